Context: an optimization exercise on an open-source flow, tuned for small area. The choices shown serve that exercise and are no tape-out recipe. Function was checked by simulation only, so behaviour that the tests miss may differ from the original. The runs stand in the order in which they began. Some may have run side by side, so a run need not build on the results above it, and the first need not be the original design. Some runs may be left out. An edit can pass the tests and still lose a function that they never use. Power is estimated from default activity; no workload was simulated.

==> flow/design.v <==
module rcpwm_ctrl (
    input  wire        clk,
    input  wire        rst,            
    input  wire        tick,           
    input  wire        pin,            
    input  wire [1:0]  mode_in,        
    input  wire [11:0] bit_cycles,     
    input  wire        map_cont,       
    input  wire        oor_default,    
    input  wire [7:0]  default_duty,
    input  wire [7:0]  oor_char,       
    input  wire [15:0] supply_mv,
    input  wire [15:0] b0_center,      
    input  wire [15:0] b0_ltol,
    input  wire [15:0] b0_utol,
    input  wire        b0_is_mv,
    input  wire [15:0] b0_value,       
    input  wire [7:0]  b0_code,
    input  wire [15:0] b1_center,
    input  wire [15:0] b1_ltol,
    input  wire [15:0] b1_utol,
    input  wire        b1_is_mv,
    input  wire [15:0] b1_value,
    input  wire [7:0]  b1_code,
    input  wire [15:0] b2_center,
    input  wire [15:0] b2_ltol,
    input  wire [15:0] b2_utol,
    input  wire        b2_is_mv,
    input  wire [15:0] b2_value,
    input  wire [7:0]  b2_code,
    input  wire [15:0] in_min,         
    input  wire [15:0] in_max,         
    output reg  [7:0]  duty,
    output reg         txd
);
    localparam [1:0] S_IDLE = 2'd0, S_CALC = 2'd1, S_SEND = 2'd2;
    localparam [7:0] CH_TAB = 8'h09, CH_CR = 8'h0D, CH_LF = 8'h0A,
                     CH_MINUS = 8'h2D, CH_ZERO = 8'h30;
    reg [1:0]  state;
    reg [1:0]  mode_r;
    reg [15:0] cnt;
    reg        pin_q;
    reg [15:0] t_start;
    reg [15:0] w_r;
    reg [111:0] line_r;       
    reg [3:0]  len_r;
    reg [3:0]  byte_idx;
    reg [3:0]  bit_idx;       
    reg [11:0] bit_cnt;
    wire signed [15:0] x = w_r;
    function automatic in_band(input signed [15:0] xv, input [15:0] center,
                               input [15:0] ltol, input [15:0] utol);
        reg signed [17:0] lo_b, hi_b;
        begin
            lo_b = $signed({{2{center[15]}}, center}) - $signed({2'b00, ltol});
            hi_b = $signed({{2{center[15]}}, center}) + $signed({2'b00, utol});
            in_band = ($signed({{2{xv[15]}}, xv}) > lo_b) &&
                      ($signed({{2{xv[15]}}, xv}) < hi_b);
        end
    endfunction
    function automatic [7:0] duty_from_mv(input [15:0] t, input [15:0] s);
        reg [23:0] num;
        reg [23:0] q;
        begin
            num = t * 24'd255 + {9'd0, s[15:1]};
            q = num / {8'd0, s};
            duty_from_mv = q[7:0];
        end
    endfunction
    wire m0 = in_band(x, b0_center, b0_ltol, b0_utol);
    wire m1 = in_band(x, b1_center, b1_ltol, b1_utol);
    wire m2 = in_band(x, b2_center, b2_ltol, b2_utol);
    reg        sel_is_mv;
    reg [15:0] sel_value;
    reg [7:0]  sel_code;
    always @(*) begin
        if (m0) begin
            sel_is_mv = b0_is_mv; sel_value = b0_value; sel_code = b0_code;
        end else if (m1) begin
            sel_is_mv = b1_is_mv; sel_value = b1_value; sel_code = b1_code;
        end else begin
            sel_is_mv = b2_is_mv; sel_value = b2_value; sel_code = b2_code;
        end
    end
    wire band_hit = m0 | m1 | m2;
    wire [7:0] band_duty = sel_is_mv ? duty_from_mv(sel_value, supply_mv)
                                     : sel_value[7:0];
    wire signed [15:0] smin = in_min;
    wire signed [15:0] smax = in_max;
    wire signed [15:0] xc = (x < smin) ? smin : ((x > smax) ? smax : x);
    wire [16:0] span = {smax[15], smax} - {smin[15], smin};
    wire [16:0] dx   = {xc[15], xc} - {smin[15], smin};
    wire [24:0] rnum = dx * 25'd255 + {9'd0, span[16:1]};
    wire [24:0] rq   = rnum / {8'd0, span};
    wire [7:0] remap_duty = rq[7:0];
    reg [7:0] new_duty;
    reg       duty_wr;
    always @(*) begin
        if (map_cont) begin
            new_duty = remap_duty;  duty_wr = 1'b1;
        end else if (band_hit) begin
            new_duty = band_duty;   duty_wr = 1'b1;
        end else begin
            new_duty = default_duty; duty_wr = oor_default;
        end
    end
    wire [15:0] absx = x[15] ? (~w_r + 16'd1) : w_r;
    wire [3:0] wd4 = absx / 16'd10000;
    wire [3:0] wd3 = (absx / 16'd1000) % 16'd10;
    wire [3:0] wd2 = (absx / 16'd100) % 16'd10;
    wire [3:0] wd1 = (absx / 16'd10) % 16'd10;
    wire [3:0] wd0 = absx % 16'd10;
    wire [3:0] dd2 = remap_duty / 8'd100;
    wire [3:0] dd1 = (remap_duty / 8'd10) % 8'd10;
    wire [3:0] dd0 = remap_duty % 8'd10;
    reg [111:0] line;
    reg [3:0]   len;
    always @(*) begin
        line = 112'd0;
        len = 4'd0;
        line[len*8 +: 8] = CH_ZERO + {6'd0, mode_r}; len = len + 4'd1;
        line[len*8 +: 8] = CH_TAB;                   len = len + 4'd1;
        if (x[15]) begin
            line[len*8 +: 8] = CH_MINUS;             len = len + 4'd1;
        end
        if (absx >= 16'd10000) begin
            line[len*8 +: 8] = CH_ZERO + {4'd0, wd4}; len = len + 4'd1;
        end
        if (absx >= 16'd1000) begin
            line[len*8 +: 8] = CH_ZERO + {4'd0, wd3}; len = len + 4'd1;
        end
        if (absx >= 16'd100) begin
            line[len*8 +: 8] = CH_ZERO + {4'd0, wd2}; len = len + 4'd1;
        end
        if (absx >= 16'd10) begin
            line[len*8 +: 8] = CH_ZERO + {4'd0, wd1}; len = len + 4'd1;
        end
        line[len*8 +: 8] = CH_ZERO + {4'd0, wd0};   len = len + 4'd1;
        line[len*8 +: 8] = CH_TAB;                   len = len + 4'd1;
        if (map_cont) begin
            if (remap_duty >= 8'd100) begin
                line[len*8 +: 8] = CH_ZERO + {4'd0, dd2}; len = len + 4'd1;
            end
            if (remap_duty >= 8'd10) begin
                line[len*8 +: 8] = CH_ZERO + {4'd0, dd1}; len = len + 4'd1;
            end
            line[len*8 +: 8] = CH_ZERO + {4'd0, dd0}; len = len + 4'd1;
        end else if (band_hit) begin
            line[len*8 +: 8] = sel_code;             len = len + 4'd1;
        end else begin
            line[len*8 +: 8] = oor_char;             len = len + 4'd1;
        end
        line[len*8 +: 8] = CH_CR;                    len = len + 4'd1;
        line[len*8 +: 8] = CH_LF;                    len = len + 4'd1;
    end
    wire [7:0] cur_byte = line_r[byte_idx*8 +: 8];
    always @(posedge clk) begin
        pin_q <= pin;
        if (rst) begin
            state    <= S_IDLE;
            mode_r   <= mode_in;
            cnt      <= 16'd0;
            t_start  <= 16'd0;
            duty     <= 8'd0;
            txd      <= 1'b1;
            byte_idx <= 4'd0;
            bit_idx  <= 4'd0;
            bit_cnt  <= 12'd0;
        end else begin
            cnt <= cnt + {15'd0, tick};
            case (state)
                S_IDLE: begin
                    if (pin != pin_q) begin
                        if (!pin) begin
                            t_start <= cnt;                  
                        end else begin
                            w_r     <= cnt - t_start;        
                            t_start <= 16'd0;
                            state   <= S_CALC;
                        end
                    end
                end
                S_CALC: begin
                    line_r   <= line;
                    len_r <= len;
                    if (duty_wr)
                        duty <= new_duty;
                    byte_idx <= 4'd0;
                    bit_idx  <= 4'd0;
                    bit_cnt  <= 12'd0;
                    txd      <= 1'b0;                        
                    state    <= S_SEND;
                end
                S_SEND: begin
                    if (bit_cnt == bit_cycles - 12'd1) begin
                        bit_cnt <= 12'd0;
                        if (bit_idx == 4'd9) begin
                            bit_idx <= 4'd0;
                            if (byte_idx == len_r - 4'd1) begin
                                state <= S_IDLE;
                            end else begin
                                byte_idx <= byte_idx + 4'd1;
                                txd      <= 1'b0;            
                            end
                        end else begin
                            bit_idx <= bit_idx + 4'd1;
                            txd     <= (bit_idx == 4'd8) ? 1'b1 : cur_byte[bit_idx[2:0]];
                        end
                    end else begin
                        bit_cnt <= bit_cnt + 12'd1;
                    end
                end
                default: state <= S_IDLE;
            endcase
        end
    end
endmodule
==> flow/run.sh <==
#!/bin/bash
# synth_recipe.tcl (not shown) runs the flow's synth.tcl, then flattens the netlist and writes it again
# the make line also repeats each setting of config.mk as NAME=value (left out here)
make -C /OpenROAD-flow-scripts/flow DESIGN_CONFIG=/design/flow/config.mk WORK_HOME=/design/flow/orfs CLKGATE_MAP_FILE= SYNTH_SCRIPT=/design/flow/synth_recipe.tcl finish
==> flow/config.mk <==
export PLATFORM = sky130hd
export DESIGN_NAME = rcpwm_ctrl
export DESIGN_NICKNAME = rcpwm_ctrl
export VERILOG_FILES = /design/flow/design.v
export SDC_FILE = /design/flow/constraint.sdc
export NUM_CORES = 4
export LEC_CHECK = 0
export CAP_MARGIN = 20
export CORE_MARGIN = 2
export CORE_UTILIZATION = 40
export SLEW_MARGIN = 20
==> flow/constraint.sdc <==
create_clock -name core_clock -period 120.0 [get_ports {clk}]
set_input_delay 24.0000 -clock core_clock [delete_from_list [all_inputs] [get_ports {clk}]]
set_output_delay 24.0000 -clock core_clock [all_outputs]
set_load 0.01 [all_outputs]
==> results of run 1 <==
[kinds of logic (layout without fill, tap and decap cells)]
kind of cell / Yosys count / count (layout) / share of synthesized area
fa+ha+maj: 1198 / 1198 / 0.243
flops: 198 / 198 / 0.0792
simple gates: 3094 / 3094 / 0.223
buf+inv: 948 / 1179 / 0.0548
mux: 281 / 281 / 0.0513
xor+xnor: 497 / 497 / 0.0653
other cells: 1 / 2 / 0.0000560
compound gates: 2810 / 2810 / 0.283
[placed cells by master (no fill, tap or decap), drive strengths merged, types with 136 or more instances in the layout]
cell,Yosys,final
ha,1015,1015
nor2,826,826
nand2,739,739
inv,680,686
a21oi,673,673
o21ai,544,544
nor3,431,431
o21a,331,331
xnor2,317,317
clkdlybuf4s50,0,309
nand3,220,220
a21o,219,219
xor2,180,180
fa,174,174
buf,62,153
nand2b,150,150
o31ai,141,141
mux2,136,136
[layer usage]
metal,share of wire,track usage,routed length (um)
met1,0.46,0.406,118000
met2,0.44,0.475,115000
met3,0.065,0.0289,16800
met4,0.033,0.0857,8590
met5,0.00010,0,27
[sequential cells by signal (all words and copies together) (netlist names)]
register,flops
t_start,16
duty,8
line_r,112
state,2
mode_r,2
byte_idx,4
txd,1
bit_cnt,12
cnt,16
len_r,4
pin_q,1
w_r,16
bit_idx,4
[cell type report]
type                            instances  area [um2]
Fill cell                           16900       93000
Multi-Input combinational cell       7881       58200
Sequential cell                       198        5310
Timing Repair Buffer                  462        4250
Tap cell                             2204        2760
Inverter                              685        2570
Clock buffer                           17         425
Clock inverter                         15         180
Antenna cell                            1        2.50
[cell usage after synthesis (24+ instances only)]
| cell type | number | area, um2 |
|---|---|---|
| a211o_1 | 31 | 272 |
| a211oi_1 | 76 | 571 |
| a21boi_0 | 33 | 248 |
| a21o_1 | 218 | 1640 |
| a21oi_1 | 668 | 3340 |
| a221oi_1 | 29 | 254 |
| a22oi_1 | 24 | 180 |
| a31oi_1 | 93 | 582 |
| and2_1 | 70 | 438 |
| and3_1 | 75 | 469 |
| buf_1 | 26 | 97.6 |
| clkbuf_1 | 201 | 754 |
| dfxtp_1 | 64 | 1280 |
| edfxtp_1 | 134 | 4020 |
| fa_1 | 174 | 3480 |
| ha_1 | 1015 | 12700 |
| inv_1 | 667 | 2500 |
| mux2_2 | 134 | 1510 |
| mux2i_1 | 108 | 1080 |
| mux4_2 | 34 | 766 |
| nand2_1 | 736 | 2760 |
| nand2b_1 | 150 | 938 |
| nand3_1 | 220 | 1100 |
| nand3b_1 | 27 | 203 |
| nand4_1 | 96 | 601 |
| nor2_1 | 825 | 3100 |
| nor2b_1 | 90 | 563 |
| nor3_1 | 425 | 2130 |
| nor4_1 | 74 | 463 |
| o211ai_1 | 89 | 668 |
| o21a_1 | 331 | 2480 |
| o21ai_0 | 516 | 2580 |
| o21bai_1 | 68 | 510 |
| o221ai_1 | 28 | 245 |
| o22ai_1 | 44 | 275 |
| o31a_1 | 28 | 245 |
| o31ai_1 | 136 | 1020 |
| or2_2 | 87 | 544 |
| or3_1 | 94 | 588 |
| or4_1 | 24 | 180 |
| xnor2_1 | 315 | 2760 |
| xor2_1 | 179 | 1570 |
[through the flow]
step           std cells  hold WS (ns)
6_report           11500         0.482
5_1_grt            11500         0.512
4_1_cts            11500         0.495
3_5_place_dp       11400         0.465
3_3_place_gp       11400         0.448
2_1_floorplan       9027         0.454
[path summary, 6_finish.rpt]
kind | slack, ns | cells past startpoint | end
setup / recovery | 11.04 | 348 | line_r[83]
hold / removal | 0.48 | 1 | txd
setup reg to reg | 34.65 | 347 | line_r[83]
hold reg to reg | 0.48 | 1 | txd
==> impl_metrics.csv, run 1 <==
group,metric,value,unit
drt,vias,70200,
worst_setup_path,worstSetupEndpointType,"flop",
drt,drt_iter0_drc,6341,
cts,clk_pin_slew_worst_paths,0.08,ns
worst_setup_path,cp_slowest_stage_delay,0.83,ns
grt,grt_pass1_vias,66200,
synth,synth_warnings,1,
timing,fmax,9.18,MHz
floorplanning,core_region_area,0.167,mm2
cts,postCtsHoldBufs,0,
synth,syn-cell-area,0.0670,mm2
cts,cts.sinks,198,
worst_setup_path,critical_path_class,"in -> reg",
timing,hold_viol_final,0,
layout,fin_util,0.442,
synth,async_flop_share,0,
timing,tightest_slew,1.22,ns
synth,ys_types,130,
cts,clockRootBuffer,"clkbuf_16",
timing,rsz0062_at_grt,"false",
layout,nets,10700,
timing,period_share,0.908,
grt,antenna_found_initial,7,
drt,ant_nets,0,
grt,track_usage,0.292,
cts,htreeDepth,4,
cts,clock_latency,0.48,ns
floorplanning,start_util,0.402,
worst_hold_path,hold_class,"reg -> reg",
drt,avgRoutedWirePerCell,22.6,um
grt,grt_pass1_wl,392,mm
worst_setup_path,path_buf_inv,22,
floorplanning,die_area,0.171,mm2
layout,drive_gt1_frac,0.0655,
cts,post_cts_buffers,0,
worst_setup_path,cp.arrival,109.19,ns
worst_setup_path,cp_max_fo,36,
placement,pre_cts_slack,12.00,ns
synth,synth_edf_count,134,
cts,cts_resized,0,
drt,drt-total-wl,259,mm
drt,drt-vias-per-instance,6.12,
timing,setup_slack,11.04,ns
placement,gp_congestion,0.999,
drt,drc,0,
layout,syn_to_final_growth,10.0,%
synth,syn-instance-count,9027,
worst_setup_path,crit_start,"in_min[1]",
worst_setup_path,cp.required,120.22,ns
placement,place_area,0.0731,mm2
synth,syn_area_per_cell,7.42,um2
worst_setup_path,slowest_stage,"and4_1",
outcome,status,"finished clean",
worst_setup_path,cp_top_family,"compound AO/OA/AOI/OAI gates",
worst_setup_path,r2r-start,"w_r[1]",
grt,overflow,0,
synth,synth-main-ff-cell,"edfxtp_1",
cts,cts_buffer_depth,2,
floorplanning,ioPinCount,312,
worst_hold_path,min-delay-start,"txd",
timing,final.setup_skew,0.0358,ns
drt,dr.pass1.iters,6,
floorplanning,fp.dieW,413,um
grt,grt_max_degree,107,
worst_setup_path,cp-start-kind,"primary input",
timing,setup_violations,0,
synth,synth_nets,10500,
cts,cts_made_buffers,17,
placement,dp_hpwl,209,mm
timing,post-route-min-period,108.96,ns
layout,stdcell_area,0.0737,mm2
synth,ys_seq_area_frac,0.0792,
floorplanning,die_y,413,um
synth,ys_ff_latch,198,
timing,relSlewSlack,0.178,
cts,cts_tree,"done",
floorplanning,rows,150,
job,maxCapViolCount,0,
timing,fin_setup_tns,0,ns
timing,slew_violations,0,
placement,io_buffers,311,
Power of run 1 is not shown: default switching activity piles up to over one toggle a cycle in this logic, so the estimate is an artifact.
==> run 2, diff against run 1 <==
==> flow/design.v (replaced) <==
module rcpwm_ctrl (
    input  wire        clk,
    input  wire        rst,            
    input  wire        tick,           
    input  wire        pin,            
    input  wire [1:0]  mode_in,        
    input  wire [11:0] bit_cycles,     
    input  wire        map_cont,       
    input  wire        oor_default,    
    input  wire [7:0]  default_duty,
    input  wire [7:0]  oor_char,       
    input  wire [15:0] supply_mv,
    input  wire [15:0] b0_center,      
    input  wire [15:0] b0_ltol,
    input  wire [15:0] b0_utol,
    input  wire        b0_is_mv,
    input  wire [15:0] b0_value,       
    input  wire [7:0]  b0_code,
    input  wire [15:0] b1_center,
    input  wire [15:0] b1_ltol,
    input  wire [15:0] b1_utol,
    input  wire        b1_is_mv,
    input  wire [15:0] b1_value,
    input  wire [7:0]  b1_code,
    input  wire [15:0] b2_center,
    input  wire [15:0] b2_ltol,
    input  wire [15:0] b2_utol,
    input  wire        b2_is_mv,
    input  wire [15:0] b2_value,
    input  wire [7:0]  b2_code,
    input  wire [15:0] in_min,         
    input  wire [15:0] in_max,         
    output reg  [7:0]  duty,
    output reg         txd
);
    localparam [1:0] P_COMP = 2'd0, P_WAIT = 2'd1, P_SEND = 2'd2;
    localparam [2:0] K_MODE = 3'd0, K_TAB1 = 3'd1, K_MINUS = 3'd2, K_XDIG = 3'd3,
                     K_TAB2 = 3'd4, K_FIELD = 3'd5, K_CR = 3'd6, K_LF = 3'd7;
    reg [15:0] cnt;        
    reg        pin_q;
    reg [1:0]  mode_r;
    reg [15:0] T;          
    reg [18:0] R;          
    reg [7:0]  Q;          
    reg        busy;       
    reg [1:0]  ph;
    reg [11:0] bcnt;       
    reg [3:0]  bidx;       
    reg [2:0]  kind;       
    reg [2:0]  k;          
    reg        run;        
    reg        skip;       
    reg        hneg;       
    reg        lt_min, gt_max;
    reg [1:0]  sel;        
    wire [6:0] S   = bcnt[6:0];
    wire [1:0] bnd = S[4:3];
    wire [2:0] op  = S[2:0];
    wire       comp = busy & (ph == P_COMP);
    wire [18:0] x_s   = {{3{T[15]}}, T};
    wire [18:0] min_s = {{3{in_min[15]}}, in_min};
    wire [18:0] max_s = {{3{in_max[15]}}, in_max};
    reg [15:0] v_sel;
    reg        mv_sel;
    reg [7:0]  code_sel;
    always @(*) begin
        case (sel)
            2'd0: begin v_sel = b0_value; mv_sel = b0_is_mv; code_sel = b0_code; end
            2'd1: begin v_sel = b1_value; mv_sel = b1_is_mv; code_sel = b1_code; end
            2'd2: begin v_sel = b2_value; mv_sel = b2_is_mv; code_sel = b2_code; end
            default: begin v_sel = b2_value; mv_sel = b2_is_mv; code_sel = oor_char; end
        endcase
    end
    reg [15:0] c_b, l_b, u_b;
    always @(*) begin
        case (bnd)
            2'd0: begin c_b = b0_center; l_b = b0_ltol; u_b = b0_utol; end
            2'd1: begin c_b = b1_center; l_b = b1_ltol; u_b = b1_utol; end
            default: begin c_b = b2_center; l_b = b2_ltol; u_b = b2_utol; end
        endcase
    end
    reg [16:0] pow10;
    always @(*) begin
        case (k)
            3'd0: pow10 = 17'd1;
            3'd1: pow10 = 17'd10;
            3'd2: pow10 = 17'd100;
            3'd3: pow10 = 17'd1000;
            default: pow10 = 17'd10000;
        endcase
    end
    wire [18:0] P_op = map_cont ? max_s : {3'd0, supply_mv};
    wire [18:0] M_op = map_cont ? min_s : 19'd0;
    wire [18:0] X_op = map_cont ? (lt_min ? min_s : (gt_max ? max_s : x_s))
                                : {3'd0, v_sel};
    localparam [3:0] B_ZERO = 4'd0, B_CNT = 4'd1, B_X = 4'd2, B_C = 4'd3,
                     B_U = 4'd4, B_L = 4'd5, B_MIN = 4'd6, B_MAX = 4'd7,
                     B_P = 4'd8, B_M = 4'd9, B_XO = 4'd10, B_POW = 4'd11,
                     B_DUTY = 4'd12, B_V = 4'd13, B_DEF = 4'd14;
    reg [3:0] bsrc;
    reg [1:0] asel;        
    reg       inv;         
    reg       r_we;        
    reg       r_cond;      
    wire divs_first = (S[3:1] == 3'd0);
    wire div_s0 = divs_first | Q[0];    
    wire div_s1 = divs_first | Q[1];
    always @(*) begin
        bsrc = B_ZERO; asel = 2'd1; inv = 1'b0; r_we = 1'b0; r_cond = 1'b0;
        if (comp) begin
            case (S[6:4])
                3'd0: if (S[3:0] == 4'd0) begin
                          asel = 2'd1; bsrc = B_X; inv = 1'b1;     
                      end
                3'd2, 3'd3: begin                                 
                    r_we = 1'b1;
                    case (op)
                        3'd0: begin asel = 2'd0; bsrc = B_X; end
                        3'd1: begin bsrc = (bnd == 2'd3) ? B_MIN : B_C; inv = 1'b1; end
                        3'd2: begin bsrc = (bnd == 2'd3) ? B_ZERO : B_U; inv = 1'b1; end
                        3'd3: begin asel = 2'd0; bsrc = (bnd == 2'd3) ? B_MAX : B_C; end
                        3'd4: begin bsrc = (bnd == 2'd3) ? B_ZERO : B_L; inv = 1'b1; end
                        3'd5: begin bsrc = B_X; inv = 1'b1; end
                        default: r_we = 1'b0;
                    endcase
                end
                3'd4: begin                                       
                    r_we = 1'b1;
                    if (S[3]) begin
                        asel = 2'd3;
                    end else begin
                        case (op)
                            3'd0: begin asel = 2'd0; bsrc = B_P; end
                            3'd1: begin bsrc = B_M; inv = 1'b1; end
                            3'd2: begin asel = 2'd3; end
                            3'd3: begin bsrc = B_XO; inv = 1'b1; end
                            3'd4: begin bsrc = B_M; end
                            default: r_we = 1'b0;
                        endcase
                    end
                end
                3'd5: begin
                    case (S[3:0])
                        4'd0: begin r_we = 1'b1; bsrc = B_XO; end
                        4'd1: begin r_we = 1'b1; bsrc = B_M; inv = 1'b1; end
                        default: ;
                    endcase
                end
                3'd6: begin                                       
                    r_we = 1'b1;
                    if (!S[0]) begin
                        asel = 2'd2; bsrc = B_P; inv = div_s0;
                    end else begin
                        bsrc = B_M; inv = ~div_s1;
                    end
                end
                default: begin                                    
                    if (S[0] == 1'b0) begin
                        bsrc = (sel == 2'd3) ? B_DEF : B_V;
                    end else begin
                        r_we = 1'b1; asel = 2'd0; bsrc = B_X; inv = T[15];
                    end
                end
            endcase
        end else if (run) begin                                   
            bsrc = B_POW; inv = 1'b1; r_we = 1'b1; r_cond = 1'b1;
        end else begin                                            
            asel = 2'd0; bsrc = B_DUTY;
        end
    end
    reg [18:0] B;
    always @(*) begin
        case (bsrc)
            B_CNT:  B = {3'd0, cnt};
            B_X:    B = x_s;
            B_C:    B = {{3{c_b[15]}}, c_b};
            B_U:    B = {3'd0, u_b};
            B_L:    B = {3'd0, l_b};
            B_MIN:  B = min_s;
            B_MAX:  B = max_s;
            B_P:    B = P_op;
            B_M:    B = M_op;
            B_XO:   B = X_op;
            B_POW:  B = {2'd0, pow10};
            B_DUTY: B = {11'd0, duty};
            B_V:    B = {3'd0, v_sel};
            B_DEF:  B = {11'd0, default_duty};
            default: B = 19'd0;
        endcase
    end
    reg [18:0] A;
    always @(*) begin
        case (asel)
            2'd0: A = 19'd0;
            2'd1: A = R;
            2'd2: A = {R[17:0], Q[7]};
            default: A = {R[18], R[18:1]};
        endcase
    end
    wire [18:0] sum = A + (B ^ {19{inv}}) + {18'd0, inv};
    wire        neg = sum[18];
    wire [7:0] digit_ch = {4'h3, Q[3:0]};
    reg  [7:0] cur_byte;
    always @(*) begin
        case (kind)
            K_MODE:  cur_byte = {6'b001100, mode_r};
            K_TAB1:  cur_byte = 8'h09;
            K_MINUS: cur_byte = 8'h2D;
            K_XDIG:  cur_byte = digit_ch;
            K_TAB2:  cur_byte = 8'h09;
            K_FIELD: cur_byte = map_cont ? digit_ch : code_sel;
            K_CR:    cur_byte = 8'h0D;
            default: cur_byte = 8'h0A;
        endcase
    end
    reg [2:0] next_kind;
    always @(*) begin
        case (kind)
            K_MODE:  next_kind = K_TAB1;
            K_TAB1:  next_kind = T[15] ? K_MINUS : K_XDIG;
            K_MINUS: next_kind = K_XDIG;
            K_XDIG:  next_kind = (k == 3'd7) ? K_TAB2 : K_XDIG;
            K_TAB2:  next_kind = K_FIELD;
            K_FIELD: next_kind = (map_cont && k != 3'd7) ? K_FIELD : K_CR;
            default: next_kind = K_LF;       
        endcase
    end
    wire [11:0] bcnt_inc = bcnt + 12'd1;
    wire        bit_end  = (bcnt_inc == bit_cycles);
    wire        digits   = (kind == K_XDIG) || (kind == K_FIELD && map_cont);
    always @(posedge clk) begin
        pin_q <= pin;
        bcnt  <= bcnt_inc;
        if (r_we && !(r_cond && neg))
            R <= sum;
        if (run && !comp) begin
            if (!neg) begin
                Q[3:0] <= Q[3:0] + 4'd1;
            end else if (skip && Q[3:0] == 4'd0 && k != 3'd0) begin
                k <= k - 3'd1;
            end else begin
                run <= 1'b0;
            end
        end
        if (rst) begin
            busy   <= 1'b0;
            mode_r <= mode_in;
            cnt    <= 16'd0;
            T      <= 16'd0;
            duty   <= 8'd0;
            txd    <= 1'b1;
        end else begin
            cnt <= cnt + {15'd0, tick};
            if (!busy) begin
                if (pin != pin_q) begin
                    if (!pin) begin
                        T <= cnt;                             
                    end else begin
                        R    <= {3'd0, cnt};                  
                        busy <= 1'b1;
                        ph   <= P_COMP;
                        bcnt <= 12'd0;
                        sel  <= 2'd3;
                    end
                end
            end else if (ph == P_COMP) begin
                case (S[6:4])
                    3'd0: if (S[3:0] == 4'd0) T <= sum[15:0];
                    3'd2, 3'd3: begin
                        if (op == 3'd2) hneg <= neg;
                        if (op == 3'd5) begin
                            if (bnd == 2'd3) begin
                                lt_min <= hneg;
                                gt_max <= neg;
                            end else if (hneg && neg && sel == 2'd3) begin
                                sel <= bnd;
                            end
                        end
                    end
                    3'd4: if (S[3]) Q <= {R[0], Q[7:1]};
                    3'd6: begin
                        if (!S[0]) Q <= {Q[6:0], 1'b0};
                        else       Q[0] <= ~neg;
                    end
                    3'd7: begin
                        if (!S[0]) begin
                            if (map_cont || (sel != 2'd3 && mv_sel))
                                duty <= Q;
                            else if (sel != 2'd3 || oor_default)
                                duty <= B[7:0];
                        end else begin
                            Q[3:0] <= 4'd0;
                            k      <= 3'd4;
                            run    <= 1'b1;
                            skip   <= 1'b1;
                            ph     <= P_WAIT;
                        end
                    end
                    default: ;
                endcase
            end else if (ph == P_WAIT) begin
                if (!run) begin
                    ph   <= P_SEND;
                    kind <= K_MODE;
                    bidx <= 4'd0;
                    bcnt <= 12'd0;
                    txd  <= 1'b0;                             
                end
            end else begin
                if (bit_end) begin
                    bcnt <= 12'd0;
                    if (bidx == 4'd9) begin
                        if (kind == K_LF) begin
                            busy <= 1'b0;
                            T    <= 16'd0;
                        end else begin
                            kind <= next_kind;
                            bidx <= 4'd0;
                            txd  <= 1'b0;                     
                            if (next_kind == K_TAB2) begin
                                R      <= sum;                
                                Q[3:0] <= 4'd0;
                                k      <= 3'd2;
                                run    <= 1'b1;
                                skip   <= 1'b1;
                            end
                        end
                    end else begin
                        bidx <= bidx + 4'd1;
                        txd  <= (bidx == 4'd8) ? 1'b1 : cur_byte[bidx[2:0]];
                        if (bidx == 4'd3 && digits) begin
                            k <= k - 3'd1;
                            if (k != 3'd0) begin
                                Q[3:0] <= 4'd0;
                                run    <= 1'b1;
                                skip   <= 1'b0;
                            end
                        end
                    end
                end
            end
        end
    end
endmodule
==> run 2 against run 1 <==
Compared with the run above: still clean; clock skew fell by 0.019 ns; die area fell by 83%; count of clock-buffer cells in the layout fell by 6; non-clock buffer count fell by 123; synthesized cell count fell by 84%; flip-flop and latch count fell by 95; critical path depth fell by 327; cell count fell by 82%; global-route usage rose by 4.3 points; first-iteration DRC count fell by 78%; hold slack got worse by 0.011 ns; critical path type unchanged; largest cell class unchanged.
==> impl_metrics.csv, run 2 <==
group,metric,value,unit
layout,stdcell_count,2052,
grt,grt_pass1_wl,72.4,mm
worst_hold_path,hold_class,"reg -> reg",
job,maxCapViolCount,0,
synth,synth-xor-area-share,0.0632,
worst_setup_path,r2r-start,"bcnt[2]",
synth,ys_types,86,
timing,final.setup_skew,0.0167,ns
timing,relSlewSlack,0.262,
drt,drc,0,
layout,largest-register,"R",
pwr,power_density,13.9,mW/mm2
floorplanning,fp.dieW,168,um
synth,synth-main-ff-cell,"dfxtp_1",
layout,biggestRegsByFlops,"R (19), T (16), cnt (16)",
placement,io_buffers,311,
timing,holdWs,0.471,ns
timing,post-route-min-period,29.81,ns
timing,fin_setup_tns,0,ns
pwr,p_leak,5.44,nW
grt,antenna_found_initial,7,
layout,final_common_cell,"clkdlybuf4s50_1",
worst_setup_path,cp.required,120.22,ns
placement,place_area,0.0140,mm2
worst_setup_path,r2r_cells,23,
floorplanning,start_util,0.410,
drt,vias,12600,
grt,track_usage,0.335,
grt,grt_pass1_vias,11600,
cts,cts_made_buffers,9,
worst_setup_path,rr_endpoint,"R[12]",
cts,clk_pin_slew_worst_paths,0.08,ns
grt,grt_max_degree,93,
timing,rsz0062_at_grt,"false",
worst_setup_path,crit_end,"R[12]",
worst_setup_path,crit_start,"map_cont",
synth,syn_area_per_cell,7.34,um2
placement,pre_cts_slack,90.04,ns
pwr,p_total,0.200,mW
layout,stdcell_area,0.0144,mm2
outcome,status,"finished clean",
synth,synth_area_leaders,"dfxtp_1 15%, mux2i_1 11%, nor2_1 6.8%",
synth,ys_seq_area_frac,0.212,
synth,synth_compound_area_frac,0.277,
worst_setup_path,cp.arrival,30.04,ns
layout,nets,2044,
layout,fin_util,0.548,
worst_setup_path,cp-start-kind,"primary input",
cts,clock_latency,0.37,ns
cts,htreeDepth,3,
drt,drt-total-wl,49.1,mm
placement,place_inst,2028,
cts,post_cts_buffers,0,
placement,gp_congestion,0.969,
synth,ys_top_cells_by_count,"194 x nor2_1, 133 x a21oi_1, 129 x nand2_1",
pwr,ir_drop,0.0000151,V
timing,period_share,0.248,
layout,largest_reg_flops,19,
synth,synth_top_area_share,0.153,
timing,hold_viol_final,0,
worst_setup_path,worstSetupEndpointType,"flop",
synth,synth_fa_ha_area_frac,0.0438,
synth,synth_most_common_cell,"nor2_1",
drt,drt-vias-per-instance,6.14,
synth,synth_edf_count,21,
drt,dr.pass1.iters,6,
timing,tightest_slew,1.11,ns
floorplanning,die_y,168,um
drt,ant_nets,0,
cts,postCtsHoldBufs,0,
timing,fmax,33.5,MHz
floorplanning,core_region_area,0.0262,mm2
synth,synth_comb_area_leader,"compound AO/OA/AOI/OAI gates",
cts,cts_tree,"done",
timing,setup_slack,90.19,ns
layout,register_area,0.00228,mm2
floorplanning,die_area,0.0282,mm2
drt,drt_iter0_drc,1396,
layout,drive_gt1_frac,0.0486,
synth,async_flop_share,0,
grt,overflow,0,
synth,muxShareOfSynthArea,0.127,
synth,synthSimpleGateAreaFrac,0.226,
cts,cts_resized,0,
synth,synth_nets,1804,
layout,multi_input_area,0.00792,mm2
cts,cts_buffer_depth,2,
synth,synth_largest_area_cell,"dfxtp_1",
worst_setup_path,cp_max_fo,42,
placement,dp_hpwl,38.9,mm
worst_hold_path,worstHoldPathCells,2,
cts,clockRootBuffer,"clkbuf_16",
layout,syn_to_final_growth,33.8,%
worst_setup_path,r2r_slack,111.48,ns
layout,final_cell_mix,"309 x clkdlybuf4s50_1, 194 x nor2_1, 132 x a21oi_1",
worst_setup_path,critical_path_class,"in -> reg",
synth,ys_ff_latch,103,
timing,slew_violations,0,
timing,setup_violations,0,
synth,syn-cell-area,0.0107,mm2
drt,avgRoutedWirePerCell,23.9,um
synth,synth_warnings,1,
floorplanning,ioPinCount,312,
synth,syn-instance-count,1464,
layout,fillers,2575,
cts,cts.sinks,103,
floorplanning,rows,59,
## run 2: power breakdown
group	switching, mW	internal (mW)	total (mW)
clock network	0.0156	0.0159	0.0315
logic	0.0712	0.0486	0.120
registers	0.00848	0.0405	0.0490
## run 2: how the worst min path moves through the flow
stage	start	to
after floorplan	hneg	lt_min
after detailed placement	duty[3]	duty[3]
after global routing	duty[3]	duty[3]
after CTS	duty[3]	duty[3]
after global placement	duty[4]	duty[4]
final	duty[3]	duty[3]
## run 2: worst max-delay path: stages
cell	delay (ns)
buf_2	0.08
buf_4	0.43
nand4_2	0.19
o22ai_2	0.72
a22oi_1	0.20
nand3_1	0.23
xor2_1	0.20
ha_1	0.29
nor2b_1	0.15
o21ai_0	0.25
a21boi_0	0.21
nor2_1	0.29
o311ai_0	0.17
buf_4	0.17
a311oi_1	0.47
xnor3_1	0.47
and2_1	0.28
nor2_2	0.51
nand2_1	0.29
o22ai_1	0.29
a21oi_1	0.09
## run 2: cell type report
| type | instances | area share |
|---|---|---|
| Antenna cell | 8 | 0.00139 |
| Clock buffer | 11 | 0.0177 |
| Clock inverter | 5 | 0.00322 |
| Inverter | 30 | 0.00784 |
| Multi-Input combinational cell | 1221 | 0.551 |
| Sequential cell | 103 | 0.159 |
| Tap cell | 335 | 0.0292 |
| Timing Repair Buffer | 339 | 0.231 |
## run 2: routing by layer
metal  vias to the layer above  global-route usage  wire length [um]
li1                       5918                   -                 -
met1                      5943               0.443             20400
met2                       666               0.559             23300
met3                        72              0.0503              4110
met4                         0               0.113              1260
met5                         -                   0                 0
## run 2: logic make-up after synthesis
family          after synthesis
flops                       103
buf+inv                     140
compound gates              460
fa+ha+maj                    37
xor+xnor                     76
simple gates                520
mux                         128
==> run 3, diff against run 2 <==
--- a/flow/design.v
+++ b/flow/design.v
@@ -41,5 +41,5 @@
     reg [1:0]  mode_r;
     reg [15:0] T;          
-    reg [18:0] R;          
+    reg [17:0] R;          
     reg [7:0]  Q;          
     reg        busy;       
@@ -54,11 +54,33 @@
     reg        lt_min, gt_max;
     reg [1:0]  sel;        
+    function automatic [17:0] radd18(input [17:0] a, input [17:0] b, input ci);
+        integer i;
+        reg c;
+        begin
+            c = ci;
+            for (i = 0; i < 18; i = i + 1) begin
+                radd18[i] = a[i] ^ b[i] ^ c;
+                c = (a[i] & b[i]) | (c & (a[i] ^ b[i]));
+            end
+        end
+    endfunction
+    function automatic [15:0] rinc16(input [15:0] a, input ci);
+        integer i;
+        reg c;
+        begin
+            c = ci;
+            for (i = 0; i < 16; i = i + 1) begin
+                rinc16[i] = a[i] ^ c;
+                c = c & a[i];
+            end
+        end
+    endfunction
     wire [6:0] S   = bcnt[6:0];
     wire [1:0] bnd = S[4:3];
     wire [2:0] op  = S[2:0];
     wire       comp = busy & (ph == P_COMP);
-    wire [18:0] x_s   = {{3{T[15]}}, T};
-    wire [18:0] min_s = {{3{in_min[15]}}, in_min};
-    wire [18:0] max_s = {{3{in_max[15]}}, in_max};
+    wire [17:0] x_s   = {{2{T[15]}}, T};
+    wire [17:0] min_s = {{2{in_min[15]}}, in_min};
+    wire [17:0] max_s = {{2{in_max[15]}}, in_max};
     reg [15:0] v_sel;
     reg        mv_sel;
@@ -90,8 +112,8 @@
         endcase
     end
-    wire [18:0] P_op = map_cont ? max_s : {3'd0, supply_mv};
-    wire [18:0] M_op = map_cont ? min_s : 19'd0;
-    wire [18:0] X_op = map_cont ? (lt_min ? min_s : (gt_max ? max_s : x_s))
-                                : {3'd0, v_sel};
+    wire [17:0] P_op = map_cont ? max_s : {2'd0, supply_mv};
+    wire [17:0] M_op = map_cont ? min_s : 18'd0;
+    wire [17:0] X_op = map_cont ? (lt_min ? min_s : (gt_max ? max_s : x_s))
+                                : {2'd0, v_sel};
     localparam [3:0] B_ZERO = 4'd0, B_CNT = 4'd1, B_X = 4'd2, B_C = 4'd3,
                      B_U = 4'd4, B_L = 4'd5, B_MIN = 4'd6, B_MAX = 4'd7,
@@ -169,35 +191,59 @@
         end
     end
-    reg [18:0] B;
-    always @(*) begin
-        case (bsrc)
-            B_CNT:  B = {3'd0, cnt};
-            B_X:    B = x_s;
-            B_C:    B = {{3{c_b[15]}}, c_b};
-            B_U:    B = {3'd0, u_b};
-            B_L:    B = {3'd0, l_b};
-            B_MIN:  B = min_s;
-            B_MAX:  B = max_s;
-            B_P:    B = P_op;
-            B_M:    B = M_op;
-            B_XO:   B = X_op;
-            B_POW:  B = {2'd0, pow10};
-            B_DUTY: B = {11'd0, duty};
-            B_V:    B = {3'd0, v_sel};
-            B_DEF:  B = {11'd0, default_duty};
-            default: B = 19'd0;
-        endcase
-    end
-    reg [18:0] A;
+    wire mc = map_cont;
+    wire sel_ne3 = (sel != 2'd3);
+    wire s_cnt  = (bsrc == B_CNT);
+    wire s_T    = (bsrc == B_X) | (bsrc == B_XO & mc & ~lt_min & ~gt_max);
+    wire s_min  = (bsrc == B_MIN) | (bsrc == B_M & mc) | (bsrc == B_XO & mc & lt_min);
+    wire s_max  = (bsrc == B_MAX) | (bsrc == B_P & mc) | (bsrc == B_XO & mc & gt_max);
+    wire s_sup  = (bsrc == B_P & ~mc);
+    wire s_vs   = (bsrc == B_V) | (bsrc == B_XO & ~mc);
+    wire s_v0   = s_vs & (sel == 2'd0);
+    wire s_v1   = s_vs & (sel == 2'd1);
+    wire s_v2   = s_vs & sel[1];
+    wire s_c0   = (bsrc == B_C) & (bnd == 2'd0);
+    wire s_c1   = (bsrc == B_C) & (bnd == 2'd1);
+    wire s_c2   = (bsrc == B_C) & (bnd == 2'd2);
+    wire s_u0   = (bsrc == B_U) & (bnd == 2'd0);
+    wire s_u1   = (bsrc == B_U) & (bnd == 2'd1);
+    wire s_u2   = (bsrc == B_U) & (bnd == 2'd2);
+    wire s_l0   = (bsrc == B_L) & (bnd == 2'd0);
+    wire s_l1   = (bsrc == B_L) & (bnd == 2'd1);
+    wire s_l2   = (bsrc == B_L) & (bnd == 2'd2);
+    wire s_pow  = (bsrc == B_POW);
+    wire s_duty = (bsrc == B_DUTY);
+    wire s_def  = (bsrc == B_DEF);
+    wire [17:0] B =
+          ({18{s_cnt}} & {2'd0, cnt})
+        | ({18{s_T}}   & x_s)
+        | ({18{s_min}} & min_s)
+        | ({18{s_max}} & max_s)
+        | ({18{s_sup}} & {2'd0, supply_mv})
+        | ({18{s_v0}}  & {2'd0, b0_value})
+        | ({18{s_v1}}  & {2'd0, b1_value})
+        | ({18{s_v2}}  & {2'd0, b2_value})
+        | ({18{s_c0}}  & {{2{b0_center[15]}}, b0_center})
+        | ({18{s_c1}}  & {{2{b1_center[15]}}, b1_center})
+        | ({18{s_c2}}  & {{2{b2_center[15]}}, b2_center})
+        | ({18{s_u0}}  & {2'd0, b0_utol})
+        | ({18{s_u1}}  & {2'd0, b1_utol})
+        | ({18{s_u2}}  & {2'd0, b2_utol})
+        | ({18{s_l0}}  & {2'd0, b0_ltol})
+        | ({18{s_l1}}  & {2'd0, b1_ltol})
+        | ({18{s_l2}}  & {2'd0, b2_ltol})
+        | ({18{s_pow}} & {1'b0, pow10})
+        | ({18{s_duty}} & {10'd0, duty})
+        | ({18{s_def}} & {10'd0, default_duty});
+    reg [17:0] A;
     always @(*) begin
         case (asel)
-            2'd0: A = 19'd0;
+            2'd0: A = 18'd0;
             2'd1: A = R;
-            2'd2: A = {R[17:0], Q[7]};
-            default: A = {R[18], R[18:1]};
+            2'd2: A = {R[16:0], Q[7]};
+            default: A = {R[17], R[17:1]};
         endcase
     end
-    wire [18:0] sum = A + (B ^ {19{inv}}) + {18'd0, inv};
-    wire        neg = sum[18];
+    wire [17:0] sum = radd18(A, B ^ {18{inv}}, inv);
+    wire        neg = sum[17];
     wire [7:0] digit_ch = {4'h3, Q[3:0]};
     reg  [7:0] cur_byte;
@@ -226,5 +272,6 @@
         endcase
     end
-    wire [11:0] bcnt_inc = bcnt + 12'd1;
+    wire [15:0] bcnt_inc16 = rinc16({4'd0, bcnt}, 1'b1);
+    wire [11:0] bcnt_inc = bcnt_inc16[11:0];
     wire        bit_end  = (bcnt_inc == bit_cycles);
     wire        digits   = (kind == K_XDIG) || (kind == K_FIELD && map_cont);
@@ -251,5 +298,5 @@
             txd    <= 1'b1;
         end else begin
-            cnt <= cnt + {15'd0, tick};
+            cnt <= rinc16(cnt, tick);
             if (!busy) begin
                 if (pin != pin_q) begin
@@ -257,5 +304,5 @@
                         T <= cnt;                             
                     end else begin
-                        R    <= {3'd0, cnt};                  
+                        R    <= {2'd0, cnt};                  
                         busy <= 1'b1;
                         ph   <= P_COMP;
==> flow/flow/run.sh (new file) <==
#!/bin/bash
set -euo pipefail
bash standard.sh 'BUFFER_PORTS_ARGS=-buffer_cell sky130_fd_sc_hd__buf_1' finish > standard_flow.log 2>&1
==> flow/standard.sh (new file) <==
#!/bin/bash
# synth_recipe.tcl (not shown) runs the flow's synth.tcl, then flattens the netlist and writes it again
# the make line also repeats each setting of config.mk as NAME=value (left out here)
make -C /OpenROAD-flow-scripts/flow DESIGN_CONFIG=/design/flow/config.mk WORK_HOME=/design/flow/orfs CLKGATE_MAP_FILE= SYNTH_SCRIPT=/design/flow/synth_recipe.tcl "${@:-finish}"
--- a/flow/config.mk
+++ b/flow/config.mk
@@ -6,4 +6,5 @@
 export NUM_CORES = 4
 export LEC_CHECK = 0
+export ABC_AREA = 1
 export CAP_MARGIN = 20
 export CORE_MARGIN = 2
removed: flow/run.sh
==> run 3 against run 2 <==
Compared with the run above: cell area is 23% lower; sequential power hardly changed; register-to-register slack worse by 4.5 ns.
==> impl_metrics.csv, run 3 <==
group,metric,value,unit
cts,clockRootBuffer,"clkbuf_16",
grt,grt_pass1_vias,10500,
placement,gp_congestion,0.996,
synth,synth_area_leaders,"nand2_1 18%, dfxtp_1 17%, inv_1 6.8%",
drt,drt-total-wl,44.6,mm
layout,biggestRegsByFlops,"R (18), T (16), cnt (16)",
layout,largest_reg_flops,18,
worst_hold_path,hold_class,"reg -> reg",
grt,grt_pass1_wl,63.2,mm
cts,postCtsHoldBufs,0,
cts,clock_latency,0.36,ns
synth,syn-cell-area,0.00936,mm2
grt,overflow,0,
timing,final.setup_skew,0.00875,ns
synth,synth_largest_area_cell,"nand2_1",
timing,slew_violations,0,
worst_setup_path,cp.required,120.25,ns
drt,dr.pass1.iters,6,
synth,synth_nets,1812,
timing,setup_violations,0,
worst_setup_path,crit_end,"k[2]",
synth,async_flop_share,0,
layout,final_cell_mix,"442 x nand2_1, 311 x buf_1, 169 x inv_1",
worst_setup_path,cp.arrival,34.60,ns
synth,ys_ff_latch,102,
pwr,p_leak,4.97,nW
timing,tightest_slew,1.07,ns
grt,antenna_found_initial,8,
worst_setup_path,cp_max_fo,16,
placement,dp_hpwl,36.9,mm
worst_setup_path,r2r-start,"busy",
drt,drc,0,
timing,period_share,0.286,
worst_setup_path,r2r_slack,106.95,ns
worst_setup_path,critical_path_class,"in -> reg",
floorplanning,core_region_area,0.0228,mm2
layout,drive_gt1_frac,0.0438,
drt,drt_iter0_drc,1189,
grt,track_usage,0.347,
drt,wl_met1,18.3,mm
job,maxCapViolCount,0,
layout,largest-register,"R",
timing,fin_setup_tns,0,ns
layout,final_common_cell,"nand2_1",
pwr,p_total,0.183,mW
cts,cts_resized,0,
timing,rsz0062_at_grt,"false",
floorplanning,ioPinCount,312,
timing,hold_viol_final,0,
worst_setup_path,rr_endpoint,"k[2]",
floorplanning,die_area,0.0246,mm2
pwr,power_density,16.5,mW/mm2
drt,dr.max_layer_used,"met5",
worst_setup_path,cp_slowest_stage_delay,0.48,ns
drt,met2_length,19.7,mm
layout,nets,2088,
floorplanning,die_y,157,um
synth,ys_types,53,
floorplanning,rows,55,
cts,cts_made_buffers,9,
worst_setup_path,r2r_cells,38,
cts,clk_pin_slew_worst_paths,0.07,ns
synth,synth_top_area_share,0.177,
worst_setup_path,crit_start,"map_cont",
placement,io_buffers,311,
synth,synth-main-ff-cell,"dfxtp_1",
cts,cts.sinks,102,
synth,synth_edf_count,21,
worst_setup_path,cp-start-kind,"primary input",
timing,relSlewSlack,0.284,
synth,synth_most_common_cell,"nand2_1",
synth,synth_warnings,1,
drt,vias,11500,
pwr,ir_drop,0.0000108,V
worst_setup_path,worstSetupEndpointType,"flop",
drt,wl_met3,4.40,mm
floorplanning,start_util,0.411,
floorplanning,fp.dieW,157,um
synth,ys_top_cells_by_count,"442 x nand2_1, 169 x inv_1, 132 x nor2_1",
cts,htreeDepth,3,
timing,fmax,29.1,MHz
cts,cts_tree,"done",
worst_setup_path,cpMostUsedCell,"fa_1",
cts,post_cts_buffers,0,
drt,drt-vias-per-instance,5.59,
drt,avgRoutedWirePerCell,21.7,um
grt,grt_max_degree,36,
layout,fin_util,0.486,
worst_hold_path,min-delay-start,"txd",
drt,ant_nets,0,
timing,post-route-min-period,34.34,ns
worst_setup_path,slowest_stage,"fa_1",
outcome,status,"finished clean",
synth,ys_seq_area_frac,0.241,
cts,cts_buffer_depth,2,
synth,syn_area_per_cell,6.44,um2
layout,syn_to_final_growth,18.3,%
synth,syn-instance-count,1453,
## run 3: cell types whose count changed after synthesis, sizes merged, moves of 22 or more
| cell | previous run | this run |
|---|---|---|
| nand4 | 17 | 39 |
| nor2 | 196 | 149 |
| nand2 | 129 | 456 |
| mux2i | 116 | 0 |
| nand3 | 45 | 112 |
| inv | 30 | 177 |
| clkbuf | 84 | 37 |
| a21oi | 133 | 55 |
| a22o | 3 | 27 |
| xnor2 | 39 | 8 |
| a22oi | 28 | 2 |
| o21ai | 93 | 68 |
## run 3: area by class of cell
cell class              count  area (um2)
fillers                  2585       11700
clock buffers               9         225
well taps                 313         392
flip-flops and latches    102        2250
inverters                 177         667
multi-input cells        1124        6230
repair buffers            315        1200
clock inverters             7        81.3
diodes                     10        25.0
## run 3: report_power, final
group	internal (mW)	switching, mW	total (mW)
clock	0.0165	0.0145	0.0310
sequential	0.0412	0.00763	0.0488
combinational	0.0343	0.0691	0.103
## run 3: worst min path at each step
stage / end / cells after the start / slack, ns
2_1_floorplan: lt_min / 0 / 0.43
3_3_place_gp: txd / 2 / 0.46
3_5_place_dp: txd / 2 / 0.47
4_1_cts: txd / 2 / 0.49
5_1_grt: duty[5] / 2 / 0.52
6_report: txd / 2 / 0.49
## run 3: cell families (layout without fill, tap and decap cells)
group	count (synthesis)	in the layout	synth area share
simple gates	785	785	0.369
compound gates	253	253	0.179
buf+inv	227	508	0.0957
flops	102	102	0.241
fa+ha+maj	56	56	0.0877
xor+xnor	30	30	0.0281
other cells	0	10	0
## run 3: metal layers
metal / vias to the layer above / GRT usage
met5: - / 0
met4: 4 / 0.180
met3: 96 / 0.0735
met2: 599 / 0.538
met1: 5365 / 0.455
li1: 5437 / -
## run 3: through the flow
stage	instances	cell area (um2)	hold WS [ns]	setup slack (ns)
after floorplan	1453	9360	0.427	86.24
after global placement	2031	10700	0.459	85.64
after detailed placement	2031	10700	0.470	85.32
after CTS	2047	11000	0.492	85.70
after global routing	2052	11100	0.521	84.98
final	2057	11100	0.491	85.66
## run 3: worst max-delay path: cells and delay by family
family | cells | cell delay, ns
AOI/OAI and AO/OA | 1 | 0.13
xor gates and xnor gates | 2 | 0.44
adders and majority gates | 16 | 7.36
buffers and inverters | 5 | 0.93
and+or+nand+nor | 13 | 1.72
==> run 4, diff against run 3 <==
==> flow/flow/run.sh (replaced) <==
#!/bin/bash
# The standard layout (standard.sh), with two changes:
#  - synthesis: the standard flow's own synthesis script, but abc maps the logic with an
#    area-oriented script (flow/area.abc) instead of ORFS's abc_area.script;
#    registers, flattening and renaming are unchanged;
#  - the port buffers are sky130_fd_sc_hd__buf_1 cells.
set -euo pipefail
W=$PWD
{
  cat <<EOF
proc abc {args} {
  set i [lsearch -exact \$args -script]
  if {\$i >= 0} { set args [lreplace \$args [expr {\$i+1}] [expr {\$i+1}] $W/flow/area.abc] }
  yosys abc {*}\$args
}
EOF
  cat synth_recipe.tcl
} > my_synth.tcl
bash standard.sh SYNTH_SCRIPT=$W/my_synth.tcl \
  'BUFFER_PORTS_ARGS=-buffer_cell sky130_fd_sc_hd__buf_1' finish > standard_flow.log 2>&1
==> flow/flow/area.abc (new file) <==
strash
&get -n
&deepsyn -T 60
&put
dch
amap
--- a/flow/config.mk
+++ b/flow/config.mk
@@ -6,5 +6,4 @@
 export NUM_CORES = 4
 export LEC_CHECK = 0
-export ABC_AREA = 1
 export CAP_MARGIN = 20
 export CORE_MARGIN = 2
==> run 4 against run 3 <==
Compared with the run above: still clean; via count shrank 16%; cell area shrank 13%; clock power is essentially flat; core utilization grew 3.1 points.
==> impl_metrics.csv, run 4 <==
group,metric,value,unit
outcome,status,"finished clean",
layout,register_area,0.00225,mm2
synth,syn-instance-count,956,
layout,final_cell_mix,"311 x buf_1, 135 x clkinv_1, 108 x nor2_1",
timing,fmax,27.6,MHz
cts,htreeDepth,3,
worst_setup_path,cp_top_family,"adder cells",
floorplanning,core_region_area,0.0187,mm2
worst_setup_path,cp.arrival,36.48,ns
timing,hold_viol_final,0,
placement,place_area,0.00935,mm2
timing,final.setup_skew,0.0141,ns
cts,cts_buffer_depth,2,
worst_hold_path,hold_class,"reg -> reg",
grt,overflow,0,
cts,clock_latency,0.37,ns
synth,synth_warnings,1,
worst_setup_path,path_buf_inv,5,
cts,clk_pin_slew_worst_paths,0.08,ns
worst_hold_path,min_to,"lt_min",
grt,grt_max_degree,32,
placement,pre_cts_slack,83.43,ns
synth,synth_edf_count,21,
layout,drive_gt1_frac,0.0435,
drt,vias,9699,
drt,ant_nets,0,
synth,async_flop_share,0,
synth,syn_area_per_cell,7.96,um2
drt,drc,0,
job,maxCapViolCount,0,
cts,cts_resized,0,
synth,synth_largest_area_cell,"dfxtp_1",
layout,stdcell_area,0.00968,mm2
cts,post_cts_buffers,0,
placement,dp_hpwl,30.9,mm
timing,post-route-min-period,36.25,ns
worst_setup_path,slowest_stage,"clkinv_1",
worst_setup_path,worstSetupEndpointType,"flop",
drt,drt-vias-per-instance,6.27,
drt,drt-total-wl,37.8,mm
cts,cts.sinks,102,
layout,fillers,1950,
placement,io_buffers,311,
cts,cts_made_buffers,9,
timing,fin_setup_tns,0,ns
cts,cts_tree,"done",
worst_setup_path,r2r-start,"bcnt[4]",
pwr,ir_drop,0.00000847,V
worst_setup_path,critical_path_class,"in -> reg",
drt,drt_iter0_drc,1295,
worst_setup_path,cp_max_fo,15,
layout,biggestRegsByFlops,"R (18), T (16), cnt (16)",
synth,synth_top_area_share,0.213,
grt,track_usage,0.361,
timing,relSlewSlack,0.304,
synth,synth_area_leaders,"dfxtp_1 21%, a222oi_1 8.4%, edfxtp_1 8.3%",
worst_setup_path,rr_endpoint,"R[3]",
synth,synth-main-ff-cell,"dfxtp_1",
timing,rsz0062_at_grt,"false",
pwr,p_leak,3.43,nW
floorplanning,die_y,142,um
timing,period_share,0.302,
worst_setup_path,cp_slowest_stage_delay,0.58,ns
layout,largest-register,"R",
drt,avgRoutedWirePerCell,24.4,um
cts,postCtsHoldBufs,0,
worst_setup_path,cp.required,120.23,ns
timing,tightest_slew,1.04,ns
grt,grt_pass1_wl,54.0,mm
placement,gp_congestion,1.02,
floorplanning,fp.dieW,142,um
floorplanning,die_area,0.0201,mm2
synth,ys_seq_area_frac,0.296,
worst_hold_path,worstHoldPathCells,0,
grt,antenna_found_initial,2,
worst_setup_path,cpMostUsedCell,"fa_1",
layout,nets,1664,
synth,ys_ff_latch,102,
pwr,power_density,11.5,mW/mm2
floorplanning,rows,50,
grt,grt_pass1_vias,8698,
synth,synth_most_common_cell,"clkinv_1",
synth,ys_types,46,
drt,dr.pass1.iters,9,
timing,setup_slack,83.75,ns
worst_setup_path,cp-start-kind,"primary input",
floorplanning,ioPinCount,312,
layout,largest_reg_flops,18,
synth,synth_nets,1315,
pwr,p_total,0.111,mW
synth,ys_top_cells_by_count,"135 x clkinv_1, 109 x nor2_1, 84 x nand2_1",
worst_setup_path,r2r_slack,103.79,ns
timing,setup_violations,0,
layout,multi_input_area,0.00493,mm2
worst_setup_path,r2r_cells,42,
floorplanning,start_util,0.407,
layout,syn_to_final_growth,27.1,%
worst_hold_path,min-delay-start,"hneg",
cts,clockRootBuffer,"clkbuf_16",
timing,slew_violations,0,
synth,syn-cell-area,0.00761,mm2
layout,final_common_cell,"buf_1",
run 4: final cells by class:
| class | count | share of cell area |
|---|---|---|
| diodes | 4 | 0.00103 |
| clock buffers | 9 | 0.0233 |
| clock inverters | 7 | 0.00918 |
| inverters | 135 | 0.0524 |
| multi-input cells | 719 | 0.510 |
| flip-flops and latches | 102 | 0.233 |
| well taps | 234 | 0.0303 |
| repair buffers | 338 | 0.142 |
run 4: per-layer routing:
metal  GRT usage  wire, um
met5           0         0
met4       0.168      1780
met3      0.0905      4250
met2       0.520     15700
met1       0.507     16000
run 4: stage by stage:
step | hold WS [ns] | cells | utilization
after floorplan | 0.426 | 956 | -
after global placement | 0.433 | 1528 | 0.500
after detailed placement | 0.443 | 1528 | 0.500
after CTS | 0.460 | 1544 | 0.517
after global routing | 0.475 | 1545 | 0.517
final | 0.469 | 1548 | 0.517
run 4: report_power, final:
part | internal, mW | switching (mW) | total [mW]
Clock | 0.0152 | 0.0157 | 0.0309
Sequential | 0.0384 | 0.00341 | 0.0418
Combinational | 0.0131 | 0.0255 | 0.0386
Total | 0.0667 | 0.0446 | 0.111
run 4: worst max path at each step:
stage              from    end  slack (ns)  depth (start not counted)
6_report       map_cont   R[3]       83.75                         37
5_1_grt        map_cont   R[6]       82.94                         37
4_1_cts        map_cont   R[3]       83.83                         37
3_5_place_dp   map_cont   R[3]       83.43                         37
3_3_place_gp   map_cont   R[1]       83.77                         37
2_1_floorplan  map_cont  R[10]       84.60                         35
run 4: cell families (layout without fill, tap and decap cells):
group,after synthesis,after routing,synth area share
buffers and inverters,135,489,0.0666
AOI/OAI and AO/OA,326,326,0.321
xor gates and xnor gates,1,1,0.00115
other,0,4,0
and+or+nand+nor,336,336,0.208
DFF,102,102,0.296
adders and majority gates,56,56,0.108
run 4: worst register-to-register path, delay by kind of cell (launching register included):
family          cells  cell delay (ns)
flops               1             0.49
simple gates        8             2.03
fa+ha+maj          16             7.36
compound gates     11             3.52
buf+inv             6             2.49
xor+xnor            1             0.19
==> run 5, diff against run 4 <==
==> flow/flow/run.sh (replaced) <==
#!/bin/bash
# The standard layout (standard.sh), with these changes:
#  - synthesis: the standard flow's own synthesis script, but abc maps the logic with an
#    area-oriented script (flow/area.abc) instead of ORFS's abc_area.script;
#    registers, flattening and renaming are unchanged;
#  - the port buffers are sky130_fd_sc_hd__buf_1 cells;
#  - clock tree: clkbuf_8 buffers, clusters of at most 10 sinks, no dummy loads.
set -euo pipefail
W=$PWD
{
  cat <<EOF
proc abc {args} {
  set i [lsearch -exact \$args -script]
  if {\$i >= 0} { set args [lreplace \$args [expr {\$i+1}] [expr {\$i+1}] $W/flow/area.abc] }
  yosys abc {*}\$args
}
EOF
  cat synth_recipe.tcl
} > my_synth.tcl
bash standard.sh SYNTH_SCRIPT=$W/my_synth.tcl \
  'BUFFER_PORTS_ARGS=-buffer_cell sky130_fd_sc_hd__buf_1' \
  'CTS_ARGS=-sink_clustering_enable -repair_clock_nets -dont_use_dummy_load -buf_list sky130_fd_sc_hd__clkbuf_8 -sink_clustering_size 10' \
  finish > standard_flow.log 2>&1
==> flow/flow/area.abc (replaced) <==
strash
&get -n
&deepsyn -T 60
&put
dch
amap
topo
buffer -N 12
dnsize -c
==> run 5 against run 4 <==
Compared with the run above: cell count grew 3.7%; hold slack gained 0.0039 ns; routed wire length grew 5.1%; die area grew 2.6%; synthesized cell count grew 6.8%; area after synthesis grew 2.7%; sequential share of layout area grew 0.23 points; count of clock-buffer cells in the layout is the same; largest cell class unchanged; largest power group unchanged.
==> impl_metrics.csv, run 5 <==
group,metric,value,unit
synth,synth_most_common_cell,"inv_1",
placement,io_buffers,311,
pwr,ir_drop,0.00000859,V
synth,synth_nets,1380,
worst_setup_path,cp_max_fo,19,
worst_setup_path,r2r_slack,105.71,ns
timing,fmax,28.2,MHz
synth,syn-instance-count,1021,
drt,ant_nets,0,
layout,biggestRegsByFlops,"R (18), T (16), cnt (16)",
cts,clock_latency,0.41,ns
cts,postCtsHoldBufs,0,
cts,post_cts_buffers,0,
layout,drive_gt1_frac,0.0412,
synth,ys_ff_latch,102,
synth,synth-main-ff-cell,"dfxtp_1",
synth,syn_area_per_cell,7.66,um2
layout,fillers,2034,
cts,clockRootBuffer,"clkbuf_8",
floorplanning,fp.dieW,144,um
layout,register_area,0.00225,mm2
cts,cts_buffer_depth,2,
cts,clk_pin_slew_worst_paths,0.10,ns
cts,cts.sinks,102,
synth,synth_edf_count,21,
worst_setup_path,slowest_stage,"nor2_1",
cts,htreeDepth,3,
pwr,power_density,9.95,mW/mm2
placement,dp_hpwl,32.7,mm
layout,largest-register,"R",
grt,track_usage,0.374,
timing,relSlewSlack,0.205,
synth,syn-cell-area,0.00782,mm2
floorplanning,start_util,0.404,
layout,fin_util,0.496,
drt,drc,0,
worst_setup_path,worstSetupEndpointType,"flop",
synth,synth_top_area_share,0.207,
synth,synth_area_leaders,"dfxtp_1 21%, edfxtp_1 8.1%, inv_1 6.5%",
placement,gp_congestion,1.03,
grt,antenna_found_initial,2,
drt,drt-vias-per-instance,6.06,
drt,dr.pass1.iters,7,
worst_setup_path,cp_top_family,"adder cells",
worst_setup_path,cpMostUsedCell,"fa_1",
synth,async_flop_share,0,
layout,final_cell_mix,"311 x buf_1, 135 x inv_1, 128 x nor2_1",
layout,final_common_cell,"buf_1",
timing,post-route-min-period,35.49,ns
worst_setup_path,cp.required,120.33,ns
synth,synth_largest_area_cell,"dfxtp_1",
pwr,p_leak,3.66,nW
drt,avgRoutedWirePerCell,24.7,um
worst_setup_path,cp.arrival,35.82,ns
grt,grt_pass1_vias,8868,
worst_setup_path,crit_start,"map_cont",
worst_setup_path,critical_path_class,"in -> reg",
synth,ys_seq_area_frac,0.288,
timing,hold_viol_final,0,
layout,largest_reg_flops,18,
drt,drt_iter0_drc,1201,
timing,slew_violations,0,
grt,grt_pass1_wl,56.2,mm
worst_setup_path,r2r-start,"bcnt[0]",
worst_setup_path,cp_slowest_stage_delay,0.82,ns
cts,cts_made_buffers,9,
drt,drt-total-wl,39.7,mm
timing,rsz0062_at_grt,"false",
floorplanning,die_y,144,um
layout,nets,1697,
grt,grt_max_degree,32,
floorplanning,ioPinCount,312,
timing,period_share,0.296,
layout,syn_to_final_growth,22.5,%
layout,multi_input_area,0.00498,mm2
synth,ys_types,59,
grt,overflow,0,
outcome,status,"finished clean",
worst_hold_path,hold_class,"reg -> reg",
worst_setup_path,path_buf_inv,4,
cts,cts_tree,"done",
synth,synth_warnings,1,
floorplanning,die_area,0.0207,mm2
floorplanning,core_region_area,0.0193,mm2
cts,cts_resized,0,
worst_hold_path,min-delay-start,"run",
floorplanning,rows,51,
timing,final.setup_skew,0.0404,ns
drt,vias,9740,
timing,setup_violations,0,
worst_setup_path,cp-start-kind,"primary input",
timing,tightest_slew,1.16,ns
job,maxCapViolCount,0,
synth,ys_top_cells_by_count,"135 x inv_1, 128 x nor2_1, 111 x nand2_1",
timing,fin_setup_tns,0,ns
-- run 5: changes by cell type in the layout (fill, tap and decap cells not counted), sizes merged, moves of 10 or more --
cell    change
a21oi      -13
a221oi     +31
a222oi     -39
clkinv    -135
inv       +130
nand2      +27
nor2       +19
nor4       -11
o21ai      +22
o22ai      -10
-- run 5: final timing paths --
check,cells past startpoint,end
max,34,R[16]
min,1,run
min reg2reg,1,run
max reg2reg,44,R[16]
-- run 5: logic make-up (layout without fill, tap and decap cells) --
| family | count (synthesis) | after routing | synth area share |
|---|---|---|---|
| AOI/OAI and AO/OA | 335 | 335 | 0.318 |
| adders and majority gates | 56 | 56 | 0.105 |
| buffers and inverters | 169 | 484 | 0.0816 |
| DFF | 102 | 102 | 0.288 |
| other | 0 | 5 | 0 |
| and+or+nand+nor | 359 | 359 | 0.207 |
-- run 5: cell type report --
cell class                 count  share of cell area
timing repair buffer         338               0.143
sequential                   102               0.235
antenna                        5             0.00131
tap                          265              0.0346
inverter                     137              0.0537
multi-input combinational    750               0.519
clock buffer                   9              0.0129
-- run 5: where the power goes --
group | total, mW | leakage, nW | internal, mW | switching, mW
Combinational | 0.0360 | 2.74 | 0.0124 | 0.0236
Sequential | 0.0410 | 0.854 | 0.0383 | 0.00272
Clock | 0.0183 | 0.0647 | 0.00676 | 0.0116
-- run 5: routing by layer --
metal | GRT usage | part of all wire | routed length [um] | up-vias
met2 | 0.525 | 0.42 | 16500 | 622
met5 | 0 | 0 | 0 | -
met3 | 0.0906 | 0.12 | 4590 | 85
li1 | - | - | - | 4437
met1 | 0.525 | 0.42 | 16600 | 4596
met4 | 0.202 | 0.051 | 2010 | 0
-- run 5: per-stage QoR --
stage	worst slack, ns	std cells	power [mW]	instance area (um2)	hold WS (ns)
4_1_cts	84.56	1601	0.0941	9570	0.466
6_report	84.51	1606	0.0953	9580	0.473
5_1_grt	83.72	1602	0.100	9570	0.493
2_1_floorplan	85.84	1021	0.0614	7820	0.426
3_5_place_dp	84.12	1592	0.0762	9450	0.449
3_3_place_gp	84.24	1592	0.0766	9450	0.435
==> run 6, diff against run 5 <==
==> flow/flow/area.abc (replaced) <==
strash
&get -n
&deepsyn -T 60
&put
dch
amap
==> run 6 against run 5 <==
Compared with the run above: sequential power about the same; clock skew decreased by 0.0035 ns; hold slack got worse by 0.0082 ns; core utilization increased by 1.2 points; cell count decreased by 2.2%; critical path type unchanged; highest routed layer is now met5.
==> impl_metrics.csv, run 6 <==
group,metric,value,unit
worst_setup_path,cp.required,120.30,ns
synth,async_flop_share,0,
drt,avgRoutedWirePerCell,23.6,um
layout,drive_gt1_frac,0.0337,
layout,syn_to_final_growth,23.9,%
grt,grt_max_degree,32,
timing,setup_violations,0,
layout,largest_reg_flops,18,
layout,nets,1697,
grt,track_usage,0.348,
synth,ys_types,54,
pwr,p_comb_frac,0.371,
cts,cts_resized,0,
pwr,switching_share,0.394,
grt,grt_pass1_vias,8739,
timing,tightest_slew,1.14,ns
layout,largest-register,"R",
synth,synth_warnings,1,
floorplanning,fp.dieW,143,um
cts,cts_made_buffers,9,
timing,relSlewSlack,0.233,
synth,synth_most_common_cell,"clkinv_1",
worst_hold_path,min-delay-start,"run",
worst_setup_path,cp_max_fo,19,
pwr,p_leak,3.40,nW
timing,final.setup_skew,0.0369,ns
floorplanning,start_util,0.410,
outcome,status,"finished clean",
synth,synth_edf_count,21,
floorplanning,rows,50,
drt,vias,9590,
floorplanning,die_area,0.0204,mm2
worst_hold_path,hold_class,"reg -> reg",
worst_setup_path,r2r-start,"bcnt[4]",
pwr,cell_internal_pwr,0.0573,mW
synth,synth_nets,1348,
synth,syn-cell-area,0.00769,mm2
timing,fmax,28.1,MHz
drt,drt_iter0_drc,1188,
pwr,p_seq_frac,0.436,
cts,post_cts_buffers,0,
synth,synth_area_leaders,"dfxtp_1 21%, edfxtp_1 8.2%, clkinv_1 6.7%",
synth,ys_ff_latch,102,
job,maxCapViolCount,0,
worst_setup_path,slowest_stage,"nor2_1",
drt,drt-total-wl,37.0,mm
cts,cts_tree,"done",
floorplanning,ioPinCount,312,
timing,hold_viol_final,0,
cts,cts_buffer_depth,2,
pwr,switching_power,0.0372,mW
synth,syn_area_per_cell,7.78,um2
grt,grt_pass1_wl,52.6,mm
grt,overflow,0,
floorplanning,die_y,143,um
placement,io_buffers,311,
synth,ys_seq_area_frac,0.293,
layout,final_cell_mix,"311 x buf_1, 137 x clkinv_1, 128 x nor2_1",
timing,rsz0062_at_grt,"false",
timing,slew_violations,0,
worst_setup_path,critical_path_class,"in -> reg",
synth,ys_top_cells_by_count,"137 x clkinv_1, 128 x nor2_1, 111 x nand2_1",
cts,htreeDepth,3,
drt,ant_nets,0,
pwr,ir_drop,0.00000801,V
pwr,clockPowerShare,0.193,
layout,biggestRegsByFlops,"R (18), T (16), cnt (16)",
worst_setup_path,worstSetupEndpointType,"flop",
worst_setup_path,cp_slowest_stage_delay,0.80,ns
synth,synth-main-ff-cell,"dfxtp_1",
cts,cts.sinks,102,
timing,post-route-min-period,35.64,ns
cts,postCtsHoldBufs,0,
synth,syn-instance-count,989,
timing,period_share,0.297,
worst_setup_path,cpMostUsedCell,"fa_1",
drt,drt-vias-per-instance,6.10,
placement,gp_congestion,1.01,
layout,fin_util,0.508,
pwr,power_density,9.92,mW/mm2
worst_setup_path,crit_start,"map_cont",
cts,clock_latency,0.39,ns
drt,drc,0,
layout,final_common_cell,"buf_1",
worst_setup_path,cp-start-kind,"primary input",
cts,clk_pin_slew_worst_paths,0.09,ns
worst_setup_path,cp.arrival,35.94,ns
timing,fin_setup_tns,0,ns
grt,antenna_found_initial,2,
drt,dr.pass1.iters,6,
cts,clockRootBuffer,"clkbuf_8",
synth,synth_top_area_share,0.211,
synth,synth_largest_area_cell,"dfxtp_1",
placement,dp_hpwl,31.0,mm
floorplanning,core_region_area,0.0188,mm2
-- run 6: changes by cell type in the layout (fill, tap and decap cells not counted), sizes merged --
cell,change
inv,-135
diode,-4
clkinv,+135
-- run 6: logic make-up after synthesis --
logic type	after synthesis	synth area share
simple gates	359	0.210
compound gates	335	0.323
buf+inv	137	0.0669
flops	102	0.293
fa+ha+maj	56	0.107
-- run 6: metal layers --
metal	wire, um	track usage
met1	16100	0.489
met2	15400	0.495
met3	3780	0.0882
met4	1680	0.168
met5	87	0.0226
-- run 6: worst paths after layout --
path / to / slack (ns) / depth (start not counted)
setup / recovery: R[11] / 84.36 / 34
setup reg to reg: R[11] / 105.72 / 42
hold reg to reg: run / 0.46 / 1
hold / removal: run / 0.46 / 1
-- run 6: power groups by stage --
stage	clock [mW]	combinational (mW)	sequential [mW]
6_report	0.0182	0.0351	0.0412
5_1_grt	0.0198	0.0385	0.0416
4_1_cts	0.0188	0.0344	0.0411
2_1_floorplan	0	0.0206	0.0411
3_3_place_gp	0	0.0345	0.0419
3_5_place_dp	0	0.0340	0.0419
-- run 6: area by class of cell --
class	instances	area, um2
antenna	1	2.50
clock buffer	9	124
fill	1981	9240
inverter	137	514
multi-input combinational	750	4970
sequential	102	2250
tap	234	293
timing repair buffer	338	1370
-- run 6: metrics by stage --
step	instances	worst slack, ns	total power, mW	cell area, um2	hold slack (ns)
after detailed placement	1561	83.90	0.0759	9400	0.447
after global placement	1561	84.15	0.0764	9400	0.441
after CTS	1570	84.34	0.0943	9530	0.467
final	1571	84.36	0.0945	9530	0.465
after floorplan	989	84.47	0.0617	7690	0.426
after global routing	1570	83.57	0.0998	9530	0.479
-- run 6: worst max-delay path: cells and delay by family --
family / cells / cell delay [ns]
adder cells (fa/ha/maj): 15 / 6.95
AND/OR/NAND/NOR: 7 / 1.48
AO/OA/AOI/OAI: 8 / 2.40
buffers and inverters: 4 / 1.09
==> run 7, diff against run 6 <==
--- a/flow/design.v
+++ b/flow/design.v
@@ -34,5 +34,5 @@
     output reg         txd
 );
-    localparam [1:0] P_COMP = 2'd0, P_WAIT = 2'd1, P_SEND = 2'd2;
+    localparam [1:0] P_IDLE = 2'd0, P_COMP = 2'd1, P_WAIT = 2'd2, P_SEND = 2'd3;
     localparam [2:0] K_MODE = 3'd0, K_TAB1 = 3'd1, K_MINUS = 3'd2, K_XDIG = 3'd3,
                      K_TAB2 = 3'd4, K_FIELD = 3'd5, K_CR = 3'd6, K_LF = 3'd7;
@@ -43,8 +43,6 @@
     reg [17:0] R;          
     reg [7:0]  Q;          
-    reg        busy;       
-    reg [1:0]  ph;
+    reg [1:0]  ph;         
     reg [11:0] bcnt;       
-    reg [3:0]  bidx;       
     reg [2:0]  kind;       
     reg [2:0]  k;          
@@ -76,8 +74,9 @@
         end
     endfunction
+    wire [3:0] bidx = Q[7:4];
     wire [6:0] S   = bcnt[6:0];
     wire [1:0] bnd = S[4:3];
     wire [2:0] op  = S[2:0];
-    wire       comp = busy & (ph == P_COMP);
+    wire       comp = (ph == P_COMP);
     wire [17:0] x_s   = {{2{T[15]}}, T};
     wire [17:0] min_s = {{2{in_min[15]}}, in_min};
@@ -291,5 +290,5 @@
         end
         if (rst) begin
-            busy   <= 1'b0;
+            ph     <= P_IDLE;
             mode_r <= mode_in;
             cnt    <= 16'd0;
@@ -299,5 +298,5 @@
         end else begin
             cnt <= rinc16(cnt, tick);
-            if (!busy) begin
+            if (ph == P_IDLE) begin
                 if (pin != pin_q) begin
                     if (!pin) begin
@@ -305,5 +304,4 @@
                     end else begin
                         R    <= {2'd0, cnt};                  
-                        busy <= 1'b1;
                         ph   <= P_COMP;
                         bcnt <= 12'd0;
@@ -350,5 +348,5 @@
                     ph   <= P_SEND;
                     kind <= K_MODE;
-                    bidx <= 4'd0;
+                    Q[7:4] <= 4'd0;
                     bcnt <= 12'd0;
                     txd  <= 1'b0;                             
@@ -359,9 +357,9 @@
                     if (bidx == 4'd9) begin
                         if (kind == K_LF) begin
-                            busy <= 1'b0;
+                            ph   <= P_IDLE;
                             T    <= 16'd0;
                         end else begin
                             kind <= next_kind;
-                            bidx <= 4'd0;
+                            Q[7:4] <= 4'd0;
                             txd  <= 1'b0;                     
                             if (next_kind == K_TAB2) begin
@@ -374,5 +372,5 @@
                         end
                     end else begin
-                        bidx <= bidx + 4'd1;
+                        Q[7:4] <= bidx + 4'd1;
                         txd  <= (bidx == 4'd8) ? 1'b1 : cur_byte[bidx[2:0]];
                         if (bidx == 4'd3 && digits) begin
==> run 7 against run 6 <==
Compared with the run above: largest cell class unchanged; critical path type unchanged; die area shrank 3.8%; cell area decreased by 3.4%; sequential power increased by 14%; area after synthesis down 3.9%; critical path depth rose by 6; routed wire length up 3.5%; setup slack got worse by 1.4 ns.
==> impl_metrics.csv, run 7 <==
group,metric,value,unit
cts,postCtsHoldBufs,0,
floorplanning,rows,49,
cts,post_cts_buffers,0,
layout,largest-register,"R",
layout,drive_gt1_frac,0.0328,
layout,nets,1640,
timing,holdWs,0.491,ns
drt,drt-vias-per-instance,6.38,
timing,setup_violations,0,
layout,register_area,0.00209,mm2
layout,fin_util,0.511,
outcome,status,"finished clean",
grt,grt_pass1_vias,8785,
timing,period_share,0.309,
drt,drc,0,
pwr,p_total,0.163,mW
cts,cts_tree,"done",
layout,final_cell_mix,"311 x buf_1, 127 x clkinv_1, 111 x nor2_1",
synth,ys_ff_latch,97,
worst_setup_path,critical_path_class,"in -> reg",
worst_setup_path,worstSetupEndpointType,"flop",
worst_setup_path,cp-start-kind,"primary input",
worst_setup_path,cp.required,120.16,ns
pwr,p_seq_frac,0.289,
drt,avgRoutedWirePerCell,25.3,um
synth,async_flop_share,0,
grt,grt_max_degree,29,
pwr,ir_drop,0.0000120,V
worst_setup_path,cp_slowest_stage_delay,0.85,ns
drt,drt_iter0_drc,1768,
layout,fillers,1908,
worst_setup_path,slowest_stage,"nor2_1",
pwr,switching_power,0.0827,mW
cts,htreeDepth,3,
synth,syn-cell-area,0.00739,mm2
layout,multi_input_area,0.00486,mm2
worst_setup_path,cpMostUsedCell,"fa_1",
placement,io_buffers,311,
timing,tightest_slew,1.11,ns
cts,cts_made_buffers,9,
synth,synth_nets,1293,
synth,synth_warnings,1,
layout,biggestRegsByFlops,"R (18), T (16), cnt (16)",
floorplanning,ioPinCount,312,
pwr,cell_internal_pwr,0.0805,mW
grt,antenna_found_initial,4,
drt,vias,9653,
timing,slew_violations,0,
placement,gp_congestion,1.03,
synth,ys_types,43,
cts,cts.sinks,97,
floorplanning,die_area,0.0196,mm2
timing,relSlewSlack,0.260,
timing,fmax,27.0,MHz
synth,synth_largest_area_cell,"dfxtp_1",
pwr,power_density,17.7,mW/mm2
drt,drt-total-wl,38.3,mm
synth,synth_most_common_cell,"clkinv_1",
drt,dr.pass1.iters,10,
placement,dp_hpwl,31.6,mm
layout,syn_to_final_growth,24.6,%
grt,grt_pass1_wl,55.8,mm
layout,final_common_cell,"buf_1",
worst_setup_path,cp_max_fo,18,
floorplanning,die_y,140,um
grt,track_usage,0.377,
floorplanning,start_util,0.410,
synth,synth-main-ff-cell,"dfxtp_1",
cts,clockRootBuffer,"clkbuf_8",
timing,rsz0062_at_grt,"false",
synth,syn_area_per_cell,7.91,um2
grt,overflow,0,
synth,synth_edf_count,15,
pwr,clockPowerShare,0.109,
cts,cts_resized,0,
synth,syn-instance-count,934,
layout,largest_reg_flops,18,
drt,ant_nets,0,
pwr,p_comb_frac,0.603,
pwr,p_leak,3.28,nW
cts,clk_pin_slew_worst_paths,0.09,ns
synth,synth_area_leaders,"dfxtp_1 22%, a222oi_1 11%, ha_1 6.8%",
synth,synth_top_area_share,0.222,
cts,cts_buffer_depth,2,
timing,fin_setup_tns,0,ns
cts,clock_latency,0.38,ns
pwr,switching_share,0.507,
timing,final.setup_skew,0.0343,ns
floorplanning,core_region_area,0.0180,mm2
synth,ys_seq_area_frac,0.283,
worst_hold_path,hold_class,"reg -> reg",
timing,hold_viol_final,0,
timing,post-route-min-period,37.03,ns
job,maxCapViolCount,0,
floorplanning,fp.dieW,140,um
synth,ys_top_cells_by_count,"127 x clkinv_1, 112 x nor2_1, 100 x nand2_1",
worst_setup_path,cp.arrival,37.19,ns
-- run 7: cell count changes in the layout (fill, tap and decap cells not counted), sizes merged, moves of 8 or more --
cell / previous run / this run
a222oi: 25 / 84
a221oi: 41 / 8
o21ai: 57 / 36
nor2: 128 / 112
nand2: 111 / 100
clkinv: 137 / 127
or4: 9 / 0
a221o: 11 / 3
nand4: 10 / 18
o221ai: 21 / 29
-- run 7: worst paths after layout --
check,from,to,slack [ns],depth (start not counted)
setup / recovery,map_cont,R[0],82.97,40
hold / removal,R[17],R[17],0.49,2
setup reg to reg,bcnt[4],R[0],103.83,44
hold reg to reg,R[17],R[17],0.49,2
-- run 7: metal layers --
metal	GRT usage	up-vias	share of wire
met5	0	-	0.00031
met4	0.144	2	0.040
met3	0.0588	83	0.12
met2	0.577	650	0.44
met1	0.536	4559	0.40
li1	-	4359	-
-- run 7: power groups by stage --
| stage | Combinational (mW) | Sequential (mW) | Clock, mW |
|---|---|---|---|
| 2_1_floorplan | 0.0604 | 0.0448 | 0 |
| 3_3_place_gp | 0.0945 | 0.0475 | 0 |
| 3_5_place_dp | 0.0945 | 0.0476 | 0 |
| 4_1_cts | 0.0952 | 0.0468 | 0.0179 |
| 5_1_grt | 0.107 | 0.0479 | 0.0192 |
| 6_report | 0.0983 | 0.0471 | 0.0177 |
-- run 7: critical path, delay by kind of cell --
kind	cells	cell delay [ns]
fa+ha+maj	16	7.41
simple gates	8	1.82
buf+inv	6	1.27
compound gates	10	2.67
-- run 7: metrics by stage --
step           area, um2  setup slack, ns  std cells
5_1_grt             9200            82.33       1511
3_3_place_gp        9060            83.13       1499
6_report            9200            82.97       1512
2_1_floorplan       7390            84.12        934
4_1_cts             9190            83.19       1508
3_5_place_dp        9060            82.79       1499
-- run 7: cell type report --
cell class | instances | share of cell area
multi-input combinational | 710 | 0.528
sequential | 97 | 0.227
timing repair buffer | 336 | 0.147
inverter | 127 | 0.0518
tap | 229 | 0.0311
clock buffer | 9 | 0.0135
antenna | 4 | 0.00109
-- run 7: cell families after synthesis --
group	share of synthesized area
flip-flops	0.283
AO/OA/AOI/OAI	0.334
adder cells (fa/ha/maj)	0.111
AND/OR/NAND/NOR	0.208
buffers and inverters	0.0645
==> run 8, diff against run 7 <==
--- a/flow/config.mk
+++ b/flow/config.mk
@@ -9,3 +9,4 @@
 export CORE_MARGIN = 2
 export CORE_UTILIZATION = 40
+export GPL_TIMING_DRIVEN = 0
 export SLEW_MARGIN = 20
==> run 8 against run 7 <==
Compared with the run above: setup slack worse by 0.20 ns; sequential power hardly changed; non-clock buffer count decreased by 3; die area unchanged; largest cell class unchanged.
==> impl_metrics.csv, run 8 <==
group,metric,value,unit
outcome,status,"finished clean",
synth,syn-cell-area,0.00739,mm2
layout,nets,1637,
synth,synth_area_leaders,"dfxtp_1 22%, a222oi_1 11%, ha_1 6.8%",
layout,stdcell_count,1508,
worst_setup_path,worstSetupEndpointType,"flop",
cts,postCtsHoldBufs,0,
synth,async_flop_share,0,
placement,place_inst,1495,
cts,clock_latency,0.39,ns
worst_setup_path,r2r-start,"ph[1]",
timing,post-route-min-period,37.23,ns
synth,synth_nets,1293,
floorplanning,die_area,0.0196,mm2
layout,stdcell_area,0.00929,mm2
timing,relSlewSlack,0.247,
timing,slew_violations,0,
drt,avgRoutedWirePerCell,24.8,um
layout,final_cell_mix,"310 x buf_1, 127 x clkinv_1, 100 x nor2_1, 100 x nand2_1, 84 x a222oi_1",
floorplanning,core_region_area,0.0180,mm2
cts,post_cts_buffers,0,
synth,synth_largest_area_cell,"dfxtp_1",
layout,largest-register,"R",
worst_setup_path,cp.arrival,37.42,ns
timing,setup_violations,0,
layout,syn_to_final_growth,25.7,%
worst_setup_path,cp-start-kind,"primary input",
synth,synth_warnings,1,
timing,holdWs,0.468,ns
synth,ys_ff_latch,97,
worst_setup_path,critical_path_class,"in -> reg",
grt,grt_pass1_wl,53.9,mm
job,maxCapViolCount,0,
layout,biggestRegsByFlops,"R (18), T (16), cnt (16)",
worst_setup_path,crit_end,"R[0]",
cts,clockRootBuffer,"clkbuf_8",
synth,ys_seq_area_frac,0.283,
floorplanning,fp.dieW,140,um
cts,clk_pin_slew_worst_paths,0.09,ns
synth,synth_edf_count,15,
grt,grt_max_degree,29,
placement,pre_cts_slack,82.53,ns
worst_setup_path,rr_endpoint,"R[0]",
drt,vias,9516,
drt,ant_nets,0,
pwr,p_leak,3.28,nW
worst_setup_path,cp_slowest_stage_delay,0.77,ns
worst_setup_path,r2r_cells,42,
placement,dp_hpwl,30.6,mm
drt,drc,0,
synth,ys_types,43,
worst_hold_path,hold_class,"reg -> reg",
worst_setup_path,crit_start,"map_cont",
drt,drt-vias-per-instance,6.31,
synth,syn-instance-count,934,
grt,grt_pass1_vias,8796,
placement,gp_congestion,0.938,
cts,htreeDepth,3,
synth,synth_top_area_share,0.222,
synth,synth-main-ff-cell,"dfxtp_1",
cts,cts_made_buffers,9,
layout,drive_gt1_frac,0.0423,
worst_setup_path,cpMostUsedCell,"fa_1",
timing,rsz0062_at_grt,"false",
worst_setup_path,slowest_stage,"a2111oi_1",
timing,tightest_slew,1.13,ns
worst_setup_path,cp_max_fo,16,
floorplanning,start_util,0.410,
timing,fin_setup_tns,0,ns
timing,fmax,26.9,MHz
grt,track_usage,0.363,
drt,dr.pass1.iters,14,
floorplanning,die_y,140,um
worst_setup_path,r2r_slack,103.97,ns
cts,cts_resized,0,
grt,overflow,0,
grt,antenna_found_initial,1,
pwr,power_density,17.2,mW/mm2
drt,drt_iter0_drc,1602,
drt,drt-total-wl,37.4,mm
placement,place_area,0.00915,mm2
layout,largest_reg_flops,18,
synth,synth_most_common_cell,"clkinv_1",
floorplanning,rows,49,
synth,ys_top_cells_by_count,"127 x clkinv_1, 112 x nor2_1, 100 x nand2_1",
worst_setup_path,cp.required,120.19,ns
floorplanning,ioPinCount,312,
layout,final_common_cell,"buf_1",
synth,syn_area_per_cell,7.91,um2
pwr,p_total,0.160,mW
cts,cts_buffer_depth,2,
timing,final.setup_skew,0.0342,ns
placement,io_buffers,311,
timing,setup_slack,82.77,ns
pwr,ir_drop,0.00000863,V
timing,hold_viol_final,0,
cts,cts.sinks,97,
layout,fin_util,0.515,
timing,period_share,0.310,
cts,cts_tree,"done",
==> run 8: worst max-delay path, delay by kind of cell <==
kind	cells	cell delay, ns
adder cells (fa/ha/maj)	16	7.45
AO/OA/AOI/OAI	10	3.08
AND/OR/NAND/NOR	8	1.99
buffers and inverters	4	0.86
==> run 8: worst min-delay path by stage <==
stage / from / endpoint / slack, ns / cells past startpoint
after floorplan: T[7] / T[7] / 0.42 / 2
after global placement: hneg / lt_min / 0.44 / 0
after detailed placement: hneg / lt_min / 0.45 / 0
after CTS: hneg / lt_min / 0.47 / 0
after global routing: hneg / lt_min / 0.49 / 0
final: hneg / lt_min / 0.47 / 0
==> run 8: cell type report <==
class / instances / area [um2]
Antenna cell: 3 / 7.51
Multi-Input combinational cell: 710 / 4910
Fill cell: 1897 / 8730
Tap cell: 229 / 287
Sequential cell: 97 / 2090
Inverter: 127 / 477
Clock buffer: 9 / 124
Timing Repair Buffer: 333 / 1390
==> run 8: logic make-up (layout without fill, tap and decap cells) <==
kind of cell | Yosys count | in the layout | share of synthesized area
buffers and inverters | 127 | 469 | 0.0645
AOI/OAI and AO/OA | 314 | 314 | 0.334
other | 0 | 3 | 0
and+or+nand+nor | 340 | 340 | 0.208
adders and majority gates | 56 | 56 | 0.111
DFF | 97 | 97 | 0.283
==> run 8: metal layers <==
metal | global-route usage | up-vias | wire [um]
met5 | 0 | - | 0
met4 | 0.155 | 0 | 1580
met3 | 0.0738 | 74 | 4060
met2 | 0.579 | 628 | 17100
met1 | 0.480 | 4447 | 14600
li1 | - | 4367 | -
==> run 8: where the power goes <==
part	switching (mW)	internal, mW	leakage [nW]
sequential	0.00746	0.0394	0.807
clock	0.0111	0.00677	0.0647
combinational	0.0621	0.0333	2.41
==> run 9, diff against run 8 <==
--- a/flow/design.v
+++ b/flow/design.v
@@ -48,5 +48,4 @@
     reg [2:0]  k;          
     reg        run;        
-    reg        skip;       
     reg        hneg;       
     reg        lt_min, gt_max;
@@ -75,4 +74,5 @@
     endfunction
     wire [3:0] bidx = Q[7:4];
+    wire       skip = (ph == P_WAIT) || (kind == K_TAB2);
     wire [6:0] S   = bcnt[6:0];
     wire [1:0] bnd = S[4:3];
@@ -121,4 +121,5 @@
     reg [3:0] bsrc;
     reg [1:0] asel;        
+    reg       acnt;        
     reg       inv;         
     reg       r_we;        
@@ -128,10 +129,7 @@
     wire div_s1 = divs_first | Q[1];
     always @(*) begin
-        bsrc = B_ZERO; asel = 2'd1; inv = 1'b0; r_we = 1'b0; r_cond = 1'b0;
+        bsrc = B_ZERO; asel = 2'd1; acnt = 1'b0; inv = 1'b0; r_we = 1'b0; r_cond = 1'b0;
         if (comp) begin
             case (S[6:4])
-                3'd0: if (S[3:0] == 4'd0) begin
-                          asel = 2'd1; bsrc = B_X; inv = 1'b1;     
-                      end
                 3'd2, 3'd3: begin                                 
                     r_we = 1'b1;
@@ -184,4 +182,6 @@
                 end
             endcase
+        end else if (ph == P_IDLE) begin                          
+            acnt = 1'b1; bsrc = B_X; inv = 1'b1;
         end else if (run) begin                                   
             bsrc = B_POW; inv = 1'b1; r_we = 1'b1; r_cond = 1'b1;
@@ -236,5 +236,6 @@
     reg [17:0] A;
     always @(*) begin
-        case (asel)
+        if (acnt) A = {2'd0, cnt};
+        else case (asel)
             2'd0: A = 18'd0;
             2'd1: A = R;
@@ -303,5 +304,5 @@
                         T <= cnt;                             
                     end else begin
-                        R    <= {2'd0, cnt};                  
+                        T    <= sum[15:0];                    
                         ph   <= P_COMP;
                         bcnt <= 12'd0;
@@ -311,5 +312,4 @@
             end else if (ph == P_COMP) begin
                 case (S[6:4])
-                    3'd0: if (S[3:0] == 4'd0) T <= sum[15:0];
                     3'd2, 3'd3: begin
                         if (op == 3'd2) hneg <= neg;
@@ -338,5 +338,4 @@
                             k      <= 3'd4;
                             run    <= 1'b1;
-                            skip   <= 1'b1;
                             ph     <= P_WAIT;
                         end
@@ -368,5 +367,4 @@
                                 k      <= 3'd2;
                                 run    <= 1'b1;
-                                skip   <= 1'b1;
                             end
                         end
@@ -379,5 +377,4 @@
                                 Q[3:0] <= 4'd0;
                                 run    <= 1'b1;
-                                skip   <= 1'b0;
                             end
                         end
--- a/flow/config.mk
+++ b/flow/config.mk
@@ -9,4 +9,3 @@
 export CORE_MARGIN = 2
 export CORE_UTILIZATION = 40
-export GPL_TIMING_DRIVEN = 0
 export SLEW_MARGIN = 20
==> run 9 against run 8 <==
Compared with the run above: hold slack better by 0.0039 ns; cell count is 4.5% higher; routed wire length is 12% higher; combinational power is 41% higher; total power is 26% higher; critical endpoint is now R[1]; largest cell class unchanged; highest routed layer unchanged.
==> impl_metrics.csv, run 9 <==
group,metric,value,unit
grt,grt_util_met2,0.687,
layout,fin_util,0.502,
layout,syn_to_final_growth,24.2,%
synth,synth-main-ff-cell,"dfxtp_1",
drt,ant_nets,0,
cts,postCtsHoldBufs,0,
synth,synth-xor-area-share,0,
synth,synth_compound_area_frac,0.325,
floorplanning,fp.dieW,141,um
floorplanning,core_region_area,0.0186,mm2
timing,fin_setup_tns,0,ns
outcome,status,"finished clean",
synth,async_flop_share,0,
timing,holdWs,0.472,ns
grt,track_usage,0.410,
timing,rsz0062_at_grt,"false",
synth,synth_fa_ha_area_frac,0.113,
layout,fillers,1948,
synth,synthSimpleGateAreaFrac,0.221,
drt,avgRoutedWirePerCell,26.7,um
layout,final_cell_mix,"311 x buf_1, 135 x clkinv_1, 130 x nor2_1",
grt,met1_usage,0.475,
synth,ys_seq_area_frac,0.274,
worst_setup_path,cp.required,120.29,ns
placement,pre_cts_slack,84.17,ns
layout,nets,1700,
cts,cts_resized,0,
synth,synth_most_common_cell,"clkinv_1",
timing,tightest_slew,1.09,ns
worst_setup_path,cp.arrival,35.88,ns
worst_setup_path,critical_path_class,"in -> reg",
placement,dp_hpwl,34.9,mm
timing,setup_slack,84.40,ns
worst_hold_path,worstHoldPathCells,2,
synth,ys_ff_latch,96,
placement,gp_congestion,1.09,
worst_setup_path,r2r_slack,105.85,ns
floorplanning,start_util,0.405,
synth,muxShareOfSynthArea,0,
worst_setup_path,cp_slowest_stage_delay,0.53,ns
grt,antenna_found_initial,4,
worst_hold_path,min-delay-start,"run",
cts,clock_latency,0.40,ns
drt,dr.pass1.iters,10,
worst_setup_path,worstSetupEndpointType,"flop",
worst_setup_path,r2r_cells,48,
synth,synth_comb_area_leader,"compound AO/OA/AOI/OAI gates",
layout,stdcell_count,1576,
pwr,power_density,21.6,mW/mm2
placement,place_inst,1562,
floorplanning,ioPinCount,312,
layout,register_area,0.00206,mm2
worst_setup_path,cp_max_fo,20,
cts,cts_buffer_depth,2,
grt,grt_max_degree,27,
worst_setup_path,r2r-start,"bcnt[4]",
grt,top_usage_layer,"met2",
cts,cts.sinks,96,
grt,overflow,0,
worst_hold_path,min_to,"run",
drt,drc,0,
cts,cts_tree,"done",
cts,htreeDepth,3,
drt,drt-vias-per-instance,6.28,
timing,relSlewSlack,0.267,
layout,largest-register,"R",
synth,synth_warnings,1,
cts,clockRootBuffer,"clkbuf_8",
synth,synth_top_area_share,0.218,
synth,synth_area_leaders,"dfxtp_1 22%, ha_1 7.0%, clkinv_1 6.7%",
cts,cts_made_buffers,9,
pwr,ir_drop,0.00000995,V
cts,clk_pin_slew_worst_paths,0.09,ns
drt,drt-total-wl,42.0,mm
timing,hold_viol_final,0,
synth,syn-instance-count,992,
worst_setup_path,cp-start-kind,"primary input",
timing,setup_violations,0,
synth,ys_top_cells_by_count,"135 x clkinv_1, 131 x nor2_1, 111 x nand2_1",
timing,post-route-min-period,35.60,ns
layout,final_common_cell,"buf_1",
timing,final.setup_skew,0.0289,ns
cts,post_cts_buffers,0,
synth,syn_area_per_cell,7.58,um2
floorplanning,die_area,0.0199,mm2
layout,multi_input_area,0.00498,mm2
worst_setup_path,slowest_stage,"clkinv_1",
grt,grt_pass1_vias,9352,
floorplanning,rows,50,
job,maxCapViolCount,0,
synth,ys_types,48,
synth,synth_edf_count,14,
synth,syn-cell-area,0.00752,mm2
worst_setup_path,cpMostUsedCell,"fa_1",
timing,fmax,28.1,MHz
drt,vias,9893,
drt,drt_iter0_drc,1174,
placement,io_buffers,311,
pwr,p_leak,3.27,nW
timing,slew_violations,0,
synth,synth_largest_area_cell,"dfxtp_1",
grt,grt_pass1_wl,59.6,mm
worst_setup_path,rr_endpoint,"R[1]",
worst_setup_path,crit_start,"map_cont",
grt,grt_use_met3,0.110,
worst_hold_path,hold_class,"reg -> reg",
layout,largest_reg_flops,18,
layout,biggestRegsByFlops,"R (18), T (16), cnt (16)",
layout,drive_gt1_frac,0.0307,
synth,synth_nets,1353,
timing,period_share,0.297,
floorplanning,die_y,141,um
==> run 9: layout make-up <==
class                      instances  share of cell area
antenna                            5             0.00134
clock buffer                       9              0.0133
inverter                         135              0.0543
multi-input combinational        761               0.534
sequential                        96               0.221
tap                              234              0.0314
timing repair buffer             336               0.145
==> run 9: how the worst max path moves through the flow <==
stage | end | slack (ns) | cells past startpoint
2_1_floorplan | R[0] | 84.14 | 36
3_3_place_gp | R[17] | 84.36 | 40
3_5_place_dp | R[1] | 84.17 | 39
4_1_cts | R[1] | 84.48 | 39
5_1_grt | R[10] | 83.77 | 40
6_report | R[1] | 84.40 | 39
==> run 9: layer usage <==
layer  vias up  routed length (um)
li1       4476                   -
met1      4642               15500
met2       658               19600
met3       117                4470
met4         0                2490
met5         -                   0
==> run 9: metrics by stage <==
stage          power (mW)  cell area (um2)
2_1_floorplan       0.133             7520
3_3_place_gp        0.180             9200
3_5_place_dp        0.181             9200
4_1_cts             0.199             9320
5_1_grt             0.216             9330
6_report            0.202             9340
==> run 9: logic make-up after synthesis <==
kind of cell | after synthesis
flip-flops | 96
adder cells (fa/ha/maj) | 58
buffers and inverters | 135
AND/OR/NAND/NOR | 370
AO/OA/AOI/OAI | 333
==> run 9: power breakdown <==
group / leakage (nW) / internal [mW] / total (mW) / switching [mW]
clock: 0.0647 / 0.00676 / 0.0180 / 0.0112
sequential: 0.800 / 0.0418 / 0.0498 / 0.00799
combinational: 2.41 / 0.0434 / 0.134 / 0.0903
total: 3.27 / 0.0920 / 0.202 / 0.110
==> run 9: worst max-delay path: cells and delay by family <==
kind / cells / cell delay (ns)
AO/OA/AOI/OAI: 7 / 1.75
adder cells (fa/ha/maj): 16 / 7.15
buffers and inverters: 8 / 2.06
AND/OR/NAND/NOR: 8 / 0.92
==> run 10, diff against run 9 <==
--- a/flow/config.mk
+++ b/flow/config.mk
@@ -8,4 +8,4 @@
 export CAP_MARGIN = 20
 export CORE_MARGIN = 2
-export CORE_UTILIZATION = 40
+export CORE_UTILIZATION = 55
 export SLEW_MARGIN = 20
==> run 10 against run 9 <==
Compared with the run above: via count increased by 2.2%; hold slack got worse by 0.0093 ns; clock skew increased by 0.0086 ns; first-iteration DRC count increased by 64%; setup slack got worse by 0.088 ns; sequential share of layout area increased by 0.17 points; synthesized cell count unchanged; register-to-register slack got worse by 0.15 ns; critical endpoint is now R[4]; highest routed layer is now met5.
==> impl_metrics.csv, run 10 <==
group,metric,value,unit
drt,ant_nets,0,
grt,grt_pass1_wl,55.2,mm
worst_hold_path,hold_class,"reg -> reg",
synth,async_flop_share,0,
layout,biggestRegsByFlops,"R (18), T (16), cnt (16)",
synth,ys_ff_latch,96,
pwr,p_leak,3.28,nW
grt,grt_max_degree,27,
layout,nets,1702,
grt,overflow,0,
synth,syn-cell-area,0.00752,mm2
drt,avgRoutedWirePerCell,25.0,um
floorplanning,rows,42,
drt,vias,10100,
grt,grt_use_met3,0.291,
layout,largest-register,"R",
synth,syn-instance-count,992,
floorplanning,core_region_area,0.0133,mm2
cts,post_cts_buffers,0,
pwr,ir_drop,0.0000125,V
layout,largest_reg_flops,18,
grt,track_usage,0.516,
timing,post-route-min-period,35.69,ns
timing,fin_setup_tns,0,ns
drt,drc,0,
cts,clk_pin_slew_worst_paths,0.07,ns
synth,synth_warnings,1,
synth,synth_most_common_cell,"clkinv_1",
synth,ys_top_cells_by_count,"135 x clkinv_1, 131 x nor2_1, 111 x nand2_1",
worst_setup_path,worstSetupEndpointType,"flop",
synth,synth_largest_area_cell,"dfxtp_1",
layout,multi_input_area,0.00498,mm2
placement,gp_congestion,1.10,
cts,postCtsHoldBufs,0,
layout,antennaDiodeCount,0,
timing,setup_violations,0,
cts,clock_latency,0.41,ns
timing,slew_violations,0,
worst_setup_path,cp.required,120.29,ns
worst_setup_path,cp_slowest_stage_delay,0.49,ns
floorplanning,die_y,121,um
cts,htreeDepth,3,
drt,drt-total-wl,37.8,mm
grt,antenna_found_initial,1,
floorplanning,fp.dieW,121,um
synth,synth_area_leaders,"dfxtp_1 22%, ha_1 7.0%, clkinv_1 6.7%",
cts,cts_made_buffers,9,
drt,dr.pass1.iters,13,
layout,register_area,0.00206,mm2
synth,synth_nets,1353,
placement,io_buffers,311,
worst_setup_path,slowest_stage,"fa_1",
worst_setup_path,cp_top_family,"adder cells",
timing,fmax,28.0,MHz
synth,synth_edf_count,14,
timing,hold_viol_final,0,
cts,cts_buffer_depth,2,
timing,relSlewSlack,0.125,
worst_setup_path,critical_path_class,"in -> reg",
placement,dp_hpwl,28.5,mm
layout,syn_to_final_growth,23.2,%
grt,grt_pass1_vias,9189,
drt,drt-vias-per-instance,6.67,
synth,synth-main-ff-cell,"dfxtp_1",
job,maxCapViolCount,0,
layout,fillers,1217,
timing,holdWs,0.462,ns
worst_setup_path,path_buf_inv,8,
worst_setup_path,cp.arrival,35.97,ns
timing,final.setup_skew,0.0374,ns
layout,final_common_cell,"buf_1",
timing,rsz0062_at_grt,"false",
cts,clockRootBuffer,"clkbuf_8",
drt,drt_iter0_drc,1931,
grt,met1_usage,0.558,
worst_setup_path,cp-start-kind,"primary input",
synth,synth_top_area_share,0.218,
grt,top_usage_layer,"met2",
synth,syn_area_per_cell,7.58,um2
cts,cts_tree,"done",
synth,ys_seq_area_frac,0.274,
worst_setup_path,cpMostUsedCell,"fa_1",
cts,cts_resized,0,
floorplanning,die_area,0.0146,mm2
layout,drive_gt1_frac,0.0314,
floorplanning,start_util,0.565,
pwr,power_density,21.9,mW/mm2
layout,final_cell_mix,"311 x buf_1, 135 x clkinv_1, 131 x nor2_1",
timing,period_share,0.297,
floorplanning,ioPinCount,312,
timing,tightest_slew,1.30,ns
synth,ys_types,48,
grt,grt_util_met2,0.736,
worst_setup_path,cp_max_fo,20,
cts,cts.sinks,96,
outcome,status,"finished clean",
-- run 10: path summary, 6_finish.rpt --
check            from     end  slack (ns)  depth (start not counted)
max reg2reg     ph[1]    R[4]      105.70                         40
max          map_cont    R[4]       84.31                         39
min reg2reg      hneg  lt_min        0.46                          0
min              hneg  lt_min        0.46                          0
-- run 10: kinds of logic after synthesis --
family	count (synthesis)	share of synthesized area
adders and majority gates	58	0.113
and+or+nand+nor	370	0.221
AOI/OAI and AO/OA	333	0.325
buffers and inverters	135	0.0674
DFF	96	0.274
-- run 10: metrics by stage --
stage	worst slack [ns]	instance area (um2)	utilization	cells	total power, mW
floorplan	84.14	7520	-	992	0.133
global placement	84.50	9140	0.687	1506	0.174
detailed placement	84.27	9140	0.687	1506	0.177
CTS	84.62	9260	0.697	1515	0.194
global route	83.85	9260	0.697	1515	0.216
finish	84.31	9260	0.697	1515	0.203
-- run 10: cell type report --
cell class                 instances  area share
clock buffer                       9      0.0134
tap                              176      0.0238
inverter                         135      0.0547
timing repair buffer             338       0.148
sequential                        96       0.223
multi-input combinational        761       0.538
-- run 10: report_power, final --
| group | internal, mW | leakage, nW | switching [mW] | total [mW] |
|---|---|---|---|---|
| Sequential | 0.0418 | 0.800 | 0.00818 | 0.0500 |
| Clock | 0.00676 | 0.0647 | 0.0114 | 0.0182 |
| Combinational | 0.0434 | 2.42 | 0.0917 | 0.135 |
-- run 10: per-layer routing --
metal / vias to the layer above / share of wire / routed length [um]
li1: 4465 / - / -
met1: 4502 / 0.32 / 12000
met2: 919 / 0.40 / 15100
met3: 221 / 0.18 / 6780
met4: 2 / 0.10 / 3920
met5: - / 0.00042 / 16
==> run 11, diff against run 10 <==
==> flow/design.v: back to that of run 7 <==
==> run 11 against run 10 <==
Compared with the run above: critical path depth unchanged; still clean; hold slack improved by 0.021 ns; flip-flop and latch count increased by 1; maximum frequency decreased by 3.8%; die area decreased by 1.7%; synthesized cell count decreased by 5.8%; area after synthesis decreased by 1.7%; largest cell class unchanged.
==> impl_metrics.csv, run 11 <==
group,metric,value,unit
synth,synth_largest_area_cell,"dfxtp_1",
cts,cts_made_buffers,9,
synth,synth_most_common_cell,"clkinv_1",
layout,final_common_cell,"buf_1",
synth,syn-cell-area,0.00739,mm2
worst_hold_path,min_to,"T[12]",
outcome,status,"finished clean",
grt,grt_pass1_vias,9379,
synth,ys_types,43,
floorplanning,ioPinCount,312,
cts,clockRootBuffer,"clkbuf_8",
floorplanning,die_area,0.0144,mm2
worst_setup_path,slowest_stage,"nor2_1",
grt,grt_util_met2,0.769,
worst_setup_path,worstSetupEndpointType,"flop",
grt,track_usage,0.548,
worst_setup_path,cp.arrival,37.29,ns
cts,cts_resized,0,
worst_setup_path,cp.required,120.19,ns
synth,ys_top_cells_by_count,"127 x clkinv_1, 112 x nor2_1, 100 x nand2_1",
synth,synth_edf_count,15,
synth,synth_area_leaders,"dfxtp_1 22%, a222oi_1 11%, ha_1 6.8%",
pwr,p_leak,3.28,nW
worst_hold_path,hold_class,"reg -> reg",
cts,htreeDepth,3,
floorplanning,start_util,0.560,
grt,grt_max_degree,29,
layout,biggestRegsByFlops,"R (18), T (16), cnt (16)",
timing,slew_violations,0,
layout,final_cell_mix,"311 x buf_1, 127 x clkinv_1, 112 x nor2_1",
floorplanning,rows,42,
cts,cts_buffer_depth,2,
synth,ys_seq_area_frac,0.283,
grt,overflow,0,
layout,drive_gt1_frac,0.0313,
timing,final.setup_skew,0.0463,ns
synth,synth-main-ff-cell,"dfxtp_1",
floorplanning,die_y,120,um
timing,tightest_slew,1.34,ns
layout,stdcell_area,0.00913,mm2
timing,hold_viol_final,0,
worst_setup_path,rr_endpoint,"R[0]",
worst_setup_path,cp_slowest_stage_delay,0.90,ns
timing,rsz0062_at_grt,"false",
worst_setup_path,cp-start-kind,"primary input",
timing,setup_violations,0,
synth,syn-instance-count,934,
drt,ant_nets,0,
grt,antenna_found_initial,4,
grt,grt_pass1_wl,57.2,mm
timing,post-route-min-period,37.09,ns
cts,cts_tree,"done",
grt,met1_usage,0.596,
drt,drt-total-wl,39.5,mm
worst_setup_path,critical_path_class,"in -> reg",
floorplanning,fp.dieW,120,um
timing,fin_setup_tns,0,ns
floorplanning,core_region_area,0.0132,mm2
layout,largest-register,"R",
worst_setup_path,cp_max_fo,18,
worst_hold_path,min-delay-start,"T[12]",
cts,clock_latency,0.40,ns
synth,synth_nets,1293,
drt,vias,10100,
drt,dr.pass1.iters,10,
timing,fmax,27.0,MHz
drt,drt-vias-per-instance,6.93,
synth,syn_area_per_cell,7.91,um2
drt,drc,0,
grt,top_usage_layer,"met2",
timing,period_share,0.309,
layout,largest_reg_flops,18,
drt,avgRoutedWirePerCell,27.1,um
placement,place_area,0.00898,mm2
placement,io_buffers,311,
grt,grt_use_met3,0.297,
timing,holdWs,0.483,ns
synth,ys_ff_latch,97,
cts,post_cts_buffers,0,
job,maxCapViolCount,0,
layout,nets,1640,
synth,synth_warnings,1,
pwr,power_density,18.3,mW/mm2
synth,async_flop_share,0,
worst_setup_path,r2r-start,"bcnt[4]",
drt,drt_iter0_drc,2033,
cts,cts.sinks,97,
layout,syn_to_final_growth,23.5,%
worst_setup_path,cpMostUsedCell,"fa_1",
worst_setup_path,r2r_cells,44,
timing,relSlewSlack,0.109,
pwr,ir_drop,0.0000147,V
synth,synth_top_area_share,0.222,
cts,postCtsHoldBufs,0,
worst_setup_path,r2r_slack,103.62,ns
worst_hold_path,worstHoldPathCells,2,
placement,dp_hpwl,29.5,mm
cts,clk_pin_slew_worst_paths,0.09,ns
placement,gp_congestion,1.09,
-- run 11: changes by cell type after synthesis, sizes merged, moves of 7 or more --
cell	delta
a221oi	-10
a222oi	+41
clkinv	-8
nand2	-11
nand4	+7
nor2	-19
o2111ai	-8
o21ai	-26
o22ai	-13
-- run 11: stage by stage --
| stage | instances | power [mW] | setup WS [ns] | util |
|---|---|---|---|---|
| 3_3_place_gp | 1444 | 0.141 | 83.34 | 0.681 |
| 6_report | 1458 | 0.167 | 82.91 | 0.692 |
| 4_1_cts | 1453 | 0.159 | 83.24 | 0.690 |
| 5_1_grt | 1455 | 0.175 | 82.34 | 0.691 |
| 3_5_place_dp | 1444 | 0.142 | 82.88 | 0.681 |
| 2_1_floorplan | 934 | 0.105 | 84.12 | - |
-- run 11: power by group --
part	leakage (nW)	switching (mW)	internal, mW
clock network	0.0647	0.0109	0.00674
logic	2.41	0.0682	0.0340
registers	0.807	0.00789	0.0394
total	3.28	0.0870	0.0802
-- run 11: kinds of logic after synthesis --
family	count (synthesis)	synth area share
adder cells (fa/ha/maj)	56	0.111
flip-flops	97	0.283
buffers and inverters	127	0.0645
AO/OA/AOI/OAI	314	0.334
AND/OR/NAND/NOR	340	0.208
-- run 11: worst max-delay path by stage --
stage / start / slack (ns) / end
after CTS: map_cont / 83.24 / R[0]
after detailed placement: map_cont / 82.88 / R[0]
after global placement: map_cont / 83.34 / R[0]
after floorplan: map_cont / 84.12 / R[10]
after global routing: map_cont / 82.34 / R[16]
final: map_cont / 82.91 / R[0]
-- run 11: layout make-up --
type / count / area, um2
sequential: 97 / 2090
multi-input combinational: 710 / 4850
clock buffer: 9 / 124
tap: 176 / 220
fill: 1172 / 4070
inverter: 127 / 477
antenna: 3 / 7.51
timing repair buffer: 336 / 1350
-- run 11: per-layer routing --
layer / up-vias / share of wire
met5: - / 0.0014
met4: 4 / 0.11
met3: 234 / 0.17
met2: 936 / 0.40
met1: 4568 / 0.31
li1: 4359 / -
-- run 11: critical path: cells and delay by family --
family	cells	cell delay [ns]
buffers and inverters	5	1.13
adders and majority gates	16	7.45
and+or+nand+nor	8	1.97
AOI/OAI and AO/OA	10	2.71
==> run 12, diff against run 11 <==
--- a/flow/config.mk
+++ b/flow/config.mk
@@ -8,4 +8,4 @@
 export CAP_MARGIN = 20
 export CORE_MARGIN = 2
-export CORE_UTILIZATION = 55
+export CORE_UTILIZATION = 75
 export SLEW_MARGIN = 20
==> run 12 against run 11 <==
Compared with the run above: the run now fails in global placement (3_3_place_gp); synthesized cell count did not move; area after synthesis did not move.
==> impl_metrics.csv, run 12 <==
group,metric,value,unit
outcome,haltStage,"global placement (3_3_place_gp)",
synth,syn-cell-area,0.00739,mm2
synth,syn_area_per_cell,7.91,um2
synth,ys_top_cells_by_count,"127 x clkinv_1, 112 x nor2_1, 100 x nand2_1",
synth,ys_seq_area_frac,0.283,
placement,io_buffers,311,
synth,synth-main-ff-cell,"dfxtp_1",
floorplanning,die_y,103,um
synth,ys_types,43,
synth,ys_ff_latch,97,
synth,synth_most_common_cell,"clkinv_1",
outcome,error,"[ERROR GPL-0301] Utilization 102.070 % exceeds 100%.",
synth,synth_nets,1293,
synth,synth_largest_area_cell,"dfxtp_1",
outcome,status,"aborted with a tool error",
synth,synth_warnings,1,
floorplanning,fp.dieW,103,um
floorplanning,rows,36,
floorplanning,ioPinCount,312,
floorplanning,start_util,0.763,
synth,syn-instance-count,934,
synth,synth_top_area_share,0.222,
synth,synth_edf_count,15,
synth,synth_area_leaders,"dfxtp_1 22%, a222oi_1 11%, ha_1 6.8%",
synth,async_flop_share,0,
==> run 12: kinds of logic after synthesis <==
logic type,synth area share
AO/OA/AOI/OAI,0.334
adder cells (fa/ha/maj),0.111
AND/OR/NAND/NOR,0.208
flip-flops,0.283
buffers and inverters,0.0645

## re-timing with driven ports
In the flow no input, the clock included, has a driving cell. The finished layouts below were timed again as built, in two steps.
Step 1: set_driving_cell puts a clkbuf_16 on clk and a buf_2 on each other input, an assumption about the parent block.
Step 2 times the ports against the registers' clock, not the clock port: input delays grow and output delays shrink by t, the midpoint of the rising clock arrivals with the driver on.
Three values: ideal ports, drivers, drivers and shift; two values: the first two.
run | t (ns) | setup WS [ns] | worst data-port slew with drivers (ns)
run 1 | 0.524 | 11.036 / 10.996 / 10.472 | 0.11
run 2 | 0.410 | 90.189 / 90.214 / 89.804 | 0.10
run 3 | 0.396 | 85.657 / 85.675 / 85.280 | 0.10
run 4 | 0.406 | 83.752 / 83.761 / 83.355 | 0.09
run 5 | 0.432 | 84.509 / 84.519 / 84.087 | 0.10
run 6 | 0.405 | 84.361 / 84.368 / 83.962 | 0.10
run 7 | 0.403 | 82.972 / 82.987 / 82.584 | 0.14
run 8 | 0.412 | 82.768 / 82.774 / 82.362 | 0.11
run 9 | 0.425 | 84.402 / 84.384 / 83.958 | 0.10
run 10 | 0.418 | 84.314 / 84.318 / 83.900 | 0.09
run 11 | 0.421 | 82.909 / 82.925 / 82.504 | 0.15
After both steps every run listed still meets setup and hold. The setup slack of run 1, which loses most, moves by -0.040 ns with the drivers and by -0.564 ns with both steps.
